From an optimization exercise on the open Yosys and OpenROAD flow, aimed at small area; shortcuts taken in it are not production practice. The RTL was checked by simulation tests, not by an equivalence proof against the original design. Order is by start time. A run may have started before the one above it ended, and the first run may already hold edits. The series may have gaps, and a smaller design here may also do less where the tests do not look. The clock port is modelled as an ideal driver; clocking choices that lean on that would not hold on a real chip.

--- flow/run.sh ---
#!/bin/bash
# synth_recipe.tcl (not shown) runs the flow's synth.tcl, then flattens the netlist and writes it again
# the make line also repeats each setting of config.mk as NAME=value (left out here)
make -C /OpenROAD-flow-scripts/flow DESIGN_CONFIG=/design/flow/config.mk WORK_HOME=/design/flow/orfs CLKGATE_MAP_FILE= SYNTH_SCRIPT=/design/flow/synth_recipe.tcl finish
--- flow/config.mk ---
export PLATFORM = sky130hd
export DESIGN_NAME = ru5102_crc
export DESIGN_NICKNAME = ru5102_crc
export VERILOG_FILES = /design/flow/design.v
export SDC_FILE = /design/flow/constraint.sdc
export NUM_CORES = 4
export LEC_CHECK = 0
export ABC_AREA = 1
export CAP_MARGIN = 20
export CORE_MARGIN = 2
export CORE_UTILIZATION = 55
export PLACE_DENSITY = 0.65
export SLEW_MARGIN = 20
--- flow/constraint.sdc ---
create_clock -name core_clock -period 15.0 [get_ports {clk}]
set_input_delay 3.0000 -clock core_clock [delete_from_list [all_inputs] [get_ports {clk}]]
set_output_delay 3.0000 -clock core_clock [all_outputs]
set_load 0.01 [all_outputs]
--- flow/design.v ---
module ru5102_crc (
    input  wire        clk,
    input  wire        rst,
    input  wire        h_valid,
    output wire        h_ready,
    input  wire [15:0] h_cmd,
    output reg  [1:0]  h_rcode,
    output reg  [15:0] h_rdata,
    output wire        tx_valid,
    input  wire        tx_ready,
    output wire [7:0]  tx_data,
    input  wire        rx_valid,
    output wire        rx_ready,
    input  wire [7:0]  rx_data,
    input  wire        io_err,
    output wire        busy,
    output wire        done
);
    localparam [2:0] PH_IDLE = 3'd0, PH_SEND = 3'd1, PH_ALEN = 3'd2, PH_BODY = 3'd3,
                     PH_VAL  = 3'd4, PH_OK   = 3'd5, PH_FAIL = 3'd6;
    localparam [2:0] CL_NONE = 3'd0, CL_IO = 3'd1, CL_COMM = 3'd2, CL_PROT = 3'd3, CL_PROG = 3'd4;
    localparam [3:0] CA_NONE = 4'h0, CA_CHAN = 4'h1, CA_STATUS = 4'h2,
                     CA_TOOLONG = 4'h4, CA_ILLOP = 4'h5,
                     CA_BADLEN = 4'h8, CA_BADCRC = 4'h9, CA_UNKSTAT = 4'hA;
    localparam [1:0] RC_OK = 2'd0, RC_REFUSED = 2'd1, RC_ILLEGAL = 2'd2, RC_RANGE = 2'd3;
    localparam integer NR = 253;
    function [15:0] crc_byte;
        input [15:0] c;
        input [7:0]  b;
        reg [7:0] x;
        begin
            x = c[7:0] ^ b;
            x = x ^ {x[3:0], 4'h0};
            crc_byte = {8'h00, c[15:8]} ^ {x, 8'h00} ^ {5'h00, x, 3'h0} ^ {12'h000, x[7:4]};
        end
    endfunction
    function [7:0] label;
        input [7:0] w;
        label = (w == 8'd253) ? 8'd0 : w;
    endfunction
    reg [15:0] crc;
    reg [7:0]  addr;
    reg [2:0]  phase;
    reg        op1;         
    reg [7:0]  txlen;
    reg [7:0]  idx;
    reg [7:0]  rxlen;
    reg [2:0]  res_class;
    reg [3:0]  res_cause;
    reg [7:0]  hold;        
    reg        tv;
    reg [7:0]  hl;          
    reg [8*NR-1:0] ring;
    wire [7:0] head = ring[8*NR-1 -: 8];
    wire [7:0] opsel   = h_cmd[15:8];
    wire [7:0] operand = h_cmd[7:0];
    wire idle    = (phase == PH_IDLE);
    wire p_ok    = (phase == PH_OK);
    wire in_rx   = (phase == PH_ALEN) || (phase == PH_BODY);
    wire in_chan = (phase == PH_SEND) || in_rx;
    wire val_ph  = (phase == PH_VAL);
    wire hit_idx = (hl == label(idx));
    wire hit_op  = (hl == label(operand));
    wire hit2    = (hl == 8'd2);
    wire hit3    = (hl == 8'd3);
    wire idx_end = (idx[7:1] == 7'h7F);      
    wire err_ev = io_err && in_chan;
    wire tx_ev  = tv && tx_ready;
    assign rx_ready = (phase == PH_ALEN) || ((phase == PH_BODY) && (hit_idx || idx_end));
    wire rx_ev  = rx_valid && rx_ready;
    reg wait_ok;
    always @(*) begin
        case (opsel)
            8'h12:   wait_ok = hit_idx || idx_end;
            8'h13:   wait_ok = hit2;
            8'h22:   wait_ok = hit3;
            8'h26:   wait_ok = hit_op || (operand[7:1] == 7'h7F);
            default: wait_ok = 1'b1;
        endcase
    end
    assign h_ready  = !val_ph && wait_ok && !err_ev && !(tv && tx_ready) && !(rx_valid && rx_ready);
    assign tx_valid = tv;
    assign tx_data  = hold;
    assign busy     = !idle;
    assign done     = (phase == PH_OK) || (phase == PH_FAIL);
    wire host_ev = h_valid && h_ready;
    wire [7:0] idx_inc = idx + 8'd1;
    wire [7:0] inb     = idle ? operand : rx_data;
    wire [7:0] crc_in  = (phase == PH_SEND) ? hold : inb;
    wire [15:0] crc_nx = crc_byte(crc, crc_in);
    wire eq_len  = (idx == rxlen);
    wire eq_len1 = (idx_inc == rxlen);
    wire wr = (host_ev && idle && ((opsel == 8'h12 && !idx_end) || opsel == 8'h13)) ||
              (rx_ev && (phase == PH_BODY) && !idx_end);
    always @(posedge clk)
        ring <= {ring[8*NR-9:0], wr ? inb : head};
    always @(posedge clk) begin
        if (rst)
            hl <= 8'd0;
        else if (hl >= 8'd42)
            hl <= hl - 8'd42;
        else
            hl <= hl + 8'd211;
    end
    reg       st_known;
    reg [2:0] st_class;
    always @(*) begin
        st_known = 1'b1;
        case (head)
            8'h00, 8'h01, 8'h02, 8'h03:                      st_class = CL_NONE;
            8'h05, 8'h09, 8'h0A, 8'h0B:                      st_class = CL_PROT;
            8'hFA, 8'hFB:                                    st_class = CL_COMM;
            8'hFD, 8'hFE, 8'hFF, 8'h10, 8'h11, 8'h12, 8'hF9: st_class = CL_PROG;
            default: begin
                st_known = 1'b0;
                st_class = CL_PROG;
            end
        endcase
    end
    function op_legal;
        input [7:0] op;
        op_legal = (op == 8'h01) || (op == 8'h02) || (op == 8'h03) ||
                   (op == 8'h05) || (op == 8'h21);
    endfunction
    wire has_status = p_ok || res_cause[1];
    wire start_ok = host_ev && idle && (opsel == 8'h13) && op_legal(operand) && (idx != 8'd255);
    always @(posedge clk) begin
        if (rst || err_ev || tx_ev) begin
            tv <= 1'b0;
        end else if (start_ok) begin
            hold <= idx_inc;               
            tv   <= 1'b1;
        end else if (phase == PH_SEND && !tv) begin
            if (idx == 8'd1) begin
                hold <= addr;
                tv   <= 1'b1;
            end else if (eq_len || eq_len1) begin
                hold <= crc[7:0];
                tv   <= 1'b1;
            end else if (hit_idx) begin
                hold <= head;
                tv   <= 1'b1;
            end
        end
    end
    always @(posedge clk) begin
        if (rst) begin
            crc       <= 16'hFFFF;
            addr      <= 8'h00;
            phase     <= PH_IDLE;
            op1       <= 1'b0;
            txlen     <= 8'd0;
            idx       <= 8'd3;
            rxlen     <= 8'd0;
            res_class <= CL_NONE;
            res_cause <= CA_NONE;
            h_rcode   <= RC_OK;
            h_rdata   <= 16'h0000;
        end else if (err_ev) begin
            phase     <= PH_FAIL;
            res_class <= CL_IO;
            res_cause <= CA_CHAN;
        end else if (tx_ev) begin
            crc <= crc_nx;
            idx <= idx_inc;
            if (eq_len) begin
                phase <= PH_ALEN;
                crc   <= 16'hFFFF;
            end
        end else if (rx_ev) begin
            crc <= crc_nx;
            if (phase == PH_ALEN) begin
                rxlen <= rx_data;
                idx   <= 8'd1;
                phase <= (rx_data == 8'd0) ? PH_VAL : PH_BODY;
            end else begin
                idx <= idx_inc;
                if (eq_len)
                    phase <= PH_VAL;
            end
        end else if (val_ph) begin
            if (hit3) begin
                if (rxlen < 8'd5) begin
                    phase     <= PH_FAIL;
                    res_class <= CL_PROG;
                    res_cause <= CA_BADLEN;
                end else if (crc != 16'h0000) begin
                    phase     <= PH_FAIL;
                    res_class <= CL_PROG;
                    res_cause <= CA_BADCRC;
                end else if (!st_known) begin
                    phase     <= PH_FAIL;
                    res_class <= CL_PROG;
                    res_cause <= CA_UNKSTAT;
                end else if (st_class == CL_NONE || (head == 8'hFB && op1)) begin
                    phase <= PH_OK;
                end else begin
                    phase     <= PH_FAIL;
                    res_class <= st_class;
                    res_cause <= CA_STATUS;
                end
            end
        end else if (host_ev) begin
            h_rcode <= RC_OK;
            h_rdata <= 16'h0000;
            case (opsel)
                8'h01:  
                    if (!idle) h_rcode <= RC_REFUSED;
                    else crc <= 16'hFFFF;
                8'h02:  
                    if (!idle) h_rcode <= RC_REFUSED;
                    else crc <= crc_nx;
                8'h03:  
                    if (!idle) h_rcode <= RC_REFUSED;
                    else h_rdata <= crc;
                8'h10:  
                    if (!idle) h_rcode <= RC_REFUSED;
                    else addr <= operand;
                8'h11:  
                    if (!idle) h_rcode <= RC_REFUSED;
                    else begin
                        txlen <= 8'd0;
                        idx   <= 8'd3;
                    end
                8'h12:  
                    if (!idle) h_rcode <= RC_REFUSED;
                    else if (idx != 8'd255) begin
                        txlen <= txlen + 8'd1;
                        idx   <= idx_inc;
                    end
                8'h13:  
                    if (!idle) h_rcode <= RC_REFUSED;
                    else begin
                        crc   <= 16'hFFFF;
                        op1   <= (operand == 8'h01);
                        if (!op_legal(operand)) begin
                            phase     <= PH_FAIL;
                            res_class <= CL_PROG;
                            res_cause <= CA_ILLOP;
                        end else if (idx == 8'd255) begin
                            phase     <= PH_FAIL;
                            res_class <= CL_PROG;
                            res_cause <= CA_TOOLONG;
                        end else begin
                            phase <= PH_SEND;
                            rxlen <= idx_inc;      
                            idx   <= 8'd0;
                        end
                    end
                8'h14:  
                    if (!done) h_rcode <= RC_REFUSED;
                    else begin
                        phase     <= PH_IDLE;
                        crc       <= 16'hFFFF;
                        txlen     <= 8'd0;
                        idx       <= 8'd3;
                        res_class <= CL_NONE;
                        res_cause <= CA_NONE;
                    end
                8'h20:  
                    h_rdata <= {13'd0, phase};
                8'h21:  
                    h_rdata <= {5'd0, res_class, 2'b00, res_cause[3:2], 2'b00, res_cause[1:0]};
                8'h22:  
                    if (!done) h_rcode <= RC_REFUSED;
                    else if (has_status) h_rdata <= {8'd0, head};
                8'h23:  
                    h_rdata <= {8'd0, addr};
                8'h24:  
                    if (!p_ok) h_rcode <= RC_REFUSED;
                    else h_rdata <= {8'd0, rxlen};
                8'h25:  
                    h_rdata <= {8'd0, txlen};
                8'h26:  
                    if (!p_ok) h_rcode <= RC_REFUSED;
                    else if ({1'b0, operand} + 9'd2 > {1'b0, rxlen}) h_rcode <= RC_RANGE;
                    else if (operand == 8'd0) h_rdata <= {8'd0, rxlen};
                    else h_rdata <= {8'd0, head};
                default:
                    h_rcode <= RC_ILLEGAL;
            endcase
        end
    end
endmodule
==> flow_summary.yaml, run 1 <==
critical_path:
  rrSetupSlack_ns: 10.22
  worstPathMaxFanout: 14
  setup.worst_path.class: "primary input to output port"
  timing.rr.start: "idx[1]"
  start_kind: "primary input"
  end_kind: "output port"
  critPathArrivalTime_ns: 6.08
  required_ns: 12.00
  crit_path_end: "h_ready"
  crit_start: "h_cmd[1]"
  r2r-end: "hold[7]"
  r2r_cells: 21
layout:
  post_route_cells_drive_above_1_share_pct: 9.29
  num-fill-cells: 5574
  area_delta_synth_final_pct: 16.9
  nNetsFinal: 3455
  antennaDiodeCount: 0
synthesis:
  avgSynthCellArea_um2: 15.0
  yosysWarnings: 1
  synth_ff_type: "dfxtp_1"
  yosysTopAreaCell: "dfxtp_1"
  synth-edff-count: 8
  ys_ff_latch: 2118
  synth_cells: 3205
  synth_async_sr_flop_share_pct: 0
  ys_top_cells_by_area: "dfxtp_1, nand2_1, nor2_1"
  yosysUniqueCellTypes: 50
  syn_area_um2: 47900
  synth.top_cell.area_share_pct: 88.1
  synth_seq_area_share_pct: 88.6
  syn-num-nets: 3253
global_routing:
  grt_max_degree: 48
  grt_overflow_total: 0
  grt_pass1_wl_um: 155000
  grt_antenna_before_repair: 1
  grt_pass1_vias: 23900
  grtUsageTotal_pct: 23.3
timing:
  worst_slack_ns: 5.92
  worst_pin_slew_ns: 0.993
  finClkSkew_ns: 0.0652
  finalSetupTns_ns: 0
  hold_violations: 0
  finalMaxSlewViolations: 0
  fmax_ghz: 0.110
  period_share_pct: 60.5
  setup_viol: 0
  worst_hold_slack_ns: 0.285
  relSlewSlack_pct: 33.1
  finalCriticalPeriod_ns: 9.08
  rsz0062_at_grt: "no"
clock_tree:
  cts_root_buf: "clkbuf_16"
  ctsHoldBuffers: 0
  numCtsBuffers: 174
  clock_sinks: 2118
  htree_levels: 4
  cts_tree: "done"
  cts_setup_buffers: 0
  insertion_delay_ns: 0.77
  cts-resized-gates: 0
  clk_pin_slew_ns: 0.08
  clock_path_buffers: 3
route:
  via_per_inst: 4.64
  wl_met1_um: 44200
  drt_iter0_markers: 1462
  wl_per_cell_um: 21.7
  dr.pass1.iters: 5
  met2_length_um: 51600
  drcViolationCount: 0
  vias: 21800
  antenna_left: 0
  routed_wl_um: 102000
  highest-signal-layer: "met4"
  wl_met3_um: 3950
placement:
  gp_congestion: 0.897
  place.detailed.hpwl_um: 52400
  port_buffers: 60
  dpl_worst_slack_ns: 5.88
floorplan:
  fp.dieW_um: 299
  dieHeight_um: 299
  rows: 108
  initial_core_util_pct: 55.3
  dieArea_um2: 89500
  boundaryPins: 61
  core_um2: 86600
hold_path:
  holdPathStages: 0
  hp-class: "register to register"
run_status:
  outcome: "no timing/DRC/antenna violations"
job:
  maxCapViolations: 0
layout make-up:
type | count | area (µm²) | share of cell area [%]
clock buffers | 260 | 5210 | 9.30
multi-input cells | 916 | 4720 | 8.44
flip-flops and latches | 2118 | 42500 | 75.8
inverters | 129 | 487 | 0.869
clock inverters | 62 | 1000 | 1.78
well taps | 1155 | 1450 | 2.58
repair buffers | 68 | 661 | 1.18
synth_stat cells, types with 10 or more instances:
| master | instances |
|---|---|
| o21ai_0 | 64 |
| ha_1 | 18 |
| nand4_1 | 19 |
| o21ai_1 | 18 |
| nor4_1 | 16 |
| nand2_1 | 286 |
| a31oi_1 | 10 |
| buf_2 | 11 |
| clkbuf_1 | 14 |
| a21oi_1 | 71 |
| nor2_1 | 153 |
| buf_4 | 10 |
| inv_1 | 121 |
| o211ai_1 | 16 |
| nor3_1 | 24 |
| xor2_1 | 25 |
| dfxtp_1 | 2110 |
| xnor2_1 | 17 |
| nand3_1 | 92 |
kinds of logic (layout without fill, tap and decap cells):
| logic type | Yosys count | in the layout | synth area share, % |
|---|---|---|---|
| xor+xnor | 42 | 42 | 0.767 |
| simple gates | 628 | 628 | 5.78 |
| fa+ha+maj | 18 | 18 | 0.470 |
| mux | 9 | 9 | 0.198 |
| buf+inv | 171 | 519 | 1.51 |
| flops | 2118 | 2118 | 88.6 |
| compound gates | 219 | 219 | 2.64 |
per-stage QoR:
step | instances | util, % | area (µm²)
floorplan | 3205 | - | 47900
global placement | 4386 | 57.5 | 49800
detailed placement | 4386 | 57.5 | 49800
CTS | 4708 | 64.7 | 56000
global route | 4708 | 64.7 | 56000
finish | 4708 | 64.7 | 56000
how the worst min path moves through the flow:
| stage | from | to | slack (ns) |
|---|---|---|---|
| detailed placement | ring[1077] | ring[1085] | 0.31 |
| global route | ring[22] | ring[30] | 0.29 |
| floorplan | ring[992] | ring[1000] | 0.31 |
| CTS | ring[22] | ring[30] | 0.28 |
| finish | ring[22] | ring[30] | 0.29 |
| global placement | ring[575] | ring[583] | 0.31 |
sequential cells by signal, indices dropped and copies added (netlist names):
register and flops:
hl 8, crc 16, h_rdata 16, res_cause 4
h_rcode 2, txlen 8, tv 1, phase 3
rxlen 8, res_class 3, hold 8, idx 8
addr 8, ring 2024, op1 1
placed cells by master (no fill, tap or decap), types with 10 or more instances in the layout:
cell type,instances
a31oi_1,10
nor2_1,153
nand4_1,19
a21oi_1,71
ha_1,18
clkbuf_16,177
inv_1,121
nand2_1,286
clkinv_2,26
xnor2_1,17
nand3_1,92
clkdlybuf4s50_1,60
clkbuf_8,47
xor2_1,25
bufinv_16,16
o21ai_0,64
clkbuf_1,36
nor4_1,16
o21ai_1,18
dfxtp_1,2110
o211ai_1,16
nor3_1,24
per-layer routing:
metal | vias to the layer above | GRT usage [%]
met5 | - | 0
met4 | 0 | 7.06
met3 | 146 | 4.19
met2 | 481 | 40.3
met1 | 10600 | 29.9
li1 | 10600 | -
worst max-delay path, stage by stage:
cell and delay (ns):
clkdlybuf4s50_1 0.60, inv_2 0.19, nand2_1 0.12, nor2_1 0.13
nand2_1 0.29, nand2_1 0.14, nand2_1 0.06, nand2_1 0.06
nand2_1 0.06, nor2_1 0.13, nand2_1 0.08, nand2_1 0.11
nand2_1 0.06, nand3_1 0.14, inv_1 0.12, nor2_8 0.17
clkdlybuf4s50_1 0.60
Power of run 1 is not shown: the default activity estimate is doubtful for this run.
==> inputs of run 2 (changes only) <==
--- a/flow/config.mk
+++ b/flow/config.mk
@@ -11,2 +11,3 @@
 export CORE_UTILIZATION = 55
+export CTS_BUF_LIST = sky130_fd_sc_hd__clkbuf_4 sky130_fd_sc_hd__clkbuf_8
 export PLACE_DENSITY = 0.65
==> run 2 against run 1 <==
Core utilization increased by 0.22 points. Count of clock-buffer cells in the layout increased by 208. First-iteration DRC count decreased by 18%. Wire length decreased by 7.2%. Die area unchanged. Still clean on timing, DRC and antenna. Sequential share of layout area decreased by 0.26 points. Via count increased by 2.0%. Non-clock buffer count unchanged. Global-route usage decreased by 1.5 points.
==> flow_summary.yaml, run 2 <==
clock_tree:
  clock_sinks: 2118
  clk_pin_slew_ns: 0.07
  cts-resized-gates: 0
  clock_path_buffers: 4
  ctsHoldBuffers: 0
  numCtsBuffers: 307
  cts_root_buf: "clkbuf_8"
  cts_tree: "done"
  insertion_delay_ns: 0.90
  htree_levels: 5
  cts_setup_buffers: 0
critical_path:
  crit_top_cell: "nand2_1"
  crit_chain: "clkdlybuf4s50_1, inv_2, nand2_1, nor2_1, nand2_1, nand2_1, nand2_1, nand2_1, nand2_1, nor2_1, nand2_1, nand2_1, nand2_1, nand3_1, inv_1, nor2_8, clkdlybuf4s50_1"
  worstPathMaxFanout: 14
  setup.worst_path.class: "primary input to output port"
  start_kind: "primary input"
  cp_slowest_cell: "clkdlybuf4s50_1"
  critPathArrivalTime_ns: 6.09
  end_kind: "output port"
  path_buf_inv: 4
  required_ns: 12.00
  crit_family: "simple AND/OR/NAND/NOR gates"
  cpPeakStageDelay_ns: 0.60
route:
  antenna_left: 0
  wl_per_cell_um: 19.4
  drt_iter0_markers: 1193
  via_per_inst: 4.55
  vias: 22300
  dr.pass1.iters: 5
  drcViolationCount: 0
  routed_wl_um: 94800
job:
  maxCapViolations: 0
synthesis:
  synth-edff-count: 8
  synth_ff_type: "dfxtp_1"
  synth_cells: 3205
  yosysUniqueCellTypes: 50
  ys_ff_latch: 2118
  synth.top_cell.area_share_pct: 88.1
  synth_async_sr_flop_share_pct: 0
  yosys-top-cells-count: "dfxtp_1, nand2_1, nor2_1"
  synth_seq_area_share_pct: 88.6
  ys_top_cells_by_area: "dfxtp_1, nand2_1, nor2_1"
  synth.most_common_cell: "dfxtp_1"
  avgSynthCellArea_um2: 15.0
  syn_area_um2: 47900
  yosysTopAreaCell: "dfxtp_1"
  syn-num-nets: 3253
  yosysWarnings: 1
timing:
  fmax_ghz: 0.110
  hold_violations: 0
  relSlewSlack_pct: 28.8
  finClkSkew_ns: 0.101
  worst_pin_slew_ns: 1.06
  finalSetupTns_ns: 0
  rsz0062_at_grt: "no"
  setup_viol: 0
  finalMaxSlewViolations: 0
  finalCriticalPeriod_ns: 9.09
  period_share_pct: 60.6
layout:
  area_delta_synth_final_pct: 17.3
  nNetsFinal: 3588
  largest-register: "ring"
  final_cell_mix: "dfxtp_1, clkbuf_8, nand2_1"
  final_common_cell: "dfxtp_1"
  post_route_cells_drive_above_1_share_pct: 14.8
  largest_reg_flops: 2024
  reg_top3: "ring (2024), crc (16), h_rdata (16)"
floorplan:
  rows: 108
  boundaryPins: 61
  initial_core_util_pct: 55.3
  fp.dieW_um: 299
  dieArea_um2: 89500
  core_um2: 86600
  dieHeight_um: 299
global_routing:
  grt_overflow_total: 0
  grt_pass1_wl_um: 147000
  grt_antenna_before_repair: 3
  grtUsageTotal_pct: 21.8
  grt_pass1_vias: 24400
  grt_max_degree: 48
run_status:
  outcome: "no timing/DRC/antenna violations"
placement:
  place.detailed.hpwl_um: 52400
  port_buffers: 60
  gp_congestion: 0.897
hold_path:
  hp-class: "register to register"
run 2: cell counts after synthesis:
Identical to the previous run, type by type.
run 2: final cells by class:
type / count / area, µm²
sequential: 2118 / 42500
fill: 5382 / 30400
clock buffer: 468 / 5920
multi-input combinational: 916 / 4720
tap: 1155 / 1450
timing repair buffer: 68 / 661
inverter: 129 / 487
clock inverter: 40 / 484
antenna: 2 / 5.00
run 2: worst paths after layout:
kind	to	slack [ns]	cells past startpoint	startpoint
setup / recovery	h_ready	5.91	17	h_cmd[1]
hold / removal	ring[1783]	0.24	0	ring[1775]
setup reg to reg	hold[5]	10.18	21	idx[1]
hold reg to reg	ring[1783]	0.24	0	ring[1775]
run 2: cell families after synthesis:
| logic type | after synthesis | share of synthesized area (%) |
|---|---|---|
| buffers and inverters | 171 | 1.51 |
| multiplexers | 9 | 0.198 |
| XOR/XNOR | 42 | 0.767 |
| AND/OR/NAND/NOR | 628 | 5.78 |
| AO/OA/AOI/OAI | 219 | 2.64 |
| adder cells (fa/ha/maj) | 18 | 0.470 |
| flip-flops | 2118 | 88.6 |
run 2: layer usage:
layer,global-route usage [%],vias to the layer above,wire length (µm)
li1,-,10900,-
met1,28.4,10700,42400
met2,35.6,531,45900
met3,4.90,192,4010
met4,8.27,2,2490
met5,0,-,11
run 2: per-stage QoR:
stage / hold slack [ns] / area, µm² / instances / worst slack, ns / util [%]
floorplan: 0.310 / 47900 / 3205 / 7.66 / -
finish: 0.243 / 56200 / 4896 / 5.91 / 64.9
detailed placement: 0.312 / 49800 / 4386 / 5.88 / 57.5
global route: 0.238 / 56200 / 4895 / 5.58 / 64.9
global placement: 0.311 / 49800 / 4386 / 5.88 / 57.5
CTS: 0.245 / 56200 / 4894 / 5.87 / 64.9
run 2: worst register-to-register path, stage by stage (launching register included):
cell and delay (ns):
dfxtp_1 0.64, inv_1 0.17, ha_1 0.22, inv_1 0.07, nor2_1 0.06, nand2_2 0.28
nand3_1 0.13, nand2_1 0.09, inv_1 0.04, nand2_1 0.16, nor2_1 0.06, nand2_1 0.19
nand2_1 0.19, nand2_2 0.14, nand2_4 0.08, nand2_8 0.15, nand2_4 0.10, nor2_8 0.15
nand2_8 0.15, nor2_8 0.29, nand2_2 0.29, a21oi_1 0.74
Power of run 2 is not shown: the default activity estimate is doubtful for this run.
==> inputs of run 3 (changes only) <==
--- a/flow/config.mk
+++ b/flow/config.mk
@@ -11,3 +11,5 @@
 export CORE_UTILIZATION = 55
-export CTS_BUF_LIST = sky130_fd_sc_hd__clkbuf_4 sky130_fd_sc_hd__clkbuf_8
+export CTS_BUF_LIST = sky130_fd_sc_hd__clkbuf_16
+export CTS_CLUSTER_DIAMETER = 80
+export CTS_CLUSTER_SIZE = 28
 export PLACE_DENSITY = 0.65
==> run 3 against run 2 <==
Still clean. Die area unchanged. Synthesized area is the same. Critical path depth is the same. Critical endpoint unchanged. Highest routed layer is now met4.
==> flow_summary.yaml, run 3 <==
route:
  antenna_left: 0
  drt_iter0_markers: 1301
  vias: 20600
  drcViolationCount: 0
  via_per_inst: 4.59
  wl_per_cell_um: 20.3
  dr.pass1.iters: 5
  routed_wl_um: 91000
synthesis:
  yosys-top-cells-count: "dfxtp_1, nand2_1, nor2_1"
  yosysUniqueCellTypes: 50
  yosysWarnings: 1
  synth_async_sr_flop_share_pct: 0
  syn-num-nets: 3253
  avgSynthCellArea_um2: 15.0
  synth_seq_area_share_pct: 88.6
  syn_area_um2: 47900
  ys_ff_latch: 2118
  ys_top_cells_by_area: "dfxtp_1, nand2_1, nor2_1"
  synth_cells: 3205
  synth.most_common_cell: "dfxtp_1"
  synth_ff_type: "dfxtp_1"
  synth.top_cell.area_share_pct: 88.1
  synth-edff-count: 8
  yosysTopAreaCell: "dfxtp_1"
layout:
  final_cell_mix: "dfxtp_1, nand2_1, nor2_1"
  final_common_cell: "dfxtp_1"
  post_route_cells_drive_above_1_share_pct: 4.41
  largest_reg_flops: 2024
  antennaDiodeCount: 0
  reg_top3: "ring (2024), crc (16), h_rdata (16)"
  largest-register: "ring"
  area_delta_synth_final_pct: 9.15
  nNetsFinal: 3370
timing:
  relSlewSlack_pct: 28.8
  setup_viol: 0
  finClkSkew_ns: 0.0337
  period_share_pct: 60.6
  finalSetupTns_ns: 0
  rsz0062_at_grt: "no"
  worst_hold_slack_ns: 0.303
  worst_pin_slew_ns: 1.06
  finalCriticalPeriod_ns: 9.09
  hold_violations: 0
  fmax_ghz: 0.110
  finalMaxSlewViolations: 0
floorplan:
  initial_core_util_pct: 55.3
  boundaryPins: 61
  dieHeight_um: 299
  fp.dieW_um: 299
  dieArea_um2: 89500
  rows: 108
  core_um2: 86600
clock_tree:
  cts_tree: "done"
  htree_levels: 3
  clock_path_buffers: 3
  clock_sinks: 2118
  cts_setup_buffers: 0
  cts-resized-gates: 0
  ctsHoldBuffers: 0
  clk_pin_slew_ns: 0.12
  cts_root_buf: "clkbuf_16"
  insertion_delay_ns: 0.69
  numCtsBuffers: 89
global_routing:
  grtUsageTotal_pct: 20.7
  grt_max_degree: 48
  grt_pass1_wl_um: 139000
  grt_antenna_before_repair: 3
  grt_pass1_vias: 22000
  grt_overflow_total: 0
critical_path:
  start_kind: "primary input"
  setup.worst_path.class: "primary input to output port"
  end_kind: "output port"
  cpPeakStageDelay_ns: 0.60
  crit_chain: "clkdlybuf4s50_1, inv_2, nand2_1, nor2_1, nand2_1, nand2_1, nand2_1, nand2_1, nand2_1, nor2_1, nand2_1, nand2_1, nand2_1, nand3_1, inv_1, nor2_8, clkdlybuf4s50_1"
  path_buf_inv: 4
  worstPathMaxFanout: 14
  critPathArrivalTime_ns: 6.09
  r2r_cells: 21
  required_ns: 12.00
  crit_cells: 17
  crit_family: "simple AND/OR/NAND/NOR gates"
  crit_top_cell: "nand2_1"
  cp_slowest_cell: "clkdlybuf4s50_1"
hold_path:
  hp-class: "register to register"
  holdPathStages: 0
placement:
  place.detailed.hpwl_um: 52400
  port_buffers: 60
  gp_congestion: 0.897
run_status:
  outcome: "no timing/DRC/antenna violations"
job:
  maxCapViolations: 0
run 3: cell types whose count changed in the layout (fill, tap and decap cells not counted):
| cell | delta |
|---|---|
| diode_2 | -2 |
| clkinv_2 | -18 |
| inv_16 | +2 |
| inv_8 | -1 |
| clkinv_16 | +5 |
| bufinv_16 | -10 |
| clkinv_1 | +1 |
| clkinv_8 | +2 |
| clkbuf_16 | +90 |
| inv_12 | +1 |
| clkbuf_4 | -84 |
| clkinvlp_4 | -8 |
| clkbuf_8 | -384 |
run 3: cell type report:
| type | instances | area (µm²) |
|---|---|---|
| Tap cell | 1155 | 1450 |
| Multi-Input combinational cell | 916 | 4720 |
| Inverter | 129 | 487 |
| Fill cell | 6124 | 34300 |
| Clock buffer | 90 | 2250 |
| Sequential cell | 2118 | 42500 |
| Clock inverter | 14 | 265 |
| Timing Repair Buffer | 68 | 661 |
run 3: worst paths after layout:
kind	from	to	slack (ns)
max	h_cmd[1]	h_ready	5.91
min	ring[776]	ring[784]	0.30
max reg2reg	idx[1]	hold[5]	10.28
min reg2reg	ring[776]	ring[784]	0.30
run 3: cell families after synthesis:
logic type	synth area share, %
AND/OR/NAND/NOR	5.78
multiplexers	0.198
AO/OA/AOI/OAI	2.64
flip-flops	88.6
adder cells (fa/ha/maj)	0.470
XOR/XNOR	0.767
buffers and inverters	1.51
run 3: routing by layer:
layer  vias to the layer above  track usage (%)  wire length, µm
met4                         0             5.56             2260
met3                       121             2.58             2950
li1                      10300                -                -
met1                      9857             27.9            41000
met5                         -                0                0
met2                       352             35.4            44800
run 3: per-stage QoR:
step	cell area (µm²)	utilization, %	setup slack (ns)	std cells
after detailed placement	49800	57.5	5.88	4386
after global placement	49800	57.5	5.88	4386
after CTS	52300	60.4	5.87	4490
final	52300	60.4	5.91	4490
after floorplan	47900	-	7.66	3205
after global routing	52300	60.4	5.58	4490
Power of run 3 is not shown: the default activity estimate is doubtful for this run.
==> inputs of run 4 (changes only) <==
==> flow/flow/run.sh (new file) <==
#!/bin/bash
# Standard ORFS layout (standard.sh) with two changes: the port buffers
# are buf_1 cells, and the clock tree uses clkbuf_16 leaf buffers on clusters of
# at most 28 sinks within 80 um, without dummy loads.
set -euo pipefail
CTS="-sink_clustering_enable -repair_clock_nets -sink_clustering_size 28 -sink_clustering_max_diameter 80 -buf_list sky130_fd_sc_hd__clkbuf_16 -dont_use_dummy_load"
bash standard.sh finish \
  "BUFFER_PORTS_ARGS=-buffer_cell sky130_fd_sc_hd__buf_1" \
  "CTS_ARGS=$CTS" > flow_make.log 2>&1
==> flow/standard.sh (new file) <==
#!/bin/bash
# synth_recipe.tcl (not shown) runs the flow's synth.tcl, then flattens the netlist and writes it again
# the make line also repeats each setting of config.mk as NAME=value (left out here)
make -C /OpenROAD-flow-scripts/flow DESIGN_CONFIG=/design/flow/config.mk WORK_HOME=/design/flow/orfs CLKGATE_MAP_FILE= SYNTH_SCRIPT=/design/flow/synth_recipe.tcl "${@:-finish}"
--- a/flow/config.mk
+++ b/flow/config.mk
@@ -7,3 +7,3 @@
 export LEC_CHECK = 0
-export ABC_AREA = 1
+export ABC_AREA = 0
 export CAP_MARGIN = 20
@@ -11,5 +11,2 @@
 export CORE_UTILIZATION = 55
-export CTS_BUF_LIST = sky130_fd_sc_hd__clkbuf_16
-export CTS_CLUSTER_DIAMETER = 80
-export CTS_CLUSTER_SIZE = 28
 export PLACE_DENSITY = 0.65
removed: flow/run.sh
==> run 4 against run 3 <==
Flip-flop and latch count unchanged. Non-clock buffer count grew 2. Count of clock-buffer cells in the layout stayed put. First-iteration DRC count decreased by 15%. Critical endpoint unchanged. Still clean on timing, DRC and antenna. Global-route usage decreased by 4.3 points. Wire length decreased by 21%. Core utilization down 0.72 points. Critical path type unchanged. Maximum frequency rose by 7.5%. Final area is 1.5% lower. Sequential share of layout area rose by 1.2 points.
==> flow_summary.yaml, run 4 <==
timing:
  hold_violations: 0
  fmax_ghz: 0.118
  rsz0062_at_grt: "no"
  finClkSkew_ns: 0.0949
  period_share_pct: 56.3
  worst_pin_slew_ns: 1.01
  finalMaxSlewViolations: 0
  finalSetupTns_ns: 0
  finalCriticalPeriod_ns: 8.45
  relSlewSlack_pct: 32.4
  setup_viol: 0
placement:
  gp_congestion: 0.849
  place.detailed.hpwl_um: 44400
  port_buffers: 60
  place_inst: 4131
route:
  drcViolationCount: 0
  vias: 19500
  via_per_inst: 4.62
  wl_per_cell_um: 17.1
  dr.pass1.iters: 8
  drt_iter0_markers: 1102
  routed_wl_um: 72300
  antenna_left: 0
layout:
  multi_input_area_um2: 4920
  area_delta_synth_final_pct: 7.91
  final_cell_mix: "dfxtp_1, nor2_1, clkbuf_16"
  nNetsFinal: 3116
  final_common_cell: "dfxtp_1"
  seq_area_um2: 42500
  num-fill-cells: 6444
  antennaDiodeCount: 0
  largest_reg_flops: 2024
  largest-register: "ring"
  reg_top3: "ring (2024), crc (16), h_rdata (16)"
  post_route_cells_drive_above_1_share_pct: 4.37
  instances_no_fill: 4221
critical_path:
  critPathArrivalTime_ns: 5.45
  worstPathMaxFanout: 10
  end_kind: "output port"
  start_kind: "primary input"
  required_ns: 12.00
  setup.worst_path.class: "primary input to output port"
  r2r_cells: 11
global_routing:
  busiest_layer: "met1"
  grtUsageTotal_pct: 16.4
  grt_pass1_wl_um: 115000
  met1_usage_pct: 24.5
  grt_overflow_total: 0
  grt_pass1_vias: 19800
  grt_use_met3_pct: 2.74
  grt_max_degree: 64
  grt_antenna_before_repair: 1
  grtUsageMet2_pct: 24.1
hold_path:
  hp-class: "register to register"
  holdPathStages: 0
synthesis:
  yosysTopAreaCell: "dfxtp_1"
  synth-edff-count: 8
  synth.top_cell.area_share_pct: 88.4
  yosysUniqueCellTypes: 81
  synth_async_sr_flop_share_pct: 0
  yosysWarnings: 1
  synth_seq_area_share_pct: 89.0
  ys_ff_latch: 2118
  synth_ff_type: "dfxtp_1"
  synth_cells: 2969
  avgSynthCellArea_um2: 16.1
  syn-num-nets: 3017
  yosys-top-cells-count: "dfxtp_1, nor2_1, nand2_1"
  syn_area_um2: 47800
  synth.most_common_cell: "dfxtp_1"
  ys_top_cells_by_area: "dfxtp_1, mux2i_1, nor2_1"
clock_tree:
  insertion_delay_ns: 0.64
  cts_tree: "done"
  clock_sinks: 2118
  ctsHoldBuffers: 0
  clock_path_buffers: 3
  cts_root_buf: "clkbuf_16"
  cts-resized-gates: 0
  cts_setup_buffers: 0
  numCtsBuffers: 90
  clk_pin_slew_ns: 0.10
  htree_levels: 3
floorplan:
  dieHeight_um: 299
  core_um2: 86300
  dieArea_um2: 89200
  initial_core_util_pct: 55.3
  rows: 108
  boundaryPins: 61
  fp.dieW_um: 299
job:
  maxCapViolations: 0
run_status:
  outcome: "no timing/DRC/antenna violations"
==> run 4: changes by cell type after synthesis, moves of 22 or more <==
cell      change
nand3_1      -51
mux2i_1      +47
a22oi_1      +22
inv_1        -86
nand2_1     -206
nor2_1       -25
xnor2_1      +25
o21ai_0      -28
clkbuf_1     +28
==> run 4: worst max-delay path: stages <==
cell      delay, ns
buf_1          0.44
nand3_1        0.35
nor3_1         0.42
mux2_2         0.38
nor3_1         0.30
a221oi_2       0.19
nor2_1         0.18
buf_1          0.19
==> run 4: through the flow <==
step,instance area (µm²),worst slack [ns],util [%],hold WS (ns)
after CTS,51500,6.50,59.7,0.255
final,51500,6.55,59.7,0.263
after global routing,51500,6.32,59.7,0.267
after floorplan,47800,7.33,-,0.310
after global placement,49300,6.53,57.0,0.311
after detailed placement,49300,6.50,57.1,0.312
==> run 4: worst paths after layout <==
kind	slack (ns)	endpoint	start
setup / recovery	6.55	h_ready	h_cmd[3]
hold / removal	0.26	ring[278]	ring[270]
setup reg to reg	10.63	crc[5]	idx[0]
hold reg to reg	0.26	ring[278]	ring[270]
==> run 4: cell families after synthesis <==
logic type	after synthesis	share of synthesized area [%]
fa+ha+maj	18	0.472
flops	2118	89.0
xor+xnor	65	1.19
buf+inv	99	0.857
compound gates	240	3.48
simple gates	376	3.93
mux	53	1.11
==> run 4: final cells by class <==
| cell class | instances | area share [%] |
|---|---|---|
| tap | 1155 | 2.80 |
| timing repair buffer | 70 | 0.585 |
| sequential | 2118 | 82.4 |
| inverter | 36 | 0.262 |
| clock buffer | 90 | 4.37 |
| multi-input combinational | 752 | 9.54 |
==> run 4: metal layers <==
layer  vias to the layer above  part of all wire [%]
met4                         2                   3.2
met5                         -                 0.018
met1                      9277                    51
li1                       9741                     -
met3                       156                   4.2
met2                       340                    41
Power of run 4 is not shown: the default activity estimate is doubtful for this run.
==> inputs of run 5 (changes only) <==
==> flow/design.v (replaced) <==
module ru5102_crc (
    input  wire        clk,
    input  wire        rst,
    input  wire        h_valid,
    output wire        h_ready,
    input  wire [15:0] h_cmd,
    output reg  [1:0]  h_rcode,
    output reg  [15:0] h_rdata,
    output wire        tx_valid,
    input  wire        tx_ready,
    output wire [7:0]  tx_data,
    input  wire        rx_valid,
    output wire        rx_ready,
    input  wire [7:0]  rx_data,
    input  wire        io_err,
    output wire        busy,
    output wire        done
);
    localparam [3:0] S_IDLE = 4'd0, S_SEND = 4'd1, S_ALEN = 4'd2, S_BODY = 4'd3,
                     S_VAL  = 4'd4, S_OK   = 4'd5,
                     F_IO   = 4'd6,     
                     F_COMM = 4'd7,     
                     F_PROT = 4'd8,     
                     F_PST  = 4'd9,     
                     F_UNK  = 4'd10,    
                     F_LONG = 4'd11,    
                     F_ILL  = 4'd12,    
                     F_LEN  = 4'd13,    
                     F_CRC  = 4'd14;    
    localparam [1:0] RC_OK = 2'd0, RC_REFUSED = 2'd1, RC_ILLEGAL = 2'd2, RC_RANGE = 2'd3;
    localparam integer NR = 253;
    function [15:0] crc_byte;
        input [15:0] c;
        input [7:0]  b;
        reg [7:0] x;
        begin
            x = c[7:0] ^ b;
            x = x ^ {x[3:0], 4'h0};
            crc_byte = {8'h00, c[15:8]} ^ {x, 8'h00} ^ {5'h00, x, 3'h0} ^ {12'h000, x[7:4]};
        end
    endfunction
    reg [15:0] crc;
    reg [7:0]  addr;
    reg [3:0]  st;
    reg        op1;         
    reg [7:0]  txlen;
    reg [7:0]  idx;
    reg [7:0]  rxlen;
    reg [7:0]  hold;        
    reg        tv;
    reg [7:0]  hl;          
    reg [8*NR-1:0] ring;
    wire [7:0] head = ring[8*NR-1 -: 8];
    wire [7:0] opsel   = h_cmd[15:8];
    wire [7:0] operand = h_cmd[7:0];
    wire idle   = (st == S_IDLE);
    wire send   = (st == S_SEND);
    wire alen   = (st == S_ALEN);
    wire body   = (st == S_BODY);
    wire val_ph = (st == S_VAL);
    wire p_ok   = (st == S_OK);
    wire fail   = (st >= F_IO);
    assign done = (st >= S_OK);
    assign busy = !idle;
    wire in_chan = send || alen || body;
    wire [2:0] phase = fail ? 3'd6 : st[2:0];
    reg  [2:0] res_class;
    reg  [7:0] res_cause;
    always @(*) begin
        case (st)
            F_IO:    begin res_class = 3'd1; res_cause = 8'h01; end
            F_COMM:  begin res_class = 3'd2; res_cause = 8'h02; end
            F_PROT:  begin res_class = 3'd3; res_cause = 8'h02; end
            F_PST:   begin res_class = 3'd4; res_cause = 8'h02; end
            F_UNK:   begin res_class = 3'd4; res_cause = 8'h22; end
            F_LONG:  begin res_class = 3'd4; res_cause = 8'h10; end
            F_ILL:   begin res_class = 3'd4; res_cause = 8'h11; end
            F_LEN:   begin res_class = 3'd4; res_cause = 8'h20; end
            F_CRC:   begin res_class = 3'd4; res_cause = 8'h21; end
            default: begin res_class = 3'd0; res_cause = 8'h00; end
        endcase
    end
    wire has_status = p_ok || (st >= F_COMM && st <= F_UNK);
    wire hit_idx = (hl == idx);
    wire hit_op  = (hl == operand);
    wire hit2    = (hl == 8'd2);
    wire hit3    = (hl == 8'd3);
    wire idx_end = (idx[7:1] == 7'h7F);      
    wire s_init  = (opsel == 8'h01);
    wire s_upd   = (opsel == 8'h02);
    wire s_crd   = (opsel == 8'h03);
    wire s_addr  = (opsel == 8'h10);
    wire s_clr   = (opsel == 8'h11);
    wire s_push  = (opsel == 8'h12);
    wire s_start = (opsel == 8'h13);
    wire s_ack   = (opsel == 8'h14);
    wire s_rph   = (opsel == 8'h20);
    wire s_rres  = (opsel == 8'h21);
    wire s_rst   = (opsel == 8'h22);
    wire s_radr  = (opsel == 8'h23);
    wire s_rrxl  = (opsel == 8'h24);
    wire s_rtxl  = (opsel == 8'h25);
    wire s_rrsp  = (opsel == 8'h26);
    wire err_ev = io_err && in_chan;
    wire tx_ev  = tv && tx_ready;
    assign rx_ready = alen || (body && (hit_idx || idx_end));
    wire rx_ev  = rx_valid && rx_ready;
    wire rsp_noslot = (operand == 8'd0) || (operand[7:1] == 7'h7F);
    wire wait_ok = s_push  ? (hit_idx || idx_end || !idle) :
                   s_start ? hit2 :
                   s_rst   ? hit3 :
                   s_rrsp  ? (hit_op || rsp_noslot) : 1'b1;
    assign h_ready  = !val_ph && wait_ok && !err_ev && !tx_ev && !(rx_valid && rx_ready);
    assign tx_valid = tv;
    wire host_ev = h_valid && h_ready;
    wire h_idle  = host_ev && idle;
    wire [7:0] idx_inc = idx + 8'd1;
    wire [7:0] inb     = idle ? operand : rx_data;
    wire [7:0] crc_in  = send ? tx_data : inb;
    wire [15:0] crc_nx = crc_byte(crc, crc_in);
    wire eq_len  = (idx == rxlen);
    wire eq_len1 = (idx_inc == rxlen);
    wire tx_last = tx_ev && eq_len;
    wire op_legal = (operand == 8'h01) || (operand == 8'h02) || (operand == 8'h03) ||
                    (operand == 8'h05) || (operand == 8'h21);
    wire start_ev = h_idle && s_start;
    wire start_ok = start_ev && op_legal && (idx != 8'd255);
    wire wr = (h_idle && ((s_push && !idx_end) || s_start)) || (rx_ev && body && !idx_end);
    always @(posedge clk)
        ring <= {ring[8*NR-9:0], wr ? inb : head};
    always @(posedge clk) begin
        if (rst)
            hl <= 8'd1;
        else if (hl >= 8'd43)
            hl <= hl - 8'd42;
        else
            hl <= hl + 8'd211;
    end
    reg [3:0] st_code;
    always @(*) begin
        case (head)
            8'h00, 8'h01, 8'h02, 8'h03:                      st_code = S_OK;
            8'hFA:                                           st_code = F_COMM;
            8'hFB:                                           st_code = op1 ? S_OK : F_COMM;
            8'h05, 8'h09, 8'h0A, 8'h0B:                      st_code = F_PROT;
            8'hFD, 8'hFE, 8'hFF, 8'h10, 8'h11, 8'h12, 8'hF9: st_code = F_PST;
            default:                                         st_code = F_UNK;
        endcase
    end
    always @(posedge clk) begin
        if (rst)
            st <= S_IDLE;
        else if (err_ev)
            st <= F_IO;
        else if (tx_last)
            st <= S_ALEN;
        else if (rx_ev && alen)
            st <= (rx_data == 8'd0) ? S_VAL : S_BODY;
        else if (rx_ev && eq_len)
            st <= S_VAL;
        else if (val_ph && hit3)
            st <= (rxlen < 8'd5) ? F_LEN : (crc != 16'h0000) ? F_CRC : st_code;
        else if (start_ev)
            st <= !op_legal ? F_ILL : (idx == 8'd255) ? F_LONG : S_SEND;
        else if (host_ev && s_ack && done)
            st <= S_IDLE;
    end
    always @(posedge clk) begin
        if (rst || tx_last || (h_idle && (s_init || s_start)) || (host_ev && s_ack && done))
            crc <= 16'hFFFF;
        else if (tx_ev || rx_ev || (h_idle && s_upd))
            crc <= crc_nx;
    end
    always @(posedge clk) begin
        if (rst)
            addr <= 8'h00;
        else if (h_idle && s_addr)
            addr <= operand;
    end
    always @(posedge clk)
        if (start_ev)
            op1 <= (operand == 8'h01);
    always @(posedge clk) begin
        if (rst || (h_idle && s_clr) || (host_ev && s_ack && done)) begin
            txlen <= 8'd0;
            idx   <= 8'd3;
        end else if (h_idle && s_push && idx != 8'd255) begin
            txlen <= txlen + 8'd1;
            idx   <= idx_inc;
        end else if (start_ok) begin
            idx <= 8'd0;
        end else if (rx_ev && alen) begin
            idx <= 8'd1;
        end else if (tx_ev || rx_ev) begin
            idx <= idx_inc;
        end
    end
    always @(posedge clk) begin
        if (start_ok)
            rxlen <= idx_inc;              
        else if (rx_ev && alen)
            rxlen <= rx_data;
    end
    wire tx_crc = eq_len || eq_len1;
    assign tx_data = (idx == 8'd0) ? rxlen :
                     (idx == 8'd1) ? addr :
                     tx_crc        ? crc[7:0] : hold;
    always @(posedge clk) begin
        if (rst || err_ev || tx_ev)
            tv <= 1'b0;
        else if (start_ok || (send && !tv && (idx == 8'd1 || tx_crc || hit_idx)))
            tv <= 1'b1;
    end
    always @(posedge clk)
        if (send && !tv && hit_idx)
            hold <= head;
    wire rsp_range = ({1'b0, operand} + 9'd2 > {1'b0, rxlen});
    wire grp_idle  = s_init || s_upd || s_crd || s_addr || s_clr || s_push || s_start;
    wire legal_sel = grp_idle || s_ack || s_rph || s_rres || s_rst || s_radr || s_rrxl ||
                     s_rtxl || s_rrsp;
    wire refused   = (grp_idle && !idle) || ((s_ack || s_rst) && !done) ||
                     ((s_rrxl || s_rrsp) && !p_ok);
    wire range_err = s_rrsp && p_ok && rsp_range;
    wire rsp_ok    = s_rrsp && p_ok && !rsp_range;
    wire rd_crc    = s_crd && idle;
    wire rd_head   = (s_rst && done && has_status) || (rsp_ok && operand != 8'd0);
    wire rd_rxlen  = (s_rrxl && p_ok) || (rsp_ok && operand == 8'd0);
    wire [15:0] ans =
        ({16{rd_crc}} & crc) |
        {5'd0, {3{s_rres}} & res_class, {8{s_rres}} & res_cause} |
        {13'd0, {3{s_rph}} & phase} |
        {8'd0, ({8{rd_head}} & head) | ({8{s_radr}} & addr) |
               ({8{rd_rxlen}} & rxlen) | ({8{s_rtxl}} & txlen)};
    always @(posedge clk) begin
        if (host_ev) begin
            h_rcode <= {!legal_sel || range_err, refused || range_err};
            h_rdata <= ans;
        end
    end
endmodule
--- a/flow/flow/run.sh
+++ b/flow/flow/run.sh
@@ -5,3 +5,3 @@
 set -euo pipefail
-CTS="-sink_clustering_enable -repair_clock_nets -sink_clustering_size 28 -sink_clustering_max_diameter 80 -buf_list sky130_fd_sc_hd__clkbuf_16 -dont_use_dummy_load"
+CTS="-sink_clustering_enable -repair_clock_nets -sink_clustering_size 34 -sink_clustering_max_diameter 80 -buf_list sky130_fd_sc_hd__clkbuf_16 -dont_use_dummy_load"
 bash standard.sh finish \
==> run 5 against run 4 <==
First-iteration DRC count fell by 19%. Cell count fell by 4.0%. Non-clock buffer count fell by 2. Register-to-register slack improved by 0.28 ns. Flip-flop and latch count fell by 6. Count of clock-buffer cells in the layout fell by 14. Maximum frequency rose by 4.5%. Synthesized area fell by 1.0%. Global-route usage fell by 1.1 points. Clock skew rose by 0.0094 ns. Via count fell by 6.2%. Critical path type unchanged.
==> flow_summary.yaml, run 5 <==
synthesis:
  synth_seq_area_share_pct: 90.2
  synth_ff_type: "dfxtp_1"
  syn_area_um2: 47300
  syn-num-nets: 2873
  synth.top_cell.area_share_pct: 88.0
  yosysTopAreaCell: "dfxtp_1"
  yosys-top-cells-count: "dfxtp_1, nor2_1, nand2_1"
  synth.most_common_cell: "dfxtp_1"
  synth_cells: 2818
  ys_ff_latch: 2112
  yosysUniqueCellTypes: 83
  avgSynthCellArea_um2: 16.8
  synth_async_sr_flop_share_pct: 0
  yosysWarnings: 1
  synth-edff-count: 35
  ys_top_cells_by_area: "dfxtp_1, edfxtp_1, nor2_1"
route:
  vias: 18300
  antenna_left: 0
  dr.pass1.iters: 6
  drcViolationCount: 0
  wl_per_cell_um: 16.5
  routed_wl_um: 66900
  drt_iter0_markers: 888
  via_per_inst: 4.52
critical_path:
  cp_slowest_cell: "or4_1"
  r2r_cells: 11
  path_buf_inv: 2
  critPathArrivalTime_ns: 5.09
  r2r-end: "crc[8]"
  crit_top_cell: "buf_1"
  end_kind: "output port"
  worstPathMaxFanout: 9
  timing.rr.start: "idx[1]"
  cpPeakStageDelay_ns: 0.63
  setup.worst_path.class: "primary input to output port"
  crit_family: "simple AND/OR/NAND/NOR gates"
  start_kind: "primary input"
  crit_start: "h_cmd[3]"
  required_ns: 12.00
  crit_chain: "buf_1, or4_1, nor4b_1, nand4b_1, o21ai_1, a21oi_2, and2_1, buf_1"
  rrSetupSlack_ns: 10.91
floorplan:
  rows: 107
  initial_core_util_pct: 55.5
  fp.dieW_um: 297
  dieHeight_um: 297
  core_um2: 85100
  boundaryPins: 61
  dieArea_um2: 88300
clock_tree:
  clk_pin_slew_ns: 0.11
  clock_sinks: 2112
  ctsHoldBuffers: 0
  insertion_delay_ns: 0.66
  cts_tree: "done"
  cts_root_buf: "clkbuf_16"
  cts-resized-gates: 0
  htree_levels: 3
  clock_path_buffers: 3
  numCtsBuffers: 76
  cts_setup_buffers: 0
layout:
  reg_top3: "ring (2024), crc (16), h_rdata (16)"
  post_route_cells_drive_above_1_share_pct: 4.64
  nNetsFinal: 2964
  area_delta_synth_final_pct: 7.16
  largest-register: "ring"
  num-fill-cells: 6363
  fin_util_pct: 59.5
  largest_reg_flops: 2024
  final_common_cell: "dfxtp_1"
  multi_input_area_um2: 4260
  seq_area_um2: 42600
  final_cell_mix: "dfxtp_1, nor2_1, clkbuf_16"
  antennaDiodeCount: 0
timing:
  hold_violations: 0
  worst_slack_ns: 6.91
  worst_hold_slack_ns: 0.238
  relSlewSlack_pct: 29.0
  finalCriticalPeriod_ns: 8.09
  finalSetupTns_ns: 0
  period_share_pct: 53.9
  fmax_ghz: 0.124
  worst_pin_slew_ns: 1.06
  setup_viol: 0
  rsz0062_at_grt: "no"
  finalMaxSlewViolations: 0
  finClkSkew_ns: 0.104
global_routing:
  grt_pass1_wl_um: 107000
  grt_pass1_vias: 18700
  grtUsageTotal_pct: 15.3
  grt_overflow_total: 0
  grt_antenna_before_repair: 3
  grt_max_degree: 35
hold_path:
  holdPathStages: 0
  holdPathEnd: "ring[9]"
  hp-start: "ring[1]"
  hp-class: "register to register"
placement:
  dpl_worst_slack_ns: 6.91
  place.detailed.hpwl_um: 40300
  port_buffers: 60
  gp_congestion: 0.868
run_status:
  outcome: "no timing/DRC/antenna violations"
job:
  maxCapViolations: 0
## run 5: cell types whose count changed after synthesis, moves of 18 or more
cell,delta
a21oi_1,-31
mux2_2,+18
nor2_1,-44
mux2i_1,-30
edfxtp_1,+27
nand3_1,-18
dfxtp_1,-33
## run 5: worst max-delay path by stage
stage                         end  depth (start not counted)
after floorplan           h_ready                          7
after global placement    h_ready                          8
after detailed placement  h_ready                          8
after CTS                 h_ready                          8
after global routing      h_ready                          8
final                     h_ready                          8
## run 5: area by class of cell
class                   count  area share (%)
well taps                1144            2.83
multi-input cells         613            8.42
clock buffers              76            3.75
flip-flops and latches   2112            84.2
repair buffers             68           0.563
inverters                  38           0.282
## run 5: cells by family after synthesis
kind of cell / Yosys count / share of synthesized area (%)
multiplexers: 41 / 0.918
flip-flops: 2112 / 90.2
XOR/XNOR: 75 / 1.48
buffers and inverters: 93 / 0.834
AO/OA/AOI/OAI: 187 / 2.81
AND/OR/NAND/NOR: 284 / 3.09
adder cells (fa/ha/maj): 26 / 0.683
## run 5: metrics by stage
stage | instances | instance area [µm²]
floorplan | 2818 | 47300
global placement | 3975 | 48700
detailed placement | 3975 | 48700
CTS | 4051 | 50600
global route | 4051 | 50700
finish | 4051 | 50700
## run 5: metal layers
| metal | GRT usage (%) | share of wire [%] | up-vias |
|---|---|---|---|
| met5 | 0 | 0 | - |
| met4 | 5.52 | 3.2 | 0 |
| met3 | 2.56 | 3.8 | 118 |
| met2 | 22.5 | 41 | 310 |
| met1 | 23.0 | 52 | 8729 |
| li1 | - | - | 9147 |
Power of run 5 is not shown: the default activity estimate is doubtful for this run.
==> inputs of run 6 (changes only) <==
--- a/flow/flow/run.sh
+++ b/flow/flow/run.sh
@@ -5,3 +5,3 @@
 set -euo pipefail
-CTS="-sink_clustering_enable -repair_clock_nets -sink_clustering_size 34 -sink_clustering_max_diameter 80 -buf_list sky130_fd_sc_hd__clkbuf_16 -dont_use_dummy_load"
+CTS="-sink_clustering_enable -repair_clock_nets -sink_clustering_size 36 -sink_clustering_max_diameter 60 -buf_list sky130_fd_sc_hd__clkbuf_16 -dont_use_dummy_load"
 bash standard.sh finish \
==> run 6 against run 5 <==
Still clean. Register-to-register slack worse by 0.08 ns. Non-clock buffer count stayed put. Flip-flop and latch count did not move. Die area did not move. Critical path depth stayed put. First-iteration DRC count up 11%. Synthesized cell count unchanged. Critical path type unchanged.
==> flow_summary.yaml, run 6 <==
clock_tree:
  htree_levels: 3
  cts_tree: "done"
  ctsHoldBuffers: 0
  clk_pin_slew_ns: 0.12
  cts_setup_buffers: 0
  cts-resized-gates: 0
  insertion_delay_ns: 0.68
  clock_path_buffers: 3
  numCtsBuffers: 95
  clock_sinks: 2112
  cts_root_buf: "clkbuf_16"
synthesis:
  synth_cells: 2818
  muxShareOfSynthArea_pct: 0.918
  synth-edff-count: 35
  synth_fa_ha_area_share_pct: 0.683
  yosys-top-cells-count: "dfxtp_1, nor2_1, nand2_1"
  ys_ff_latch: 2112
  synth_async_sr_flop_share_pct: 0
  ys_top_cells_by_area: "dfxtp_1, edfxtp_1, nor2_1"
  synth_ff_type: "dfxtp_1"
  synth_seq_area_share_pct: 90.2
  yosysWarnings: 1
  yosysUniqueCellTypes: 83
  synth.top_cell.area_share_pct: 88.0
  yosysTopAreaCell: "dfxtp_1"
  synth_comb_area_leader: "simple AND/OR/NAND/NOR gates"
  syn_area_um2: 47300
  synth.most_common_cell: "dfxtp_1"
  synth_xor_area_share_pct: 1.48
  avgSynthCellArea_um2: 16.8
  synth-compound-area-share_pct: 2.81
  syn-num-nets: 2873
  yosys.area_share.simple_pct: 3.09
timing:
  finalCriticalPeriod_ns: 8.10
  relSlewSlack_pct: 28.7
  finClkSkew_ns: 0.127
  setup_viol: 0
  period_share_pct: 54.0
  hold_violations: 0
  finalSetupTns_ns: 0
  fmax_ghz: 0.123
  worst_pin_slew_ns: 1.07
  finalMaxSlewViolations: 0
  rsz0062_at_grt: "no"
floorplan:
  dieHeight_um: 297
  dieArea_um2: 88300
  initial_core_util_pct: 55.5
  core_um2: 85100
  fp.dieW_um: 297
  rows: 107
  boundaryPins: 61
route:
  drt_iter0_markers: 990
  wl_per_cell_um: 16.5
  vias: 18400
  via_per_inst: 4.51
  drcViolationCount: 0
  antenna_left: 0
  dr.pass1.iters: 5
  routed_wl_um: 67100
placement:
  place.detailed.hpwl_um: 40300
  gp_congestion: 0.868
  port_buffers: 60
critical_path:
  cpPeakStageDelay_ns: 0.63
  crit_top_cell: "buf_1"
  start_kind: "primary input"
  crit_family: "simple AND/OR/NAND/NOR gates"
  critPathArrivalTime_ns: 5.10
  end_kind: "output port"
  required_ns: 12.00
  crit_chain: "buf_1, or4_1, nor4b_1, nand4b_1, o21ai_1, a21oi_2, and2_1, buf_1"
  path_buf_inv: 2
  cp_slowest_cell: "or4_1"
  setup.worst_path.class: "primary input to output port"
  worstPathMaxFanout: 9
global_routing:
  grt_pass1_vias: 18700
  grtUsageTotal_pct: 15.4
  grt_pass1_wl_um: 107000
  grt_overflow_total: 0
  grt_max_degree: 37
  grt_antenna_before_repair: 3
layout:
  area_delta_synth_final_pct: 8.17
  post_route_cells_drive_above_1_share_pct: 5.26
  nNetsFinal: 2983
  antennaDiodeCount: 0
  final_common_cell: "dfxtp_1"
  largest_reg_flops: 2024
  fin_util_pct: 60.1
  largest-register: "ring"
  reg_top3: "ring (2024), crc (16), h_rdata (16)"
  final_cell_mix: "dfxtp_1, clkbuf_16, nor2_1"
job:
  maxCapViolations: 0
run_status:
  outcome: "no timing/DRC/antenna violations"
hold_path:
  hp-class: "register to register"
==> run 6: metrics by stage <==
stage	worst slack [ns]	hold slack [ns]	instances	area, µm²
2_1_floorplan	7.34	0.310	2818	47300
3_3_place_gp	6.87	0.310	3975	48700
3_5_place_dp	6.91	0.312	3975	48700
4_1_cts	6.91	0.202	4070	51100
5_1_grt	6.75	0.197	4070	51100
6_report	6.90	0.198	4070	51100
==> run 6: final timing paths <==
path	slack [ns]	cells past startpoint	start	endpoint
max reg2reg	10.83	10	hl[7]	rxlen[1]
min reg2reg	0.20	0	ring[98]	ring[106]
min	0.20	0	ring[98]	ring[106]
max	6.90	8	h_cmd[3]	h_ready
==> run 6: worst register-to-register path: stages (launching register included) <==
cell,delay (ns)
dfxtp_1,0.38
or4_1,0.56
or4b_1,0.61
a31oi_1,0.21
o21ai_1,0.12
a21oi_2,0.18
nand3_2,0.14
inv_2,0.41
nand2_1,0.23
nor2_2,0.61
mux2_2,0.41
==> run 6: layer usage <==
layer / GRT usage (%) / up-vias / share of wire, %
met2: 22.5 / 318 / 41
met3: 2.83 / 132 / 4.1
li1: - / 9195 / -
met4: 5.39 / 0 / 3.3
met5: 0 / - / 0
met1: 23.1 / 8709 / 52
==> run 6: logic make-up (layout without fill, tap and decap cells) <==
logic type | count (synthesis) | in the layout
mux | 41 | 41
buf+inv | 93 | 201
fa+ha+maj | 26 | 26
xor+xnor | 75 | 75
flops | 2112 | 2112
compound gates | 187 | 187
simple gates | 284 | 284
==> run 6: cell type report <==
| class | count | area (µm²) |
|---|---|---|
| Clock buffer | 95 | 2380 |
| Fill cell | 6333 | 34000 |
| Inverter | 38 | 143 |
| Multi-Input combinational cell | 613 | 4260 |
| Sequential cell | 2112 | 42600 |
| Tap cell | 1144 | 1430 |
| Timing Repair Buffer | 68 | 285 |
Power of run 6 is not shown: the default activity estimate is doubtful for this run.
==> inputs of run 7 (changes only) <==
==> flow/flow/run.sh (replaced) <==
#!/bin/bash
# Standard ORFS layout (standard.sh) with two changes: the port buffers
# are buf_1 cells, and the clock tree uses clkbuf_16 leaf buffers on clusters of
# at most 34 sinks within 80 um, without dummy loads. make's output goes to
# flow_make.log; each ORFS step keeps its own log under orfs/logs.
set -euo pipefail
CTS="-sink_clustering_enable -repair_clock_nets -sink_clustering_size 34 -sink_clustering_max_diameter 80 -buf_list sky130_fd_sc_hd__clkbuf_16 -dont_use_dummy_load"
bash standard.sh finish \
  "BUFFER_PORTS_ARGS=-buffer_cell sky130_fd_sc_hd__buf_1" \
  "CTS_ARGS=$CTS" > flow_make.log 2>&1
==> run 7 against run 6 <==
Critical endpoint unchanged. Still clean on timing, DRC and antenna. Synthesized cell count unchanged. Register-to-register slack improved by 0.08 ns. Wire length decreased by 0.38%.
==> flow_summary.yaml, run 7 <==
synthesis:
  syn-num-nets: 2873
  synth_xor_area_share_pct: 1.48
  synth_comb_area_leader: "simple AND/OR/NAND/NOR gates"
  yosysTopAreaCell: "dfxtp_1"
  synth-compound-area-share_pct: 2.81
  ys_ff_latch: 2112
  ys_top_cells_by_area: "dfxtp_1, edfxtp_1, nor2_1"
  yosys-top-cells-count: "dfxtp_1, nor2_1, nand2_1"
  yosysWarnings: 1
  synth_seq_area_share_pct: 90.2
  yosysUniqueCellTypes: 83
  syn_area_um2: 47300
  synth_fa_ha_area_share_pct: 0.683
  avgSynthCellArea_um2: 16.8
  synth_ff_type: "dfxtp_1"
  muxShareOfSynthArea_pct: 0.918
  synth.most_common_cell: "dfxtp_1"
  synth_async_sr_flop_share_pct: 0
  synth-edff-count: 35
  yosys.area_share.simple_pct: 3.09
  synth.top_cell.area_share_pct: 88.0
  synth_cells: 2818
clock_tree:
  ctsHoldBuffers: 0
  clock_path_buffers: 3
  insertion_delay_ns: 0.66
  cts_tree: "done"
  htree_levels: 3
  cts_setup_buffers: 0
  cts_root_buf: "clkbuf_16"
  clock_sinks: 2112
  cts-resized-gates: 0
  clk_pin_slew_ns: 0.11
  numCtsBuffers: 76
critical_path:
  critPathArrivalTime_ns: 5.09
  crit_top_cell: "buf_1"
  r2r-end: "crc[8]"
  end_kind: "output port"
  required_ns: 12.00
  crit_cells: 8
  crit_path_end: "h_ready"
  r2r_cells: 11
  path_buf_inv: 2
  crit_family: "simple AND/OR/NAND/NOR gates"
  cp_slowest_cell: "or4_1"
  crit_chain: "buf_1, or4_1, nor4b_1, nand4b_1, o21ai_1, a21oi_2, and2_1, buf_1"
  crit_start: "h_cmd[3]"
  start_kind: "primary input"
  setup.worst_path.class: "primary input to output port"
  worstPathMaxFanout: 9
  timing.rr.start: "idx[1]"
  cpPeakStageDelay_ns: 0.63
  rrSetupSlack_ns: 10.91
timing:
  period_share_pct: 53.9
  finalSetupTns_ns: 0
  relSlewSlack_pct: 29.0
  setup_viol: 0
  rsz0062_at_grt: "no"
  worst_hold_slack_ns: 0.238
  fmax_ghz: 0.124
  hold_violations: 0
  worst_pin_slew_ns: 1.06
  finClkSkew_ns: 0.104
  worst_slack_ns: 6.91
  finalMaxSlewViolations: 0
  finalCriticalPeriod_ns: 8.09
placement:
  place.detailed.hpwl_um: 40300
  place_inst: 3975
  port_buffers: 60
  gp_congestion: 0.868
  dpl_worst_slack_ns: 6.91
layout:
  instances_no_fill: 4051
  area_delta_synth_final_pct: 7.16
  reg_top3: "ring (2024), crc (16), h_rdata (16)"
  largest-register: "ring"
  largest_reg_flops: 2024
  final_common_cell: "dfxtp_1"
  post_route_cells_drive_above_1_share_pct: 4.64
  antennaDiodeCount: 0
  nNetsFinal: 2964
  final_cell_mix: "dfxtp_1, nor2_1, clkbuf_16"
global_routing:
  grt_antenna_before_repair: 3
  grtUsageTotal_pct: 15.3
  grt_overflow_total: 0
  grt_pass1_wl_um: 107000
  grt_pass1_vias: 18700
  grt_max_degree: 35
floorplan:
  fp.dieW_um: 297
  boundaryPins: 61
  rows: 107
  core_um2: 85100
  dieArea_um2: 88300
  initial_core_util_pct: 55.5
  dieHeight_um: 297
route:
  via_per_inst: 4.52
  drt_iter0_markers: 888
  antenna_left: 0
  routed_wl_um: 66900
  vias: 18300
  wl_per_cell_um: 16.5
  drcViolationCount: 0
  dr.pass1.iters: 6
job:
  maxCapViolations: 0
hold_path:
  hp-class: "register to register"
run_status:
  outcome: "no timing/DRC/antenna violations"
==> run 7: kinds of logic after synthesis <==
group,after synthesis
multiplexers,41
adder cells (fa/ha/maj),26
buffers and inverters,93
flip-flops,2112
AND/OR/NAND/NOR,284
XOR/XNOR,75
AO/OA/AOI/OAI,187
==> run 7: per-stage QoR <==
stage | util, % | cell area [µm²]
5_1_grt | 59.5 | 50700
2_1_floorplan | - | 47300
6_report | 59.5 | 50700
3_3_place_gp | 57.3 | 48700
3_5_place_dp | 57.3 | 48700
4_1_cts | 59.5 | 50600
==> run 7: worst min-delay path by stage <==
stage               depth (start not counted)        from  slack [ns]    endpoint
floorplan                                   0   ring[992]        0.31  ring[1000]
global placement                            0  ring[1643]        0.31  ring[1651]
detailed placement                          0  ring[1008]        0.31  ring[1016]
CTS                                         0     ring[1]        0.22     ring[9]
global route                                0     ring[1]        0.22     ring[9]
finish                                      0     ring[1]        0.24     ring[9]
==> run 7: routing by layer <==
metal	up-vias	global-route usage, %	wire length, µm
li1	9147	-	-
met1	8729	23.0	34800
met4	0	5.52	2150
met5	-	0	0
met2	310	22.5	27400
met3	118	2.56	2560
==> run 7: layout make-up <==
type | count | area, µm²
Fill cell | 6363 | 34500
Sequential cell | 2112 | 42600
Multi-Input combinational cell | 613 | 4260
Inverter | 38 | 143
Tap cell | 1144 | 1430
Timing Repair Buffer | 68 | 285
Clock buffer | 76 | 1900
Power of run 7 is not shown: the default activity estimate is doubtful for this run.
==> inputs of run 8 (changes only) <==
==> flow/flow/run.sh (replaced) <==
#!/bin/bash
# Standard ORFS layout (standard.sh) with three changes:
#  - synthesis is the standard script with an area-oriented abc script
#    (flow/synth.tcl, flow/area.abc);
#  - the port buffers are buf_1 cells;
#  - the clock tree uses clkbuf_16 leaf buffers on clusters of at most 34
#    sinks within 80 um, without dummy loads.
# make's output goes to flow_make.log; each ORFS step keeps its own log under
# orfs/logs.
set -euo pipefail
W=$(pwd)
export FLOW_ABC_SCRIPT=$W/flow/area.abc
export FLOW_STD_SYNTH=$W/synth_recipe.tcl
CTS="-sink_clustering_enable -repair_clock_nets -sink_clustering_size 34 -sink_clustering_max_diameter 80 -buf_list sky130_fd_sc_hd__clkbuf_16 -dont_use_dummy_load"
bash standard.sh finish \
  "SYNTH_SCRIPT=$W/flow/synth.tcl" \
  "BUFFER_PORTS_ARGS=-buffer_cell sky130_fd_sc_hd__buf_1" \
  "CTS_ARGS=$CTS" > flow_make.log 2>&1
==> flow/flow/area.abc (new file) <==
strash
dch
amap
strash
dch
amap
topo
==> flow/flow/synth.tcl (new file) <==
# The standard synthesis (synth_recipe.tcl in the work folder), with one
# change: abc maps the logic with an area-oriented script (flow/area.abc)
# instead of ORFS's. Registers are mapped before abc and are not touched by it.
proc abc {args} {
  set i [lsearch $args -script]
  if {$i >= 0} { lset args [expr {$i + 1}] $::env(FLOW_ABC_SCRIPT) }
  yosys abc {*}$args
}
source $::env(FLOW_STD_SYNTH)
==> run 8 against run 7 <==
Still clean on timing, DRC and antenna. Non-clock buffer count is 1 lower. Hold slack better by 0.046 ns. Core utilization is 0.22 points higher. Flip-flop and latch count stayed put. Synthesized area is 2.2% lower. Sequential share of layout area is 1.4 points higher. Via count is 0.52% higher. Global-route usage is 1.5 points higher. Largest cell class unchanged.
==> flow_summary.yaml, run 8 <==
run_status:
  outcome: "no timing/DRC/antenna violations"
global_routing:
  grt_overflow_total: 0
  grtUsageTotal_pct: 16.9
  grt_antenna_before_repair: 1
  grt_pass1_wl_um: 113000
  grt_pass1_vias: 19000
  grt_max_degree: 35
synthesis:
  avgSynthCellArea_um2: 16.7
  yosysTopAreaCell: "dfxtp_1"
  yosys-top-cells-count: "dfxtp_1, clkinv_1, nor2_1"
  syn-num-nets: 2821
  synth_seq_area_share_pct: 92.2
  yosysWarnings: 1
  synth_async_sr_flop_share_pct: 0
  syn_area_um2: 46200
  ys_ff_latch: 2112
  synth_ff_type: "dfxtp_1"
  ys_top_cells_by_area: "dfxtp_1, edfxtp_1, clkinv_1"
  synth-edff-count: 35
  synth.top_cell.area_share_pct: 89.9
  synth.most_common_cell: "dfxtp_1"
  yosysUniqueCellTypes: 44
  synth_cells: 2766
clock_tree:
  cts_tree: "done"
  ctsHoldBuffers: 0
  clk_pin_slew_ns: 0.11
  numCtsBuffers: 77
  clock_sinks: 2112
  cts_setup_buffers: 0
  clock_path_buffers: 3
  cts_root_buf: "clkbuf_16"
  htree_levels: 3
  cts-resized-gates: 0
  insertion_delay_ns: 0.64
timing:
  finalMaxSlewViolations: 0
  finalCriticalPeriod_ns: 8.20
  finalSetupTns_ns: 0
  rsz0062_at_grt: "no"
  hold_violations: 0
  worst_pin_slew_ns: 1.10
  relSlewSlack_pct: 26.1
  period_share_pct: 54.7
  fmax_ghz: 0.122
  finClkSkew_ns: 0.0832
  setup_viol: 0
placement:
  port_buffers: 60
  place.detailed.hpwl_um: 44300
  gp_congestion: 0.859
route:
  dr.pass1.iters: 5
  routed_wl_um: 72000
  via_per_inst: 4.61
  wl_per_cell_um: 18.0
  drcViolationCount: 0
  drt_iter0_markers: 981
  antenna_left: 0
  vias: 18400
layout:
  final_common_cell: "dfxtp_1"
  seq_area_um2: 42600
  multi_input_area_um2: 3170
  largest_reg_flops: 2024
  num-fill-cells: 6096
  area_delta_synth_final_pct: 7.74
  post_route_cells_drive_above_1_share_pct: 3.02
  reg_top3: "ring (2024), crc (16), h_rdata (16)"
  nNetsFinal: 2967
  largest-register: "ring"
  antennaDiodeCount: 0
  final_cell_mix: "dfxtp_1, clkinv_1, nor2_1"
critical_path:
  r2r_cells: 22
  worstPathMaxFanout: 7
  required_ns: 12.00
  setup.worst_path.class: "primary input to output port"
  critPathArrivalTime_ns: 5.20
  rrSetupSlack_ns: 8.89
  start_kind: "primary input"
  end_kind: "output port"
floorplan:
  initial_core_util_pct: 55.4
  rows: 106
  boundaryPins: 61
  fp.dieW_um: 294
  core_um2: 83400
  dieHeight_um: 294
  dieArea_um2: 86400
hold_path:
  holdPathStages: 0
  hp-class: "register to register"
job:
  maxCapViolations: 0
run 8: cell count changes after synthesis, moves of 27 or more:
cell	before	now
clkbuf_1	36	0
clkinv_1	0	123
inv_1	36	0
o221ai_1	2	29
o22ai_1	4	65
xnor2_1	35	0
xor2_1	34	0
run 8: logic make-up after synthesis:
| family | synth area share (%) |
|---|---|
| fa+ha+maj | 0.677 |
| buf+inv | 0.999 |
| flops | 92.2 |
| simple gates | 2.25 |
| compound gates | 3.87 |
run 8: metrics by stage:
| stage | hold slack (ns) | cell area (µm²) | util [%] | instances | setup WS (ns) |
|---|---|---|---|---|---|
| 2_1_floorplan | 0.310 | 46200 | - | 2766 | 7.68 |
| 3_3_place_gp | 0.309 | 47900 | 57.4 | 3913 | 6.57 |
| 3_5_place_dp | 0.312 | 47900 | 57.4 | 3913 | 6.45 |
| 4_1_cts | 0.285 | 49800 | 59.7 | 3990 | 6.80 |
| 5_1_grt | 0.279 | 49800 | 59.7 | 3990 | 6.59 |
| 6_report | 0.284 | 49800 | 59.7 | 3990 | 6.80 |
run 8: per-layer routing:
metal	share of wire [%]	up-vias	track usage, %
met5	0	-	0
met4	2.3	0	4.49
met3	3.3	114	2.55
met2	43	291	25.6
met1	51	8786	25.4
li1	-	9209	-
run 8: worst max-delay path, cell delays in order:
cell and delay, ns:
buf_1 0.10, or2_0 0.67, nor3_1 0.22, nand3_1 0.24, clkinv_1 0.08, a2111oi_0 0.38
o211ai_1 0.14, nor2_1 0.14, buf_1 0.21
run 8: worst paths after layout:
check        endpoint  startpoint
max           h_ready   h_cmd[10]
max reg2reg    idx[0]       st[1]
min reg2reg  ring[52]    ring[44]
min          ring[52]    ring[44]
run 8: final cells by class:
type / count / area share [%]
Multi-Input combinational cell: 531 / 6.36
Timing Repair Buffer: 67 / 0.558
Clock buffer: 77 / 3.87
Inverter: 123 / 0.927
Tap cell: 1080 / 2.71
Sequential cell: 2112 / 85.6
Power of run 8 is not shown: the default activity estimate is doubtful for this run.
==> inputs of run 9 (changes only) <==
--- a/flow/flow/run.sh
+++ b/flow/flow/run.sh
@@ -13,3 +13,3 @@
 export FLOW_STD_SYNTH=$W/synth_recipe.tcl
-CTS="-sink_clustering_enable -repair_clock_nets -sink_clustering_size 34 -sink_clustering_max_diameter 80 -buf_list sky130_fd_sc_hd__clkbuf_16 -dont_use_dummy_load"
+CTS="-sink_clustering_enable -repair_clock_nets -sink_clustering_size 37 -sink_clustering_max_diameter 80 -buf_list sky130_fd_sc_hd__clkbuf_16 -dont_use_dummy_load"
 bash standard.sh finish \
==> run 9 against run 8 <==
Core utilization shrank 0.15 points. Sequential share of layout area rose by 0.22 points. Still clean on timing, DRC and antenna. Cell count fell by 0.13%. Flip-flop and latch count stayed put. Global-route usage is 0.20 points lower.
==> flow_summary.yaml, run 9 <==
synthesis:
  yosysTopAreaCell: "dfxtp_1"
  synth_async_sr_flop_share_pct: 0
  syn_area_um2: 46200
  synth_xor_area_share_pct: 0
  synth.most_common_cell: "dfxtp_1"
  yosys.area_share.simple_pct: 2.25
  synth.top_cell.area_share_pct: 89.9
  synth-edff-count: 35
  muxShareOfSynthArea_pct: 0
  ys_top_cells_by_area: "dfxtp_1, edfxtp_1, clkinv_1"
  syn-num-nets: 2821
  yosysUniqueCellTypes: 44
  synth_comb_area_leader: "compound AO/OA/AOI/OAI gates"
  synth_fa_ha_area_share_pct: 0.677
  synth-compound-area-share_pct: 3.87
  ys_ff_latch: 2112
  synth_seq_area_share_pct: 92.2
  synth_ff_type: "dfxtp_1"
  synth_cells: 2766
  avgSynthCellArea_um2: 16.7
  yosysWarnings: 1
  yosys-top-cells-count: "dfxtp_1, clkinv_1, nor2_1"
floorplan:
  core_um2: 83400
  dieHeight_um: 294
  fp.dieW_um: 294
  rows: 106
  initial_core_util_pct: 55.4
  dieArea_um2: 86400
  boundaryPins: 61
route:
  routed_wl_um: 71500
  wl_per_cell_um: 17.9
  drcViolationCount: 0
  via_per_inst: 4.60
  vias: 18400
  dr.pass1.iters: 5
  antenna_left: 0
  drt_iter0_markers: 939
layout:
  largest_reg_flops: 2024
  seq_area_um2: 42600
  antennaDiodeCount: 0
  largest-register: "ring"
  nNetsFinal: 2962
  final_common_cell: "dfxtp_1"
  final_cell_mix: "dfxtp_1, clkinv_1, nor2_1"
  multi_input_area_um2: 3170
  area_delta_synth_final_pct: 7.47
  post_route_cells_drive_above_1_share_pct: 2.86
  num-fill-cells: 6121
  reg_top3: "ring (2024), crc (16), h_rdata (16)"
clock_tree:
  htree_levels: 3
  ctsHoldBuffers: 0
  clk_pin_slew_ns: 0.12
  numCtsBuffers: 72
  cts_setup_buffers: 0
  clock_path_buffers: 3
  cts_tree: "done"
  cts-resized-gates: 0
  cts_root_buf: "clkbuf_16"
  insertion_delay_ns: 0.62
  clock_sinks: 2112
critical_path:
  r2r_cells: 21
  cpPeakStageDelay_ns: 0.66
  path_buf_inv: 3
  crit_chain: "buf_1, or2_0, nor3_1, nand3_1, clkinv_1, a2111oi_0, o211ai_1, nor2_1, buf_1"
  start_kind: "primary input"
  setup.worst_path.class: "primary input to output port"
  r2r-end: "crc[7]"
  timing.rr.start: "idx[0]"
  cp_slowest_cell: "or2_0"
  critPathArrivalTime_ns: 5.20
  crit_family: "simple AND/OR/NAND/NOR gates"
  crit_top_cell: "buf_1"
  rrSetupSlack_ns: 8.92
  required_ns: 12.00
  end_kind: "output port"
  worstPathMaxFanout: 7
timing:
  period_share_pct: 54.7
  worst_pin_slew_ns: 1.10
  finalMaxSlewViolations: 0
  finalCriticalPeriod_ns: 8.20
  finClkSkew_ns: 0.0886
  setup_viol: 0
  finalSetupTns_ns: 0
  relSlewSlack_pct: 26.3
  rsz0062_at_grt: "no"
  hold_violations: 0
  fmax_ghz: 0.122
hold_path:
  holdPathEnd: "ring[14]"
  hp-start: "ring[6]"
  holdPathStages: 0
  hp-class: "register to register"
global_routing:
  grt_antenna_before_repair: 1
  grt_max_degree: 38
  grt_pass1_wl_um: 111000
  grt_pass1_vias: 18700
  grtUsageTotal_pct: 16.7
  grt_overflow_total: 0
placement:
  port_buffers: 60
  place.detailed.hpwl_um: 44300
  gp_congestion: 0.859
job:
  maxCapViolations: 0
run_status:
  outcome: "no timing/DRC/antenna violations"
==> run 9: how the worst max path moves through the flow <==
stage          startpoint  endpoint  slack, ns  depth (start not counted)
2_1_floorplan   h_cmd[15]   h_ready       7.68                         11
3_3_place_gp    h_cmd[10]    idx[0]       6.57                         19
3_5_place_dp    h_cmd[10]    idx[0]       6.45                         19
4_1_cts         h_cmd[10]   h_ready       6.80                          9
5_1_grt         h_cmd[10]    idx[0]       6.60                         19
6_report        h_cmd[10]   h_ready       6.80                          9
==> run 9: through the flow <==
stage	instances	utilization, %	setup slack (ns)	instance area [µm²]	hold WS (ns)
final	3985	59.6	6.80	49700	0.291
after global routing	3985	59.6	6.60	49700	0.286
after CTS	3985	59.6	6.80	49700	0.281
after detailed placement	3913	57.4	6.45	47900	0.312
after global placement	3913	57.4	6.57	47900	0.309
after floorplan	2766	-	7.68	46200	0.310
==> run 9: area by class of cell <==
cell class	count	area share, %
clock buffer	72	3.63
inverter	123	0.929
multi-input combinational	531	6.37
sequential	2112	85.8
tap	1080	2.72
timing repair buffer	67	0.559
==> run 9: per-layer routing <==
layer  vias to the layer above  GRT usage, %  wire [µm]  share of wire [%]
met1                      8757          25.4      37300                 52
met5                         -             0          0                  0
li1                       9210             -          -                  -
met4                         0          4.27       1640                2.3
met3                       106          2.55       2180                3.0
met2                       277          25.1      30400                 42
==> run 9: cell families (layout without fill, tap and decap cells) <==
family | Yosys count | count (layout)
flops | 2112 | 2112
buf+inv | 123 | 262
compound gates | 273 | 273
fa+ha+maj | 25 | 25
simple gates | 233 | 233
Power of run 9 is not shown: the default activity estimate is doubtful for this run.
==> inputs of run 10 (changes only) <==
--- a/flow/design.v
+++ b/flow/design.v
@@ -19,12 +19,12 @@
     localparam [3:0] S_IDLE = 4'd0, S_SEND = 4'd1, S_ALEN = 4'd2, S_BODY = 4'd3,
-                     S_VAL  = 4'd4, S_OK   = 4'd5,
-                     F_IO   = 4'd6,     
-                     F_COMM = 4'd7,     
-                     F_PROT = 4'd8,     
-                     F_PST  = 4'd9,     
-                     F_UNK  = 4'd10,    
-                     F_LONG = 4'd11,    
-                     F_ILL  = 4'd12,    
-                     F_LEN  = 4'd13,    
-                     F_CRC  = 4'd14;    
+                     F_IO   = 4'd4,     
+                     F_LONG = 4'd5,     
+                     F_ILL  = 4'd6,     
+                     F_LEN  = 4'd7,     
+                     S_OK   = 4'd8,
+                     F_COMM = 4'd9,     
+                     F_PROT = 4'd10,    
+                     F_PST  = 4'd11,    
+                     F_UNK  = 4'd12,    
+                     F_CRC  = 4'd13;    
     localparam [1:0] RC_OK = 2'd0, RC_REFUSED = 2'd1, RC_ILLEGAL = 2'd2, RC_RANGE = 2'd3;
@@ -59,9 +59,7 @@
     wire body   = (st == S_BODY);
-    wire val_ph = (st == S_VAL);
     wire p_ok   = (st == S_OK);
-    wire fail   = (st >= F_IO);
-    assign done = (st >= S_OK);
+    assign done = (st >= F_IO);
     assign busy = !idle;
     wire in_chan = send || alen || body;
-    wire [2:0] phase = fail ? 3'd6 : st[2:0];
+    wire [2:0] phase = !done ? st[2:0] : p_ok ? 3'd5 : 3'd6;
     reg  [2:0] res_class;
@@ -82,3 +80,3 @@
     end
-    wire has_status = p_ok || (st >= F_COMM && st <= F_UNK);
+    wire has_status = st[3] && (st != F_CRC);
     wire hit_idx = (hl == idx);
@@ -112,3 +110,3 @@
                    s_rrsp  ? (hit_op || rsp_noslot) : 1'b1;
-    assign h_ready  = !val_ph && wait_ok && !err_ev && !tx_ev && !(rx_valid && rx_ready);
+    assign h_ready  = wait_ok && !err_ev && !tx_ev && !(rx_valid && rx_ready);
     assign tx_valid = tv;
@@ -138,13 +136,16 @@
     end
-    reg [3:0] st_code;
+    reg [2:0] sc_nx, sc;
     always @(*) begin
-        case (head)
-            8'h00, 8'h01, 8'h02, 8'h03:                      st_code = S_OK;
-            8'hFA:                                           st_code = F_COMM;
-            8'hFB:                                           st_code = op1 ? S_OK : F_COMM;
-            8'h05, 8'h09, 8'h0A, 8'h0B:                      st_code = F_PROT;
-            8'hFD, 8'hFE, 8'hFF, 8'h10, 8'h11, 8'h12, 8'hF9: st_code = F_PST;
-            default:                                         st_code = F_UNK;
+        case (rx_data)
+            8'h00, 8'h01, 8'h02, 8'h03:                      sc_nx = 3'd0;
+            8'hFA:                                           sc_nx = 3'd1;
+            8'hFB:                                           sc_nx = op1 ? 3'd0 : 3'd1;
+            8'h05, 8'h09, 8'h0A, 8'h0B:                      sc_nx = 3'd2;
+            8'hFD, 8'hFE, 8'hFF, 8'h10, 8'h11, 8'h12, 8'hF9: sc_nx = 3'd3;
+            default:                                         sc_nx = 3'd4;
         endcase
     end
+    always @(posedge clk)
+        if (rx_ev && body && idx == 8'd3)
+            sc <= sc_nx;
     always @(posedge clk) begin
@@ -157,7 +158,5 @@
         else if (rx_ev && alen)
-            st <= (rx_data == 8'd0) ? S_VAL : S_BODY;
+            st <= (rx_data == 8'd0) ? F_LEN : S_BODY;
         else if (rx_ev && eq_len)
-            st <= S_VAL;
-        else if (val_ph && hit3)
-            st <= (rxlen < 8'd5) ? F_LEN : (crc != 16'h0000) ? F_CRC : st_code;
+            st <= (rxlen < 8'd5) ? F_LEN : (crc_nx != 16'h0000) ? F_CRC : {1'b1, sc};
         else if (start_ev)
--- a/flow/flow/run.sh
+++ b/flow/flow/run.sh
@@ -13,3 +13,3 @@
 export FLOW_STD_SYNTH=$W/synth_recipe.tcl
-CTS="-sink_clustering_enable -repair_clock_nets -sink_clustering_size 37 -sink_clustering_max_diameter 80 -buf_list sky130_fd_sc_hd__clkbuf_16 -dont_use_dummy_load"
+CTS="-sink_clustering_enable -repair_clock_nets -sink_clustering_size 34 -sink_clustering_max_diameter 80 -buf_list sky130_fd_sc_hd__clkbuf_16 -dont_use_dummy_load"
 bash standard.sh finish \
==> run 10 against run 9 <==
Wire length decreased by 4.3%. Non-clock buffer count increased by 3. Core utilization increased by 0.20 points. Sequential share of layout area decreased by 0.25 points. Largest cell class unchanged.
==> flow_summary.yaml, run 10 <==
run_status:
  outcome: "no timing/DRC/antenna violations"
layout:
  num-fill-cells: 6123
  area_delta_synth_final_pct: 7.75
  nNetsFinal: 2981
  reg_top3: "ring (2024), crc (16), h_rdata (16)"
  final_cell_mix: "dfxtp_1, clkinv_1, nor2_1"
  largest-register: "ring"
  post_route_cells_drive_above_1_share_pct: 3.04
  final_common_cell: "dfxtp_1"
  largest_reg_flops: 2024
critical_path:
  required_ns: 12.00
  worstPathMaxFanout: 7
  crit_chain: "buf_1, clkinv_1, o22ai_1, or4_1, nor4_1, nor3_1, nor4_1, buf_1"
  cp_slowest_cell: "or4_1"
  timing.rr.start: "idx[0]"
  critPathArrivalTime_ns: 5.07
  rrSetupSlack_ns: 7.98
  start_kind: "primary input"
  r2r-end: "st[2]"
  crit_family: "simple AND/OR/NAND/NOR gates"
  r2r_cells: 30
  end_kind: "output port"
  setup.worst_path.class: "primary input to output port"
  path_buf_inv: 3
  cpPeakStageDelay_ns: 0.54
hold_path:
  holdPathEnd: "ring[142]"
  holdPathStages: 0
  hp-start: "ring[134]"
  hp-class: "register to register"
timing:
  finalMaxSlewViolations: 0
  finalSetupTns_ns: 0
  finalCriticalPeriod_ns: 8.07
  finClkSkew_ns: 0.120
  period_share_pct: 53.8
  hold_violations: 0
  rsz0062_at_grt: "no"
  setup_viol: 0
  worst_pin_slew_ns: 1.05
  relSlewSlack_pct: 30.0
  fmax_ghz: 0.124
route:
  routed_wl_um: 68400
  antenna_left: 0
  dr.pass1.iters: 5
  vias: 18300
  via_per_inst: 4.56
  drcViolationCount: 0
  drt_iter0_markers: 1065
  wl_per_cell_um: 17.1
global_routing:
  grt_use_met3_pct: 2.55
  grt_overflow_total: 0
  grt_pass1_wl_um: 108000
  grt_antenna_before_repair: 3
  grt_max_degree: 35
  busiest_layer: "met1"
  met1_usage_pct: 24.6
  grtUsageMet2_pct: 23.8
  grtUsageTotal_pct: 16.1
  grt_pass1_vias: 18500
synthesis:
  yosysUniqueCellTypes: 45
  synth.top_cell.area_share_pct: 89.7
  synth_cells: 2778
  ys_ff_latch: 2115
  syn-num-nets: 2832
  synth-edff-count: 38
  yosysTopAreaCell: "dfxtp_1"
  yosysWarnings: 1
  avgSynthCellArea_um2: 16.7
  synth_async_sr_flop_share_pct: 0
  ys_top_cells_by_area: "dfxtp_1, edfxtp_1, clkinv_1"
  synth_seq_area_share_pct: 92.2
  synth_ff_type: "dfxtp_1"
  synth.most_common_cell: "dfxtp_1"
  yosys-top-cells-count: "dfxtp_1, clkinv_1, nor2_1"
  syn_area_um2: 46300
placement:
  port_buffers: 60
  gp_congestion: 0.860
  place.detailed.hpwl_um: 42100
clock_tree:
  clk_pin_slew_ns: 0.11
  cts-resized-gates: 0
  htree_levels: 3
  clock_path_buffers: 3
  cts_root_buf: "clkbuf_16"
  clock_sinks: 2115
  cts_setup_buffers: 0
  numCtsBuffers: 77
  ctsHoldBuffers: 0
  insertion_delay_ns: 0.65
  cts_tree: "done"
floorplan:
  rows: 106
  dieHeight_um: 294
  fp.dieW_um: 294
  initial_core_util_pct: 55.5
  core_um2: 83600
  boundaryPins: 61
  dieArea_um2: 86600
job:
  maxCapViolations: 0
-- run 10: cell count changes after synthesis, sizes merged, moves of 7 or more --
cell	before	now
a21oi	56	73
or3	4	11
o221ai	29	16
nor2	91	107
a221oi	10	18
nand3	16	6
-- run 10: stage by stage --
step / util, % / cell area, µm² / hold slack, ns / std cells / setup WS [ns]
3_5_place_dp: 57.5 / 48000 / 0.312 / 3928 / 6.98
4_1_cts: 59.8 / 49900 / 0.270 / 4005 / 6.97
6_report: 59.8 / 49900 / 0.281 / 4006 / 6.93
5_1_grt: 59.8 / 49900 / 0.281 / 4005 / 6.75
3_3_place_gp: 57.5 / 48000 / 0.310 / 3928 / 6.89
2_1_floorplan: - / 46300 / 0.310 / 2778 / 7.62
-- run 10: logic make-up (layout without fill, tap and decap cells) --
| family | count (synthesis) | after routing | share of synthesized area (%) |
|---|---|---|---|
| adder cells (fa/ha/maj) | 24 | 24 | 0.648 |
| flip-flops | 2115 | 2115 | 92.2 |
| AO/OA/AOI/OAI | 275 | 275 | 3.85 |
| buffers and inverters | 128 | 275 | 1.04 |
| AND/OR/NAND/NOR | 236 | 236 | 2.29 |
| other | 0 | 1 | 0 |
-- run 10: routing by layer --
layer  up-vias  routed length (µm)
met4         4                1490
met2       271               28700
met1      8676               35400
li1       9232                   -
met3        95                2720
met5         -                  26
-- run 10: cell type report --
class                   count  area [µm²]  share of cell area (%)
multi-input cells         535        3160                    6.32
inverters                 128         480                   0.962
repair buffers             70         300                   0.601
well taps                1080        1350                    2.71
flip-flops and latches   2115       42700                    85.5
clock buffers              77        1930                    3.86
diodes                      1        2.50                 0.00501
-- run 10: worst max-delay path by stage --
stage / from / endpoint / slack [ns] / cells past startpoint
floorplan: h_cmd[15] / h_ready / 7.62 / 7
global placement: h_cmd[15] / idx[0] / 6.89 / 21
finish: h_cmd[1] / h_ready / 6.93 / 8
CTS: h_cmd[3] / h_ready / 6.97 / 10
global route: h_cmd[3] / h_ready / 6.75 / 10
detailed placement: h_cmd[1] / h_ready / 6.98 / 8
Power of run 10 is not shown: the default activity estimate is doubtful for this run.
==> inputs of run 11 (changes only) <==
--- a/flow/design.v
+++ b/flow/design.v
@@ -232,8 +232,17 @@
                ({8{rd_rxlen}} & rxlen) | ({8{s_rtxl}} & txlen)};
+    reg        q_crc;
+    reg [10:0] rdata_lo;
+    always @(posedge clk) begin
+        if (rst)
+            q_crc <= 1'b0;
+        else if (host_ev)
+            q_crc <= rd_crc;
+    end
     always @(posedge clk) begin
         if (host_ev) begin
-            h_rcode <= {!legal_sel || range_err, refused || range_err};
-            h_rdata <= ans;
+            h_rcode  <= {!legal_sel || range_err, refused || range_err};
+            rdata_lo <= ans[10:0];
         end
     end
+    always @(*) h_rdata = {{5{q_crc}} & crc[15:11], rdata_lo};
 endmodule
==> run 11 against run 10 <==
Still clean. Count of clock-buffer cells in the layout shrank 1. Hold slack gained 0.018 ns. Core utilization shrank 0.077 points. Setup slack gained 0.046 ns. Via count is essentially flat. Cell count shrank 0.47%. Critical path type unchanged.
==> flow_summary.yaml, run 11 <==
placement:
  place.detailed.hpwl_um: 43700
  port_buffers: 60
  gp_congestion: 0.873
timing:
  finClkSkew_ns: 0.0656
  period_share_pct: 53.5
  finalCriticalPeriod_ns: 8.03
  hold_violations: 0
  worst_pin_slew_ns: 1.03
  finalMaxSlewViolations: 0
  finalSetupTns_ns: 0
  fmax_ghz: 0.125
  setup_viol: 0
  relSlewSlack_pct: 31.6
  rsz0062_at_grt: "no"
route:
  highest-signal-layer: "met4"
  met2_length_um: 28300
  wl_met1_um: 35500
  antenna_left: 0
  routed_wl_um: 69400
  dr.pass1.iters: 5
  wl_per_cell_um: 17.4
  drcViolationCount: 0
  wl_met3_um: 3150
  vias: 18300
  drt_iter0_markers: 1010
  via_per_inst: 4.58
floorplan:
  fp.dieW_um: 294
  dieArea_um2: 86300
  rows: 106
  core_um2: 83400
  boundaryPins: 61
  initial_core_util_pct: 55.3
  dieHeight_um: 294
critical_path:
  timing.rr.start: "idx[0]"
  required_ns: 12.00
  start_kind: "primary input"
  setup.worst_path.class: "primary input to output port"
  critPathArrivalTime_ns: 5.03
  r2r_cells: 30
  rrSetupSlack_ns: 8.09
  end_kind: "output port"
  worstPathMaxFanout: 6
  r2r-end: "st[0]"
synthesis:
  yosysUniqueCellTypes: 47
  synth_ff_type: "dfxtp_1"
  syn_area_um2: 46200
  muxShareOfSynthArea_pct: 0
  synth-compound-area-share_pct: 3.90
  syn-num-nets: 2808
  yosys-top-cells-count: "dfxtp_1, clkinv_1, nor2_1"
  synth_async_sr_flop_share_pct: 0
  avgSynthCellArea_um2: 16.8
  ys_ff_latch: 2111
  synth_fa_ha_area_share_pct: 0.623
  yosysWarnings: 1
  synth_comb_area_leader: "compound AO/OA/AOI/OAI gates"
  ys_top_cells_by_area: "dfxtp_1, edfxtp_1, clkinv_1"
  yosys.area_share.simple_pct: 2.21
  synth_seq_area_share_pct: 92.2
  synth_cells: 2755
  synth-edff-count: 33
  yosysTopAreaCell: "dfxtp_1"
  synth.top_cell.area_share_pct: 90.1
  synth.most_common_cell: "dfxtp_1"
  synth_xor_area_share_pct: 0
clock_tree:
  htree_levels: 3
  cts_tree: "done"
  clock_path_buffers: 3
  cts-resized-gates: 0
  clock_sinks: 2111
  insertion_delay_ns: 0.62
  numCtsBuffers: 76
  cts_root_buf: "clkbuf_16"
  ctsHoldBuffers: 0
  cts_setup_buffers: 0
  clk_pin_slew_ns: 0.11
layout:
  nNetsFinal: 2962
  final_cell_mix: "dfxtp_1, clkinv_1, nor2_1"
  final_common_cell: "dfxtp_1"
  largest_reg_flops: 2024
  area_delta_synth_final_pct: 7.85
  largest-register: "ring"
  post_route_cells_drive_above_1_share_pct: 3.30
  antennaDiodeCount: 0
  reg_top3: "ring (2024), crc (16), rdata_lo (11)"
global_routing:
  grt_antenna_before_repair: 2
  grt_overflow_total: 0
  grt_pass1_wl_um: 108000
  grt_max_degree: 35
  grt_pass1_vias: 18700
  grtUsageTotal_pct: 16.3
hold_path:
  hp-start: "ring[1886]"
  holdPathEnd: "ring[1894]"
  hp-class: "register to register"
  holdPathStages: 0
job:
  maxCapViolations: 0
run_status:
  outcome: "no timing/DRC/antenna violations"
run 11: worst max-delay path by stage:
stage / from / to / slack [ns] / cells past startpoint
2_1_floorplan: h_cmd[15] / h_ready / 7.63 / 8
3_3_place_gp: h_cmd[1] / h_ready / 7.10 / 9
3_5_place_dp: h_cmd[7] / h_ready / 7.05 / 7
4_1_cts: h_cmd[7] / h_ready / 7.04 / 7
5_1_grt: h_cmd[1] / h_ready / 6.82 / 9
6_report: h_cmd[7] / h_ready / 6.97 / 7
run 11: logic make-up (layout without fill, tap and decap cells):
family,Yosys count,in the layout
buf+inv,126,278
fa+ha+maj,23,23
simple gates,230,230
compound gates,265,265
flops,2111,2111
run 11: cell type report:
class,count,area (µm²)
Timing Repair Buffer,76,345
Sequential cell,2111,42600
Clock buffer,76,1900
Fill cell,6138,33600
Multi-Input combinational cell,518,3130
Tap cell,1080,1350
Inverter,126,473
run 11: per-stage QoR:
stage / utilization [%] / area [µm²] / hold WS, ns / setup slack (ns) / std cells
5_1_grt: 59.7 / 49800 / 0.300 / 6.82 / 3987
4_1_cts: 59.7 / 49800 / 0.298 / 7.04 / 3987
2_1_floorplan: - / 46200 / 0.310 / 7.63 / 2755
3_3_place_gp: 57.4 / 47900 / 0.310 / 7.10 / 3910
3_5_place_dp: 57.4 / 47900 / 0.312 / 7.05 / 3911
6_report: 59.7 / 49800 / 0.299 / 6.97 / 3987
run 11: per-layer routing:
| metal | track usage, % | vias up |
|---|---|---|
| met2 | 23.5 | 339 |
| met3 | 3.42 | 137 |
| met4 | 6.02 | 0 |
| met1 | 24.2 | 8625 |
| met5 | 0 | - |
| li1 | - | 9173 |
run 11: critical path, stage by stage:
cell and delay (ns):
buf_1 0.17, nor3_1 0.28, nand2_1 0.14, nor4_1 0.67
a311oi_1 0.12, a211oi_1 0.43, buf_1 0.21
Power of run 11 is not shown: the default activity estimate is doubtful for this run.
==> inputs of run 12 (changes only) <==
--- a/flow/config.mk
+++ b/flow/config.mk
@@ -11,3 +11,3 @@
 export CORE_UTILIZATION = 55
-export PLACE_DENSITY = 0.65
+export PLACE_DENSITY = 0.85
 export SLEW_MARGIN = 20
==> run 12 against run 11 <==
Flip-flop and latch count did not move. Critical path depth is the same. First-iteration DRC count increased by 40%. Setup slack gained 0.12 ns. Synthesized area unchanged. Synthesized cell count unchanged. Global-route usage is 0.56 points higher. Final area fell by 0.13%. Sequential share of layout area up 0.11 points.
==> flow_summary.yaml, run 12 <==
critical_path:
  end_kind: "output port"
  worstPathMaxFanout: 6
  rrSetupSlack_ns: 8.05
  timing.rr.start: "idx[0]"
  r2r_cells: 29
  start_kind: "primary input"
  crit_start: "h_cmd[7]"
  setup.worst_path.class: "primary input to output port"
  critPathArrivalTime_ns: 4.91
  r2r-end: "st[0]"
  required_ns: 12.00
timing:
  finClkSkew_ns: 0.0728
  setup_viol: 0
  rsz0062_at_grt: "no"
  fmax_ghz: 0.126
  period_share_pct: 52.7
  worst_pin_slew_ns: 1.11
  finalSetupTns_ns: 0
  hold_violations: 0
  finalCriticalPeriod_ns: 7.91
  relSlewSlack_pct: 25.3
  finalMaxSlewViolations: 0
  worst_hold_slack_ns: 0.249
layout:
  nNetsFinal: 2958
  largest-register: "ring"
  antennaDiodeCount: 0
  final_cell_mix: "dfxtp_1, clkinv_1, nor2_1"
  final_common_cell: "dfxtp_1"
  post_route_cells_drive_above_1_share_pct: 3.07
  num-fill-cells: 5827
  fin_area_um2: 49700
  area_delta_synth_final_pct: 7.70
  reg_top3: "ring (2024), crc (16), rdata_lo (11)"
  instances_no_fill: 3983
  largest_reg_flops: 2024
floorplan:
  dieHeight_um: 294
  core_um2: 83400
  rows: 106
  dieArea_um2: 86300
  initial_core_util_pct: 55.3
  fp.dieW_um: 294
  boundaryPins: 61
synthesis:
  syn-num-nets: 2808
  yosysUniqueCellTypes: 47
  synth_ff_type: "dfxtp_1"
  synth.top_cell.area_share_pct: 90.1
  yosys-top-cells-count: "dfxtp_1, clkinv_1, nor2_1"
  ys_top_cells_by_area: "dfxtp_1, edfxtp_1, clkinv_1"
  synth-edff-count: 33
  synth_async_sr_flop_share_pct: 0
  synth_cells: 2755
  synth_seq_area_share_pct: 92.2
  yosysTopAreaCell: "dfxtp_1"
  yosysWarnings: 1
  avgSynthCellArea_um2: 16.8
  synth.most_common_cell: "dfxtp_1"
  ys_ff_latch: 2111
  syn_area_um2: 46200
global_routing:
  grt_pass1_vias: 19100
  grt_overflow_total: 0
  grtUsageTotal_pct: 16.8
  grt_antenna_before_repair: 0
  grt_max_degree: 35
  grt_pass1_wl_um: 112000
placement:
  place.detailed.hpwl_um: 40600
  place_area_um2: 47900
  place_inst: 3908
  gp_congestion: 0.963
  port_buffers: 60
job:
  maxCapViolations: 0
clock_tree:
  cts_setup_buffers: 0
  clock_path_buffers: 3
  clk_pin_slew_ns: 0.11
  insertion_delay_ns: 0.65
  clock_sinks: 2111
  ctsHoldBuffers: 0
  cts_tree: "done"
  numCtsBuffers: 75
  htree_levels: 3
  cts-resized-gates: 0
  cts_root_buf: "clkbuf_16"
route:
  drcViolationCount: 0
  dr.pass1.iters: 5
  via_per_inst: 4.68
  drt_iter0_markers: 1415
  wl_per_cell_um: 18.0
  antenna_left: 0
  vias: 18700
  routed_wl_um: 71800
hold_path:
  hp-start: "ring[1167]"
  hp-class: "register to register"
  holdPathEnd: "ring[1175]"
  holdPathStages: 0
run_status:
  outcome: "no timing/DRC/antenna violations"
==> run 12: cell counts after synthesis <==
Identical to the previous run, type by type.
==> run 12: per-stage QoR <==
stage	setup slack [ns]	utilization, %
2_1_floorplan	7.63	-
3_3_place_gp	7.15	57.4
3_5_place_dp	7.07	57.4
4_1_cts	7.07	59.6
5_1_grt	6.90	59.6
6_report	7.09	59.6
==> run 12: cell families (layout without fill, tap and decap cells) <==
kind of cell    Yosys count  in the layout  share of synthesized area [%]
flops                  2111           2111                           92.2
compound gates          265            265                           3.90
buf+inv                 126            274                           1.02
simple gates            230            230                           2.21
fa+ha+maj                23             23                          0.623
==> run 12: worst max-delay path by stage <==
stage	endpoint	slack, ns	cells past startpoint
6_report	h_ready	7.09	7
3_5_place_dp	h_ready	7.07	7
4_1_cts	h_ready	7.07	7
3_3_place_gp	h_ready	7.15	7
2_1_floorplan	h_ready	7.63	8
5_1_grt	h_ready	6.90	7
==> run 12: area by class of cell <==
class	count	area, µm²	area share [%]
Clock buffer	75	1880	3.77
Inverter	126	473	0.951
Multi-Input combinational cell	518	3110	6.26
Sequential cell	2111	42600	85.6
Tap cell	1080	1350	2.72
Timing Repair Buffer	73	323	0.649
==> run 12: per-layer routing <==
metal / global-route usage, % / share of wire (%) / vias up
met5: 0 / 0 / -
met3: 2.64 / 5.2 / 120
li1: - / - / 9168
met1: 24.1 / 47 / 8864
met4: 5.45 / 2.4 / 0
met2: 26.4 / 45 / 506
==> run 12: worst max-delay path, stage by stage <==
cell	delay (ns)
buf_1	0.16
nor3_1	0.29
nand2_1	0.14
nor4_1	0.66
a311oi_1	0.11
a211oi_1	0.36
buf_1	0.19
Power of run 12 is not shown: the default activity estimate is doubtful for this run.
==> inputs of run 13 (changes only) <==
--- a/flow/design.v
+++ b/flow/design.v
@@ -241,3 +241,6 @@
     always @(posedge clk) begin
-        if (host_ev) begin
+        if (rst) begin
+            h_rcode  <= RC_OK;
+            rdata_lo <= 11'd0;
+        end else if (host_ev) begin
             h_rcode  <= {!legal_sel || range_err, refused || range_err};
--- a/flow/flow/run.sh
+++ b/flow/flow/run.sh
@@ -13,3 +13,3 @@
 export FLOW_STD_SYNTH=$W/synth_recipe.tcl
-CTS="-sink_clustering_enable -repair_clock_nets -sink_clustering_size 34 -sink_clustering_max_diameter 80 -buf_list sky130_fd_sc_hd__clkbuf_16 -dont_use_dummy_load"
+CTS="-sink_clustering_enable -repair_clock_nets -sink_clustering_size 34 -sink_clustering_max_diameter 80 -buf_list sky130_fd_sc_hd__clkbuf_16 -dont_use_dummy_load -distance_between_buffers 1000 -branching_point_buffers_distance 1000"
 bash standard.sh finish \
--- a/flow/config.mk
+++ b/flow/config.mk
@@ -11,3 +11,3 @@
 export CORE_UTILIZATION = 55
-export PLACE_DENSITY = 0.85
+export PLACE_DENSITY = 0.65
 export SLEW_MARGIN = 20
==> run 13 against run 12 <==
Still clean. Sequential share of layout area fell by 0.46 points. Global-route usage fell by 0.48 points. Clock skew rose by 0.0089 ns. Wire length fell by 2.3%.
==> flow_summary.yaml, run 13 <==
global_routing:
  grt_overflow_total: 0
  grt_pass1_vias: 18700
  grt_pass1_wl_um: 109000
  grt_antenna_before_repair: 0
  grtUsageTotal_pct: 16.4
  grt_max_degree: 35
synthesis:
  yosysUniqueCellTypes: 40
  yosysWarnings: 1
  synth_seq_area_share_pct: 91.9
  synth_ff_type: "dfxtp_1"
  synth.most_common_cell: "dfxtp_1"
  synth.top_cell.area_share_pct: 90.6
  synth-edff-count: 20
  syn-num-nets: 2856
  syn_area_um2: 46200
  synth_async_sr_flop_share_pct: 0
  avgSynthCellArea_um2: 16.5
  yosys-top-cells-count: "dfxtp_1, clkinv_1, nor2_1"
  yosysTopAreaCell: "dfxtp_1"
  ys_top_cells_by_area: "dfxtp_1, edfxtp_1, clkinv_1"
  synth_cells: 2803
  ys_ff_latch: 2111
critical_path:
  critPathArrivalTime_ns: 5.35
  required_ns: 12.00
  cpPeakStageDelay_ns: 0.41
  rrSetupSlack_ns: 7.60
  crit_cells: 10
  end_kind: "output port"
  path_buf_inv: 4
  cp_slowest_cell: "a311oi_1"
  r2r_cells: 29
  timing.rr.start: "idx[0]"
  crit_start: "h_cmd[1]"
  crit_family: "simple AND/OR/NAND/NOR gates"
  worstPathMaxFanout: 7
  crit_chain: "buf_1, ha_1, clkinv_1, nor3_1, clkinv_1, nor3_1, nand2_1, a311oi_1, o31a_1, buf_1"
  setup.worst_path.class: "primary input to output port"
  crit_path_end: "h_ready"
  start_kind: "primary input"
  r2r-end: "st[2]"
layout:
  reg_top3: "ring (2024), crc (16), rdata_lo (11)"
  final_common_cell: "dfxtp_1"
  num-fill-cells: 6101
  final_cell_mix: "dfxtp_1, clkinv_1, nor2_1"
  largest-register: "ring"
  largest_reg_flops: 2024
  antennaDiodeCount: 0
  post_route_cells_drive_above_1_share_pct: 3.08
  fin_util_pct: 59.7
  area_delta_synth_final_pct: 7.86
  nNetsFinal: 3006
placement:
  port_buffers: 60
  place.detailed.hpwl_um: 42700
  gp_congestion: 0.843
timing:
  finalMaxSlewViolations: 0
  finalSetupTns_ns: 0
  finalCriticalPeriod_ns: 8.35
  worst_hold_slack_ns: 0.240
  finClkSkew_ns: 0.0817
  rsz0062_at_grt: "no"
  period_share_pct: 55.7
  fmax_ghz: 0.120
  hold_violations: 0
  relSlewSlack_pct: 34.3
  setup_viol: 0
  worst_pin_slew_ns: 0.984
hold_path:
  hp-class: "register to register"
clock_tree:
  clock_sinks: 2111
  cts_setup_buffers: 0
  numCtsBuffers: 78
  htree_levels: 3
  clock_path_buffers: 3
  cts_tree: "done"
  cts_root_buf: "clkbuf_16"
  cts-resized-gates: 0
  ctsHoldBuffers: 0
  clk_pin_slew_ns: 0.12
  insertion_delay_ns: 0.63
route:
  routed_wl_um: 70200
  wl_per_cell_um: 17.4
  drt_iter0_markers: 951
  vias: 18500
  antenna_left: 0
  dr.pass1.iters: 5
  via_per_inst: 4.60
  drcViolationCount: 0
job:
  maxCapViolations: 0
floorplan:
  dieHeight_um: 294
  dieArea_um2: 86400
  boundaryPins: 61
  core_um2: 83400
  rows: 106
  initial_core_util_pct: 55.4
  fp.dieW_um: 294
run_status:
  outcome: "no timing/DRC/antenna violations"
run 13: metrics by stage:
stage / worst slack, ns / cell area [µm²] / cells
finish: 6.65 / 49800 / 4031
global route: 6.45 / 49800 / 4031
CTS: 6.66 / 49800 / 4031
detailed placement: 6.52 / 47900 / 3953
global placement: 6.59 / 47900 / 3953
floorplan: 7.42 / 46200 / 2803
run 13: how the worst min path moves through the flow:
stage	start	endpoint	slack, ns	depth (start not counted)
4_1_cts	ring[1985]	ring[1993]	0.24	0
3_3_place_gp	ring[1986]	ring[1994]	0.31	0
6_report	ring[1985]	ring[1993]	0.24	0
2_1_floorplan	ring[992]	ring[1000]	0.31	0
3_5_place_dp	ring[1028]	ring[1036]	0.31	0
5_1_grt	ring[31]	ring[39]	0.24	0
run 13: final cells by class:
| class | instances | area [µm²] | area share [%] |
|---|---|---|---|
| tap | 1080 | 1350 | 2.71 |
| sequential | 2111 | 42500 | 85.2 |
| clock buffer | 78 | 1950 | 3.92 |
| inverter | 131 | 492 | 0.987 |
| multi-input combinational | 561 | 3290 | 6.60 |
| timing repair buffer | 70 | 300 | 0.602 |
run 13: worst reg2reg max path: cells and delay by family (launching register included):
family | cells | cell delay (ns)
AND/OR/NAND/NOR | 13 | 2.25
buffers and inverters | 5 | 1.27
flip-flops | 1 | 0.57
AO/OA/AOI/OAI | 11 | 3.11
run 13: metal layers:
layer | vias up | part of all wire (%) | track usage [%]
met5 | - | 0 | 0
met4 | 0 | 2.7 | 5.16
met3 | 123 | 3.8 | 2.64
met2 | 339 | 43 | 24.9
met1 | 8716 | 51 | 24.1
li1 | 9349 | - | -
run 13: kinds of logic (layout without fill, tap and decap cells):
family	after synthesis	in the layout	synth area share (%)
buffers and inverters	131	279	1.06
flip-flops	2111	2111	91.9
AO/OA/AOI/OAI	264	264	3.77
adder cells (fa/ha/maj)	23	23	0.623
AND/OR/NAND/NOR	274	274	2.66
Power of run 13 is not shown: the default activity estimate is doubtful for this run.
==> inputs of run 14 (changes only) <==
--- a/flow/flow/run.sh
+++ b/flow/flow/run.sh
@@ -13,3 +13,3 @@
 export FLOW_STD_SYNTH=$W/synth_recipe.tcl
-CTS="-sink_clustering_enable -repair_clock_nets -sink_clustering_size 34 -sink_clustering_max_diameter 80 -buf_list sky130_fd_sc_hd__clkbuf_16 -dont_use_dummy_load -distance_between_buffers 1000 -branching_point_buffers_distance 1000"
+CTS="-sink_clustering_enable -repair_clock_nets -sink_clustering_size 34 -sink_clustering_max_diameter 80 -buf_list sky130_fd_sc_hd__clkbuf_16 -dont_use_dummy_load"
 bash standard.sh finish \
--- a/flow/config.mk
+++ b/flow/config.mk
@@ -11,3 +11,3 @@
 export CORE_UTILIZATION = 55
-export PLACE_DENSITY = 0.65
+export PLACE_DENSITY = 0.85
 export SLEW_MARGIN = 20
==> run 14 against run 13 <==
Via count grew 1.9%. Non-clock buffer count down 3. First-iteration DRC count is 44% higher. Critical path depth unchanged. Hold slack gained 0.016 ns. Clock skew is 0.0012 ns lower. Final area decreased by 0.14%. Cell count fell by 0.12%. Maximum frequency about the same. Global-route usage grew 0.64 points. Critical endpoint unchanged.
==> flow_summary.yaml, run 14 <==
synthesis:
  yosysTopAreaCell: "dfxtp_1"
  yosysWarnings: 1
  synth_xor_area_share_pct: 0
  synth_ff_type: "dfxtp_1"
  synth_async_sr_flop_share_pct: 0
  synth_seq_area_share_pct: 91.9
  syn_area_um2: 46200
  yosys.area_share.simple_pct: 2.66
  yosysUniqueCellTypes: 40
  avgSynthCellArea_um2: 16.5
  synth-edff-count: 20
  synth_cells: 2803
  muxShareOfSynthArea_pct: 0
  ys_ff_latch: 2111
  yosys-top-cells-count: "dfxtp_1, clkinv_1, nor2_1"
  synth_comb_area_leader: "compound AO/OA/AOI/OAI gates"
  synth.most_common_cell: "dfxtp_1"
  syn-num-nets: 2856
  synth.top_cell.area_share_pct: 90.6
  synth_fa_ha_area_share_pct: 0.623
  synth-compound-area-share_pct: 3.77
  ys_top_cells_by_area: "dfxtp_1, edfxtp_1, clkinv_1"
floorplan:
  dieHeight_um: 294
  rows: 106
  fp.dieW_um: 294
  boundaryPins: 61
  initial_core_util_pct: 55.4
  dieArea_um2: 86400
  core_um2: 83400
layout:
  fin_area_um2: 49800
  num-fill-cells: 5823
  post_route_cells_drive_above_1_share_pct: 3.02
  area_delta_synth_final_pct: 7.72
  largest-register: "ring"
  nNetsFinal: 3001
  largest_reg_flops: 2024
  antennaDiodeCount: 0
  final_cell_mix: "dfxtp_1, clkinv_1, nor2_1"
  final_common_cell: "dfxtp_1"
  reg_top3: "ring (2024), crc (16), rdata_lo (11)"
global_routing:
  grt_pass1_wl_um: 113000
  grtUsageTotal_pct: 17.0
  grt_antenna_before_repair: 1
  grt_pass1_vias: 19000
  grt_max_degree: 35
  grt_overflow_total: 0
clock_tree:
  htree_levels: 3
  cts-resized-gates: 0
  numCtsBuffers: 76
  cts_tree: "done"
  cts_setup_buffers: 0
  clk_pin_slew_ns: 0.11
  cts_root_buf: "clkbuf_16"
  clock_sinks: 2111
  clock_path_buffers: 3
  ctsHoldBuffers: 0
  insertion_delay_ns: 0.64
timing:
  fmax_ghz: 0.120
  finalCriticalPeriod_ns: 8.35
  finalMaxSlewViolations: 0
  worst_pin_slew_ns: 1.03
  period_share_pct: 55.7
  finalSetupTns_ns: 0
  relSlewSlack_pct: 30.8
  worst_hold_slack_ns: 0.256
  rsz0062_at_grt: "no"
  hold_violations: 0
  finClkSkew_ns: 0.0806
  setup_viol: 0
hold_path:
  holdPathStages: 0
  hp-class: "register to register"
  holdPathEnd: "ring[1734]"
  hp-start: "ring[1726]"
route:
  vias: 18900
  wl_per_cell_um: 18.1
  antenna_left: 0
  drt_iter0_markers: 1372
  routed_wl_um: 72900
  via_per_inst: 4.69
  drcViolationCount: 0
  dr.pass1.iters: 6
placement:
  port_buffers: 60
  place_area_um2: 47900
  gp_congestion: 0.983
  place.detailed.hpwl_um: 41800
critical_path:
  timing.rr.start: "idx[0]"
  path_buf_inv: 4
  end_kind: "output port"
  crit_chain: "buf_1, ha_1, clkinv_1, nor3_1, clkinv_1, nor3_1, nand2_1, a311oi_1, o31a_1, buf_1"
  r2r_cells: 30
  worstPathMaxFanout: 7
  setup.worst_path.class: "primary input to output port"
  r2r-end: "st[2]"
  rrSetupSlack_ns: 7.96
  crit_family: "buffers and inverters"
  crit_cells: 10
  required_ns: 12.00
  cpPeakStageDelay_ns: 0.34
  start_kind: "primary input"
  critPathArrivalTime_ns: 5.35
  cp_slowest_cell: "buf_1"
run_status:
  outcome: "no timing/DRC/antenna violations"
job:
  maxCapViolations: 0
## run 14: cell types whose count changed in the layout (fill, tap and decap cells not counted), sizes merged
cell    before  now
buf         70   67
clkbuf      78   76
## run 14: layout make-up
cell class                 instances  area [µm²]  share of cell area [%]
clock buffer                      76        1900                    3.82
inverter                         131         492                   0.988
multi-input combinational        561        3290                    6.62
sequential                      2111       42500                    85.3
tap                             1080        1350                    2.71
timing repair buffer              67         278                   0.558
## run 14: routing by layer
metal | vias to the layer above | global-route usage, % | part of all wire (%)
met1 | 8952 | 24.1 | 47
li1 | 9317 | - | -
met5 | - | 0 | 0
met4 | 0 | 5.33 | 2.6
met3 | 130 | 2.54 | 4.9
met2 | 477 | 27.1 | 46
## run 14: kinds of logic (layout without fill, tap and decap cells)
group,after synthesis,in the layout
adder cells (fa/ha/maj),23,23
flip-flops,2111,2111
buffers and inverters,131,274
AO/OA/AOI/OAI,264,264
AND/OR/NAND/NOR,274,274
## run 14: worst register-to-register path, delay by kind of cell, from the launching register on
kind	cells	cell delay (ns)
AO/OA/AOI/OAI	9	2.90
buffers and inverters	5	1.17
flip-flops	1	0.53
AND/OR/NAND/NOR	16	2.31
## run 14: stage by stage
| stage | util (%) | cells | setup slack (ns) |
|---|---|---|---|
| 2_1_floorplan | - | 2803 | 7.42 |
| 3_3_place_gp | 57.4 | 3950 | 6.76 |
| 3_5_place_dp | 57.4 | 3950 | 6.76 |
| 4_1_cts | 59.7 | 4026 | 6.75 |
| 5_1_grt | 59.7 | 4026 | 6.40 |
| 6_report | 59.7 | 4026 | 6.65 |
## run 14: how the worst max path moves through the flow
stage / from / end / slack [ns]
2_1_floorplan: h_cmd[10] / crc[10] / 7.42
3_3_place_gp: h_cmd[1] / h_ready / 6.76
3_5_place_dp: h_cmd[1] / h_ready / 6.76
4_1_cts: h_cmd[1] / h_ready / 6.75
5_1_grt: h_cmd[1] / h_ready / 6.40
6_report: h_cmd[1] / h_ready / 6.65
Power of run 14 is not shown: the default activity estimate is doubtful for this run.
==> inputs of run 15 (changes only) <==
--- a/flow/flow/run.sh
+++ b/flow/flow/run.sh
@@ -13,3 +13,3 @@
 export FLOW_STD_SYNTH=$W/synth_recipe.tcl
-CTS="-sink_clustering_enable -repair_clock_nets -sink_clustering_size 34 -sink_clustering_max_diameter 80 -buf_list sky130_fd_sc_hd__clkbuf_16 -dont_use_dummy_load"
+CTS="-sink_clustering_enable -repair_clock_nets -sink_clustering_size 35 -sink_clustering_max_diameter 80 -buf_list sky130_fd_sc_hd__clkbuf_16 -dont_use_dummy_load"
 bash standard.sh finish \
==> run 15 against run 14 <==
Still clean on timing, DRC and antenna. Die area unchanged. Critical path depth did not move. Final area fell by 0.10%. Clock skew shrank 0.0076 ns. Non-clock buffer count unchanged. Critical endpoint unchanged.
==> flow_summary.yaml, run 15 <==
hold_path:
  hp-class: "register to register"
  holdPathStages: 0
layout:
  final_common_cell: "dfxtp_1"
  final_cell_mix: "dfxtp_1, clkinv_1, nor2_1"
  fin_util_pct: 59.6
  reg_top3: "ring (2024), crc (16), rdata_lo (11)"
  fin_area_um2: 49700
  nNetsFinal: 2999
  largest_reg_flops: 2024
  post_route_cells_drive_above_1_share_pct: 2.96
  largest-register: "ring"
  area_delta_synth_final_pct: 7.61
  antennaDiodeCount: 0
route:
  antenna_left: 0
  routed_wl_um: 72900
  wl_per_cell_um: 18.1
  vias: 18700
  drcViolationCount: 0
  via_per_inst: 4.66
  drt_iter0_markers: 1295
  dr.pass1.iters: 8
floorplan:
  initial_core_util_pct: 55.4
  rows: 106
  dieArea_um2: 86400
  core_um2: 83400
  fp.dieW_um: 294
  dieHeight_um: 294
  boundaryPins: 61
clock_tree:
  cts_tree: "done"
  cts_root_buf: "clkbuf_16"
  insertion_delay_ns: 0.66
  cts-resized-gates: 0
  htree_levels: 3
  clock_path_buffers: 3
  clock_sinks: 2111
  numCtsBuffers: 74
  ctsHoldBuffers: 0
  cts_setup_buffers: 0
  clk_pin_slew_ns: 0.11
global_routing:
  grt_pass1_vias: 19100
  grtUsageTotal_pct: 17.0
  grt_pass1_wl_um: 113000
  grt_antenna_before_repair: 1
  grt_max_degree: 36
  grt_overflow_total: 0
synthesis:
  ys_ff_latch: 2111
  synth.top_cell.area_share_pct: 90.6
  avgSynthCellArea_um2: 16.5
  synth-edff-count: 20
  synth_cells: 2803
  synth.most_common_cell: "dfxtp_1"
  syn_area_um2: 46200
  synth_ff_type: "dfxtp_1"
  yosysUniqueCellTypes: 40
  syn-num-nets: 2856
  synth_async_sr_flop_share_pct: 0
  yosysWarnings: 1
  yosys-top-cells-count: "dfxtp_1, clkinv_1, nor2_1"
  synth_seq_area_share_pct: 91.9
  yosysTopAreaCell: "dfxtp_1"
  ys_top_cells_by_area: "dfxtp_1, edfxtp_1, clkinv_1"
timing:
  hold_violations: 0
  finalMaxSlewViolations: 0
  fmax_ghz: 0.120
  finalCriticalPeriod_ns: 8.31
  relSlewSlack_pct: 31.8
  finClkSkew_ns: 0.0730
  finalSetupTns_ns: 0
  worst_slack_ns: 6.69
  setup_viol: 0
  rsz0062_at_grt: "no"
  worst_pin_slew_ns: 1.02
  period_share_pct: 55.4
critical_path:
  start_kind: "primary input"
  path_buf_inv: 4
  worstPathMaxFanout: 7
  crit_family: "buffers and inverters"
  critPathArrivalTime_ns: 5.31
  required_ns: 12.00
  crit_cells: 10
  cp_slowest_cell: "buf_1"
  crit_chain: "buf_1, ha_1, clkinv_1, nor3_1, clkinv_1, nor3_1, nand2_1, a311oi_1, o31a_1, buf_1"
  end_kind: "output port"
  r2r_cells: 29
  cpPeakStageDelay_ns: 0.33
  setup.worst_path.class: "primary input to output port"
placement:
  dpl_worst_slack_ns: 6.76
  place_area_um2: 47900
  gp_congestion: 0.983
  port_buffers: 60
  place.detailed.hpwl_um: 41800
job:
  maxCapViolations: 0
run_status:
  outcome: "no timing/DRC/antenna violations"
-- run 15: through the flow --
stage,std cells,hold slack (ns)
2_1_floorplan,2803,0.310
5_1_grt,4024,0.240
6_report,4024,0.243
4_1_cts,4024,0.245
3_5_place_dp,3950,0.312
3_3_place_gp,3950,0.310
-- run 15: logic make-up (layout without fill, tap and decap cells) --
family / Yosys count / in the layout / share of synthesized area, %
flops: 2111 / 2111 / 91.9
simple gates: 274 / 274 / 2.66
compound gates: 264 / 264 / 3.77
buf+inv: 131 / 272 / 1.06
fa+ha+maj: 23 / 23 / 0.623
-- run 15: routing by layer --
| layer | vias to the layer above | routed length [µm] | track usage, % | share of wire, % |
|---|---|---|---|---|
| met1 | 8867 | 34200 | 23.9 | 47 |
| met3 | 109 | 3510 | 2.57 | 4.8 |
| met4 | 0 | 1750 | 5.18 | 2.4 |
| met2 | 456 | 33500 | 27.5 | 46 |
| li1 | 9309 | - | - | - |
| met5 | - | 0 | 0 | 0 |
-- run 15: worst paths after layout --
path | start | slack (ns) | end
setup reg to reg | idx[0] | 7.95 | st[2]
hold reg to reg | ring[1017] | 0.24 | ring[1025]
setup / recovery | h_cmd[1] | 6.69 | h_ready
hold / removal | ring[1017] | 0.24 | ring[1025]
-- run 15: worst register-to-register path: cells and delay by family (launching register included) --
kind                   cells  cell delay [ns]
AOI/OAI and AO/OA         11             3.20
buffers and inverters      5             1.19
and+or+nand+nor           13             2.01
DFF                        1             0.54
-- run 15: final cells by class --
type                    count  area, µm²
well taps                1080       1350
multi-input cells         561       3290
flip-flops and latches   2111      42500
clock buffers              74       1850
inverters                 131        492
fillers                  5837      33700
repair buffers             67        278
Power of run 15 is not shown: the default activity estimate is doubtful for this run.
==> inputs of run 16 (changes only) <==
--- a/flow/flow/run.sh
+++ b/flow/flow/run.sh
@@ -13,3 +13,3 @@
 export FLOW_STD_SYNTH=$W/synth_recipe.tcl
-CTS="-sink_clustering_enable -repair_clock_nets -sink_clustering_size 35 -sink_clustering_max_diameter 80 -buf_list sky130_fd_sc_hd__clkbuf_16 -dont_use_dummy_load"
+CTS="-sink_clustering_enable -repair_clock_nets -sink_clustering_size 34 -sink_clustering_max_diameter 80 -buf_list sky130_fd_sc_hd__clkbuf_16 -dont_use_dummy_load"
 bash standard.sh finish \
--- a/flow/config.mk
+++ b/flow/config.mk
@@ -10,4 +10,4 @@
 export CORE_MARGIN = 2
-export CORE_UTILIZATION = 55
-export PLACE_DENSITY = 0.85
+export CORE_UTILIZATION = 65
+export PLACE_DENSITY = 0.9
 export SLEW_MARGIN = 20
==> run 16 against run 15 <==
Critical path depth grew 9. Setup slack gained 0.018 ns. Cell count shrank 3.5%. Synthesized cell count is the same. Via count grew 4.5%. First-iteration DRC count grew 69%. Final area shrank 0.37%. Non-clock buffer count grew 1. Critical endpoint is now idx[0]. Largest cell class unchanged. Highest routed layer is now met5.
==> flow_summary.yaml, run 16 <==
clock_tree:
  cts_root_buf: "clkbuf_16"
  cts_setup_buffers: 0
  clock_path_buffers: 3
  cts-resized-gates: 0
  clock_sinks: 2111
  clk_pin_slew_ns: 0.12
  numCtsBuffers: 74
  cts_tree: "done"
  htree_levels: 3
  insertion_delay_ns: 0.66
  ctsHoldBuffers: 0
synthesis:
  yosysUniqueCellTypes: 40
  synth_xor_area_share_pct: 0
  muxShareOfSynthArea_pct: 0
  synth_cells: 2803
  synth_fa_ha_area_share_pct: 0.623
  syn_area_um2: 46200
  yosys-top-cells-count: "dfxtp_1, clkinv_1, nor2_1"
  synth-edff-count: 20
  synth_seq_area_share_pct: 91.9
  synth.top_cell.area_share_pct: 90.6
  synth_comb_area_leader: "compound AO/OA/AOI/OAI gates"
  yosysWarnings: 1
  synth_ff_type: "dfxtp_1"
  avgSynthCellArea_um2: 16.5
  synth.most_common_cell: "dfxtp_1"
  ys_ff_latch: 2111
  synth-compound-area-share_pct: 3.77
  yosys.area_share.simple_pct: 2.66
  ys_top_cells_by_area: "dfxtp_1, edfxtp_1, clkinv_1"
  synth_async_sr_flop_share_pct: 0
  yosysTopAreaCell: "dfxtp_1"
  syn-num-nets: 2856
run_status:
  outcome: "no timing/DRC/antenna violations"
timing:
  fmax_ghz: 0.121
  hold_violations: 0
  finalSetupTns_ns: 0
  setup_viol: 0
  finalMaxSlewViolations: 0
  rsz0062_at_grt: "no"
  relSlewSlack_pct: 26.9
  finClkSkew_ns: 0.0946
  finalCriticalPeriod_ns: 8.29
  period_share_pct: 55.3
  worst_pin_slew_ns: 1.09
hold_path:
  hp-class: "register to register"
layout:
  final_common_cell: "dfxtp_1"
  largest_reg_flops: 2024
  area_delta_synth_final_pct: 7.21
  reg_top3: "ring (2024), crc (16), rdata_lo (11)"
  nNetsFinal: 3000
  post_route_cells_drive_above_1_share_pct: 2.89
  largest-register: "ring"
  final_cell_mix: "dfxtp_1, clkinv_1, nor2_1"
  num-fill-cells: 4143
  antennaDiodeCount: 0
placement:
  gp_congestion: 0.999
  port_buffers: 60
  place.detailed.hpwl_um: 45200
route:
  drt_iter0_markers: 2187
  routed_wl_um: 80400
  antenna_left: 0
  vias: 19600
  wl_per_cell_um: 20.7
  via_per_inst: 5.04
  drcViolationCount: 0
  dr.pass1.iters: 7
global_routing:
  grt_pass1_vias: 20200
  grtUsageTotal_pct: 22.2
  grt_overflow_total: 0
  grt_antenna_before_repair: 1
  grt_max_degree: 35
  grt_pass1_wl_um: 124000
floorplan:
  core_um2: 70100
  boundaryPins: 61
  initial_core_util_pct: 65.9
  dieArea_um2: 73200
  dieHeight_um: 271
  rows: 97
  fp.dieW_um: 271
critical_path:
  worstPathMaxFanout: 17
  critPathArrivalTime_ns: 8.76
  end_kind: "register"
  required_ns: 15.46
  start_kind: "primary input"
  setup.worst_path.class: "primary input to register"
job:
  maxCapViolations: 0
## run 16: cell counts after synthesis
Identical to the previous run, type by type.
## run 16: worst max-delay path: stages
cell and delay, ns:
buf_1 0.28, ha_1 0.25, clkinv_1 0.08, nor3_1 0.31, clkinv_1 0.15, nor3_1 0.26, nand2_1 0.12, a311oi_1 0.31
o31a_1 0.21, nand2_1 0.40, nor2_1 0.36, clkinv_1 0.26, nor4_2 0.77, clkinv_1 0.65, nand2_1 0.56, nor3_1 0.11
buf_4 0.22, a21oi_1 0.21, o21ai_0 0.23
## run 16: path summary, 6_finish.rpt
check | to | slack, ns | depth (start not counted) | start
worst min-delay path | ring[1948] | 0.24 | 0 | ring[1940]
worst min register to register | ring[1948] | 0.24 | 0 | ring[1940]
worst max register to register | idx[0] | 7.40 | 13 | st[2]
worst max-delay path | idx[0] | 6.71 | 19 | h_cmd[1]
## run 16: area by class of cell
| cell class | count | area [µm²] | share of cell area [%] |
|---|---|---|---|
| clock buffer | 74 | 1850 | 3.74 |
| tap | 940 | 1180 | 2.37 |
| multi-input combinational | 561 | 3280 | 6.62 |
| timing repair buffer | 68 | 285 | 0.576 |
| sequential | 2111 | 42500 | 85.7 |
| inverter | 131 | 492 | 0.992 |
## run 16: cell families after synthesis
| group | count (synthesis) |
|---|---|
| AOI/OAI and AO/OA | 264 |
| and+or+nand+nor | 274 |
| buffers and inverters | 131 |
| adders and majority gates | 23 |
| DFF | 2111 |
## run 16: per-layer routing
layer | track usage, % | part of all wire, %
met5 | 0 | 0.016
met4 | 7.88 | 3.4
met3 | 3.70 | 6.0
met2 | 36.3 | 47
met1 | 30.3 | 43
## run 16: metrics by stage
stage	setup WS, ns	cell area, µm²	utilization (%)	cells	hold WS (ns)
floorplan	7.42	46200	-	2803	0.310
global placement	6.37	47700	68.0	3811	0.310
detailed placement	6.06	47700	68.0	3811	0.312
CTS	6.39	49500	70.6	3885	0.233
global route	6.49	49500	70.6	3885	0.235
finish	6.71	49500	70.6	3885	0.245
Power of run 16 is not shown: the default activity estimate is doubtful for this run.
==> inputs of run 17 (changes only) <==
--- a/flow/config.mk
+++ b/flow/config.mk
@@ -10,4 +10,4 @@
 export CORE_MARGIN = 2
-export CORE_UTILIZATION = 65
-export PLACE_DENSITY = 0.9
+export CORE_UTILIZATION = 55
+export PLACE_DENSITY = 0.95
 export SLEW_MARGIN = 20
==> run 17 against run 16 <==
Wire length decreased by 7.4%. Via count down 3.3%. Highest routed layer unchanged. Count of clock-buffer cells in the layout stayed put. Cell count up 3.6%. Largest cell class unchanged. Maximum frequency up 1.2%.
==> flow_summary.yaml, run 17 <==
timing:
  finClkSkew_ns: 0.0779
  finalCriticalPeriod_ns: 8.20
  hold_violations: 0
  finalMaxSlewViolations: 0
  setup_viol: 0
  rsz0062_at_grt: "no"
  period_share_pct: 54.6
  fmax_ghz: 0.122
  worst_pin_slew_ns: 1.10
  relSlewSlack_pct: 25.8
  finalSetupTns_ns: 0
layout:
  num-fill-cells: 5783
  largest_reg_flops: 2024
  nNetsFinal: 2998
  post_route_cells_drive_above_1_share_pct: 2.89
  reg_top3: "ring (2024), crc (16), rdata_lo (11)"
  final_cell_mix: "dfxtp_1, clkinv_1, nor2_1"
  largest-register: "ring"
  final_common_cell: "dfxtp_1"
  area_delta_synth_final_pct: 7.58
route:
  vias: 18900
  antenna_left: 0
  drt_iter0_markers: 1470
  dr.pass1.iters: 5
  drcViolationCount: 0
  via_per_inst: 4.71
  wl_per_cell_um: 18.5
  routed_wl_um: 74500
global_routing:
  grt_max_degree: 35
  grtUsageTotal_pct: 17.5
  grt_pass1_vias: 19600
  grt_antenna_before_repair: 1
  grt_overflow_total: 0
  grt_pass1_wl_um: 116000
hold_path:
  hp-start: "ring[118]"
  hp-class: "register to register"
  holdPathStages: 0
  holdPathEnd: "ring[126]"
job:
  maxCapViolations: 0
clock_tree:
  clock_path_buffers: 3
  cts-resized-gates: 0
  cts_tree: "done"
  clk_pin_slew_ns: 0.11
  ctsHoldBuffers: 0
  clock_sinks: 2111
  cts_setup_buffers: 0
  htree_levels: 3
  numCtsBuffers: 74
  cts_root_buf: "clkbuf_16"
  insertion_delay_ns: 0.64
floorplan:
  core_um2: 83400
  rows: 106
  dieHeight_um: 294
  dieArea_um2: 86400
  fp.dieW_um: 294
  initial_core_util_pct: 55.4
  boundaryPins: 61
critical_path:
  critPathArrivalTime_ns: 5.20
  required_ns: 12.00
  r2r_cells: 12
  r2r-end: "txlen[4]"
  rrSetupSlack_ns: 8.06
  start_kind: "primary input"
  worstPathMaxFanout: 7
  end_kind: "output port"
  timing.rr.start: "st[2]"
  setup.worst_path.class: "primary input to output port"
synthesis:
  yosysTopAreaCell: "dfxtp_1"
  ys_ff_latch: 2111
  synth_ff_type: "dfxtp_1"
  synth.most_common_cell: "dfxtp_1"
  synth_async_sr_flop_share_pct: 0
  synth-edff-count: 20
  yosys-top-cells-count: "dfxtp_1, clkinv_1, nor2_1"
  syn-num-nets: 2856
  ys_top_cells_by_area: "dfxtp_1, edfxtp_1, clkinv_1"
  yosysWarnings: 1
  yosysUniqueCellTypes: 40
  synth_seq_area_share_pct: 91.9
  syn_area_um2: 46200
  synth.top_cell.area_share_pct: 90.6
  avgSynthCellArea_um2: 16.5
  synth_cells: 2803
run_status:
  outcome: "no timing/DRC/antenna violations"
placement:
  port_buffers: 60
  gp_congestion: 0.977
  place.detailed.hpwl_um: 43900
==> run 17: cells by family (layout without fill, tap and decap cells) <==
family	after synthesis	count (layout)	synth area share (%)
AOI/OAI and AO/OA	264	264	3.77
adders and majority gates	23	23	0.623
buffers and inverters	131	271	1.06
DFF	2111	2111	91.9
other	0	1	0
and+or+nand+nor	274	274	2.66
==> run 17: area by class of cell <==
type / count / area (µm²) / share of cell area (%)
diodes: 1 / 2.50 / 0.00503
flip-flops and latches: 2111 / 42500 / 85.4
well taps: 1080 / 1350 / 2.72
multi-input cells: 561 / 3290 / 6.61
clock buffers: 74 / 1850 / 3.72
repair buffers: 66 / 270 / 0.544
inverters: 131 / 492 / 0.989
==> run 17: metal layers <==
layer / wire length (µm) / track usage [%] / vias to the layer above
li1: - / - / 9303
met1: 34000 / 24.2 / 9042
met2: 34600 / 28.2 / 474
met3: 3840 / 3.26 / 125
met4: 1980 / 5.45 / 2
met5: 16 / 0 / -
==> run 17: worst max-delay path, stage by stage <==
cell and delay [ns]:
buf_1 0.28, ha_1 0.24, clkinv_1 0.08, nor3_1 0.30, clkinv_1 0.15, nor3_1 0.25
nand2_1 0.15, a311oi_1 0.28, o31a_1 0.20, buf_1 0.24
==> run 17: worst max path at each step <==
| stage | from | endpoint | slack, ns |
|---|---|---|---|
| global placement | h_cmd[1] | h_ready | 6.86 |
| floorplan | h_cmd[10] | crc[10] | 7.42 |
| global route | h_cmd[1] | h_ready | 6.50 |
| CTS | h_cmd[1] | h_ready | 6.84 |
| finish | h_cmd[1] | h_ready | 6.80 |
| detailed placement | h_cmd[1] | h_ready | 6.86 |
==> run 17: per-stage QoR <==
| stage | setup slack [ns] | cells | cell area, µm² | hold slack [ns] | utilization [%] |
|---|---|---|---|---|---|
| after floorplan | 7.42 | 2803 | 46200 | 0.310 | - |
| after global placement | 6.86 | 3949 | 47900 | 0.311 | 57.4 |
| after detailed placement | 6.86 | 3949 | 47900 | 0.312 | 57.4 |
| after CTS | 6.84 | 4023 | 49700 | 0.259 | 59.6 |
| after global routing | 6.50 | 4023 | 49700 | 0.272 | 59.6 |
| final | 6.80 | 4024 | 49700 | 0.271 | 59.6 |
Power of run 17 is not shown: the default activity estimate is doubtful for this run.

==> re-timing with driven ports <==
The results above use ideal ports. As a check the final layouts listed here were re-extracted and re-timed, cells and wires unchanged. Step 1: set_driving_cell puts a clkbuf_16 on clk and a buf_2 on each other input, an assumption about the parent block. Step 2, shift: input delay + t, output delay - t, t = (earliest + latest rising clock arrival at the registers) / 2. This alone moves slack from input paths to output paths. Three values: ideal, step 1, step 2; two values: the first two.
run	t, ns	setup WS [ns]	worst data-port slew with drivers (ns)
run 1	0.804	5.920 / 5.894 / 5.894	0.04
run 2	0.916	5.907 / 5.883 / 5.883	0.04
run 3	0.732	5.914 / 5.889 / 5.889	0.04
run 4	0.672	6.548 / 6.520 / 6.520	0.06
run 5	0.671	6.913 / 6.888 / 6.888	0.06
run 6	0.670	6.896 / 6.871 / 6.871	0.06
run 7	0.671	6.913 / 6.888 / 6.888	0.06
run 8	0.667	6.799 / 6.776 / 6.422	0.04
run 9	0.653	6.799 / 6.776 / 6.452	0.04
run 10	0.662	6.927 / 6.904 / 6.904	0.11
run 11	0.675	6.973 / 6.947 / 6.947	0.04
run 12	0.682	7.091 / 7.070 / 7.070	0.04
run 13	0.673	6.651 / 6.621 / 6.474	0.05
run 14	0.679	6.651 / 6.618 / 6.618	0.07
run 15	0.686	6.687 / 6.654 / 6.654	0.07
run 16	0.676	6.705 / 6.742 / 6.066	0.08
run 17	0.678	6.805 / 6.775 / 6.680	0.09
After both steps setup and hold are still met in every run listed. For run 16, which loses most, drivers alone change the setup slack by +0.037 ns; drivers and shift together by -0.639 ns.
